Source: an optimization exercise on an open RTL-to-GDS flow (aim: a short achievable clock period and few clock cycles). Production flows keep margins and buffers that such runs may drop. The RTL was checked by simulation tests, not by an equivalence proof against the original design. Runs are listed by start time; runs that overlapped did not see each other's results, and the first one shown may already differ from the original design. The series may have gaps, and a smaller design here may also do less where the tests do not look. No activity file was given, so power comes from the tool's default toggle rates.

`design.v`:
```
module vx16_core (
    input  wire        clk,
    input  wire        rst,
    input  wire        cmd_valid,
    input  wire [1:0]  cmd_op,
    input  wire [15:0] cmd_pc,
    input  wire        cmd_debug,
    input  wire        cmd_limit_en,
    input  wire [31:0] cmd_limit,
    input  wire        cancel_req,
    output wire        ready,
    output reg         done,
    output reg  [3:0]  status,
    output reg  [31:0] steps,
    output reg  [15:0] fault_info,
    output reg  [2:0]  fault_sub,
    output reg         slot_valid,
    output reg         trace_valid,
    output reg  [15:0] trace_pc,
    output reg  [31:0] trace_ir,
    output reg  [2:0]  trace_flags,
    output wire        mem_re,
    output wire        mem_we,
    output wire [13:0] mem_addr,
    output wire [7:0]  mem_wdata,
    input  wire [7:0]  mem_rdata,
    input  wire [4:0]  dbg_sel,
    output reg  [15:0] dbg_data
);
    localparam [1:0] CMD_ALLOC = 2'd0, CMD_FREE = 2'd1, CMD_SETPC = 2'd2, CMD_EXEC = 2'd3;
    localparam [3:0] ST_HALTED   = 4'd0, ST_OOB       = 4'd1, ST_BADREG = 4'd2,
                     ST_BADOP    = 4'd3, ST_BADSLOT   = 4'd6, ST_LIMIT  = 4'd7,
                     ST_CANCEL   = 4'd8;
    localparam [7:0] OP_HALT = 8'h00, OP_NOP  = 8'h01,
                     OP_LDI  = 8'h10, OP_MOV  = 8'h11, OP_LDB  = 8'h12, OP_LDW  = 8'h13,
                     OP_STB  = 8'h14, OP_STW  = 8'h15,
                     OP_ADD  = 8'h20, OP_SUB  = 8'h21, OP_AND  = 8'h22, OP_OR   = 8'h23,
                     OP_XOR  = 8'h24, OP_SHL  = 8'h25, OP_SHR  = 8'h26,
                     OP_ADDI = 8'h28, OP_SUBI = 8'h29, OP_SHLI = 8'h2A, OP_SHRI = 8'h2B,
                     OP_CMP  = 8'h30, OP_CMPI = 8'h31,
                     OP_JMP  = 8'h40, OP_JZ   = 8'h41, OP_JNZ  = 8'h42, OP_JC   = 8'h43,
                     OP_JNC  = 8'h44, OP_JS   = 8'h45, OP_JNS  = 8'h46,
                     OP_PUSH = 8'h50, OP_POP  = 8'h51, OP_CALL = 8'h52, OP_RET  = 8'h53;
    localparam [3:0] S_IDLE = 4'd0, S_BOUND = 4'd1, S_FREQ = 4'd2, S_FWAIT = 4'd3,
                     S_DECODE = 4'd4, S_MREQ = 4'd5, S_MWAIT = 4'd6, S_STORE = 4'd7,
                     S_COMMIT = 4'd8;
    reg [15:0] x [0:15];
    reg [15:0] pc;
    reg [31:0] ir;
    reg [2:0]  flags;           
    reg [3:0]  state;
    reg        debug_r;
    reg        limit_en_r;
    reg [31:0] limit_r;
    reg [1:0]  cnt;             
    reg [15:0] ea_r;            
    reg [1:0]  nbytes_r;        
    reg [15:0] wdata_r;         
    reg [15:0] ldata;           
    assign ready = (state == S_IDLE);
    wire [7:0]  op    = ir[7:0];
    wire [7:0]  fa    = ir[15:8];
    wire [7:0]  fb    = ir[23:16];
    wire [7:0]  fc    = ir[31:24];
    wire [15:0] imm16 = ir[31:16];
    reg op_ok, use_a, use_b, use_c;
    always @(*) begin
        op_ok = 1'b1; use_a = 1'b0; use_b = 1'b0; use_c = 1'b0;
        case (op)
            OP_HALT, OP_NOP, OP_RET: ;
            OP_JMP, OP_JZ, OP_JNZ, OP_JC, OP_JNC, OP_JS, OP_JNS, OP_CALL: ;
            OP_PUSH, OP_POP, OP_LDI, OP_ADDI, OP_SUBI, OP_CMPI: use_a = 1'b1;
            OP_MOV, OP_CMP, OP_SHLI, OP_SHRI,
            OP_LDB, OP_LDW, OP_STB, OP_STW: begin use_a = 1'b1; use_b = 1'b1; end
            OP_ADD, OP_SUB, OP_AND, OP_OR, OP_XOR, OP_SHL, OP_SHR:
                begin use_a = 1'b1; use_b = 1'b1; use_c = 1'b1; end
            default: op_ok = 1'b0;
        endcase
    end
    wire [15:0] ra = x[fa[3:0]];
    wire [15:0] rb = x[fb[3:0]];
    wire [15:0] rc = x[fc[3:0]];
    wire [15:0] sp = x[15];
    wire is_r3  = (op >= OP_ADD) && (op <= OP_SHR);
    wire is_rs  = (op == OP_SHLI) || (op == OP_SHRI);
    wire is_imm = (op == OP_ADDI) || (op == OP_SUBI) || (op == OP_CMPI);
    wire [15:0] src1 = (is_r3 || is_rs) ? rb : ra;
    wire [15:0] src2 = is_r3  ? rc :
                       is_imm ? imm16 :
                       is_rs  ? {8'h00, fc} : rb;
    wire [16:0] add_w   = {1'b0, src1} + {1'b0, src2};
    wire [15:0] sub_r   = src1 - src2;
    wire        sub_c   = (src1 < src2);
    wire        sh_big  = (src2 >= 16'd16);
    wire [31:0] shl_w   = {16'h0000, src1} << src2[3:0];
    wire [15:0] shl_r   = sh_big ? 16'h0000 : shl_w[15:0];
    wire        shl_c   = sh_big ? (src1 != 16'h0000) : (shl_w[31:16] != 16'h0000);
    wire [15:0] shr_r   = sh_big ? 16'h0000 : (src1 >> src2[3:0]);
    reg [15:0] alu_r;
    reg        alu_c;
    always @(*) begin
        alu_r = 16'h0000; alu_c = 1'b0;
        case (op)
            OP_ADD, OP_ADDI:          begin alu_r = add_w[15:0]; alu_c = add_w[16]; end
            OP_SUB, OP_SUBI, OP_CMP,
            OP_CMPI:                  begin alu_r = sub_r; alu_c = sub_c; end
            OP_AND:                   alu_r = src1 & src2;
            OP_OR:                    alu_r = src1 | src2;
            OP_XOR:                   alu_r = src1 ^ src2;
            OP_SHL, OP_SHLI:          begin alu_r = shl_r; alu_c = shl_c; end
            OP_SHR, OP_SHRI:          alu_r = shr_r;
            default: ;
        endcase
    end
    wire [2:0] alu_flags = {alu_r[15], alu_c, (alu_r == 16'h0000)};
    wire       sets_flags = is_r3 || is_rs || is_imm || (op == OP_CMP);
    wire       writes_alu = is_r3 || is_rs || (op == OP_ADDI) || (op == OP_SUBI);
    wire is_load  = (op == OP_LDB) || (op == OP_LDW) || (op == OP_POP) || (op == OP_RET);
    wire is_store = (op == OP_STB) || (op == OP_STW) || (op == OP_PUSH) || (op == OP_CALL);
    wire is_byte  = (op == OP_LDB) || (op == OP_STB);
    wire [15:0] sp_dn = sp - 16'd2;
    wire [15:0] ea    = ((op == OP_PUSH) || (op == OP_CALL)) ? sp_dn :
                        ((op == OP_POP)  || (op == OP_RET))  ? sp :
                        rb + {{8{fc[7]}}, fc};
    wire [16:0] ea_end = {1'b0, ea} + (is_byte ? 17'd1 : 17'd2);
    wire        ea_oob = (ea_end > 17'd16384);
    wire [15:0] st_data = (op == OP_CALL) ? (pc + 16'd4) : ra;
    reg taken;
    always @(*) begin
        case (op)
            OP_JMP:  taken = 1'b1;
            OP_JZ:   taken =  flags[0];
            OP_JNZ:  taken = ~flags[0];
            OP_JC:   taken =  flags[1];
            OP_JNC:  taken = ~flags[1];
            OP_JS:   taken =  flags[2];
            OP_JNS:  taken = ~flags[2];
            default: taken = 1'b0;
        endcase
    end
    wire [2:0] new_flags = sets_flags ? alu_flags : flags;
    wire [15:0] fetch_addr = pc + {14'd0, cnt};
    wire [15:0] data_addr  = ea_r + {14'd0, cnt};
    assign mem_re    = (state == S_FREQ) || (state == S_MREQ);
    assign mem_we    = (state == S_STORE);
    assign mem_addr  = (state == S_FREQ) ? fetch_addr[13:0] : data_addr[13:0];
    assign mem_wdata = cnt[0] ? wdata_r[15:8] : wdata_r[7:0];
    always @(*) begin
        case (dbg_sel)
            5'd16:   dbg_data = pc;
            5'd17:   dbg_data = {13'h0000, flags};
            5'd18:   dbg_data = ir[15:0];
            5'd19:   dbg_data = ir[31:16];
            default: dbg_data = dbg_sel[4] ? 16'h0000 : x[dbg_sel[3:0]];
        endcase
    end
    integer i;
    task end_run(input [3:0] code);
        begin
            status <= code;
            done   <= 1'b1;
            state  <= S_IDLE;
        end
    endtask
    task fault(input [3:0] code, input [15:0] info, input [2:0] sub);
        begin
            fault_info <= info;
            fault_sub  <= sub;
            end_run(code);
        end
    endtask
    always @(posedge clk) begin
        if (rst) begin
            state       <= S_IDLE;
            slot_valid  <= 1'b0;
            done        <= 1'b0;
            trace_valid <= 1'b0;
        end else begin
            done        <= 1'b0;
            trace_valid <= 1'b0;
            case (state)
                S_IDLE: begin
                    if (cmd_valid) begin
                        case (cmd_op)
                            CMD_ALLOC: begin
                                slot_valid <= 1'b1;
                                pc         <= cmd_pc;
                                ir         <= 32'h0;
                                flags      <= 3'b000;
                                for (i = 0; i < 16; i = i + 1)
                                    x[i] <= 16'h0000;
                            end
                            CMD_FREE:  slot_valid <= 1'b0;
                            CMD_SETPC: if (slot_valid) pc <= cmd_pc;
                            CMD_EXEC: begin
                                if (!slot_valid) begin
                                    status <= ST_BADSLOT;
                                    done   <= 1'b1;
                                end else begin
                                    debug_r    <= cmd_debug;
                                    limit_en_r <= cmd_limit_en;
                                    limit_r    <= cmd_limit;
                                    steps      <= 32'd0;
                                    state      <= S_BOUND;
                                end
                            end
                        endcase
                    end
                end
                S_BOUND: begin
                    if (cancel_req)
                        end_run(ST_CANCEL);
                    else if (limit_en_r && (steps == limit_r))
                        end_run(ST_LIMIT);
                    else if (pc > 16'd16380)
                        fault(ST_OOB, pc, 3'd4);
                    else begin
                        cnt   <= 2'd0;
                        state <= S_FREQ;
                    end
                end
                S_FREQ: state <= S_FWAIT;
                S_FWAIT: begin
                    ir[cnt*8 +: 8] <= mem_rdata;
                    if (cnt == 2'd3)
                        state <= S_DECODE;
                    else begin
                        cnt   <= cnt + 2'd1;
                        state <= S_FREQ;
                    end
                end
                S_DECODE: begin
                    cnt      <= 2'd0;
                    ea_r     <= ea;
                    nbytes_r <= is_byte ? 2'd1 : 2'd2;
                    wdata_r  <= st_data;
                    if (!op_ok)
                        fault(ST_BADOP, {8'h00, op}, 3'd0);
                    else if (use_a && (fa >= 8'd16))
                        fault(ST_BADREG, {8'h00, fa}, 3'd1);
                    else if (use_b && (fb >= 8'd16))
                        fault(ST_BADREG, {8'h00, fb}, 3'd2);
                    else if (use_c && (fc >= 8'd16))
                        fault(ST_BADREG, {8'h00, fc}, 3'd3);
                    else if ((is_load || is_store) && ea_oob)
                        fault(ST_OOB, ea, is_byte ? 3'd1 : 3'd2);
                    else if (is_load)
                        state <= S_MREQ;
                    else if (is_store)
                        state <= S_STORE;
                    else
                        state <= S_COMMIT;
                end
                S_MREQ: state <= S_MWAIT;
                S_MWAIT: begin
                    if (cnt == 2'd0)
                        ldata <= {8'h00, mem_rdata};
                    else
                        ldata[15:8] <= mem_rdata;
                    if ({1'b0, cnt} + 3'd1 == {1'b0, nbytes_r})
                        state <= S_COMMIT;
                    else begin
                        cnt   <= cnt + 2'd1;
                        state <= S_MREQ;
                    end
                end
                S_STORE: begin
                    if ({1'b0, cnt} + 3'd1 == {1'b0, nbytes_r})
                        state <= S_COMMIT;
                    else
                        cnt <= cnt + 2'd1;
                end
                S_COMMIT: begin
                    flags <= new_flags;
                    if (writes_alu)                       x[fa[3:0]] <= alu_r;
                    if (op == OP_LDI)                     x[fa[3:0]] <= imm16;
                    if (op == OP_MOV)                     x[fa[3:0]] <= rb;
                    if ((op == OP_LDB) || (op == OP_LDW)) x[fa[3:0]] <= ldata;
                    if ((op == OP_PUSH) || (op == OP_CALL)) x[15] <= ea_r;
                    if ((op == OP_POP) || (op == OP_RET))   x[15] <= sp + 16'd2;
                    if (op == OP_POP)                     x[fa[3:0]] <= ldata;   
                    if (op == OP_RET)
                        pc <= ldata;
                    else if ((op == OP_CALL) || taken)
                        pc <= imm16;
                    else
                        pc <= pc + 16'd4;
                    if (steps != 32'hFFFF_FFFF)
                        steps <= steps + 32'd1;
                    if (debug_r) begin
                        trace_valid <= 1'b1;
                        trace_pc    <= pc;
                        trace_ir    <= ir;
                        trace_flags <= new_flags;
                    end
                    if (op == OP_HALT)
                        end_run(ST_HALTED);
                    else
                        state <= S_BOUND;
                end
                default: state <= S_IDLE;
            endcase
        end
    end
endmodule
```
`run.sh`:
```
#!/bin/bash
# synth_recipe.tcl (not shown) runs the flow's synth.tcl, then flattens the netlist and writes it again
# the make line also repeats each setting of config.mk as NAME=value (left out here)
make -C /OpenROAD-flow-scripts/flow DESIGN_CONFIG=/design/flow/config.mk WORK_HOME=/design/flow/orfs CLKGATE_MAP_FILE= SYNTH_SCRIPT=/design/flow/synth_recipe.tcl finish
```
`config.mk`:
```
export PLATFORM = sky130hd
export DESIGN_NAME = vx16_core
export DESIGN_NICKNAME = vx16_core
export VERILOG_FILES = /design/flow/design.v
export SDC_FILE = /design/flow/constraint.sdc
export NUM_CORES = 4
export LEC_CHECK = 0
export CAP_MARGIN = 20
export CORE_MARGIN = 2
export CORE_UTILIZATION = 40
export SLEW_MARGIN = 20
```
`constraint.sdc`:
```
create_clock -name core_clock -period 10.0 [get_ports {clk}]
set_input_delay 2.0000 -clock core_clock [delete_from_list [all_inputs] [get_ports {clk}]]
set_output_delay 2.0000 -clock core_clock [all_outputs]
set_load 0.01 [all_outputs]
```
==> results.json, run 1 <==
{
  "synth_edf_count": 499,
  "peakVddDrop_mv": 0.141,
  "path_clk_slew_ps": 60,
  "finalSetupTns_ps": 0,
  "crit_top_cell": "a21o_1",
  "wl_um": 160000,
  "core_sq_um": 91800,
  "grt_usage_pct": 33.0,
  "portBuffers": 218,
  "grt_start_max_net_pins": 55,
  "cp.required_ps": 10370,
  "rows": 111,
  "grt_pass1_wl_um": 224000,
  "dp_hpwl_um": 114000,
  "area_growth_pct": 14.8,
  "async_reset_ff_share_pct": 0,
  "status": "timing/DRC/antenna clean",
  "synth_seq_cells": 522,
  "antenna_found_initial": 3,
  "hp-class": "flip-flop to flip-flop",
  "synth_nets": 3527,
  "cts_tree": "done",
  "ys.flop_type": "edfxtp_1",
  "layout_commonest_cell": "edfxtp_1",
  "drc_errors": 0,
  "worst_slew_pin_slew_ps": 1230,
  "clock_sinks": 522,
  "die_y_um": 309,
  "fin_crit_sh_pct": 75.4,
  "regArea_sq_um": 15500,
  "finClkSkew_ps": 32.2,
  "num_vias": 32300,
  "grt_remaining_overflow": 0,
  "fmax_mhz": 133,
  "post_cts_buffers": 0,
  "hold_viol_final": 0,
  "synthCells": 3377,
  "endpoint_kind": "flip-flop",
  "critPathMaxStageDelay_ps": 880,
  "chipWidth_um": 309,
  "grt_pass1_vias": 30500,
  "relSlewSlack_pct": 17.9,
  "p_per_area_nw_per_um2": 132,
  "cts_buffers": 60,
  "postCtsHoldBufs": 0,
  "yosysWarnings": 1,
  "setup_viol": 0,
  "htree_levels": 2,
  "cp_slowest_cell": "dfxtp_4",
  "grt_setup_unrepaired": "no",
  "start_kind": "flip-flop",
  "path_max_fanout": 39,
  "worst-setup-path-type": "flip-flop to flip-flop",
  "drtPass1Iterations": 8,
  "drt_iter0_drc": 5183,
  "cts-root-buf": "clkbuf_16",
  "viasPerCell": 6.74,
  "drv_slew": 0,
  "dieArea_sq_um": 95200,
  "place.gp.congestion": 1.02,
  "initial_core_util_pct": 40.4,
  "clk_latency_ps": 670,
  "min_period_ps": 7540,
  "ys_types": 101,
  "drive_gt1_share_pct": 16.8,
  "ant_nets": 0,
  "cp_cell_sequence": "mux4_1 > a22oi_1 > nand2_1 > nand3_1 > nand2_1 > buf_4 > ha_1 > fa_1 > a21o_1 > a21oi_1 > o21ai_0 > a221o_1 > a211o_1 > a21o_1 > a21o_1 > a21o_1 > o21ai_0 > o211a_1 > and2_1 > o21ai_0",
  "clockBufferDepth": 3,
  "syn-mean-instance-area_sq_um": 11.0,
  "nets": 3646,
  "yosysSeqAreaShare_pct": 41.6,
  "cts_resized": 0,
  "syn_area_sq_um": 37100,
  "fin_hold_ws_ps": 522,
  "leakagePower_nw": 14.5,
  "cap_violations": 0,
  "ios": 219,
  "layout_common_cells": "499 x edfxtp_1, 477 x nor2_1, 274 x mux4_2",
  "fillers": 8368,
  "avgRoutedWirePerCell_um": 33.4,
  "cp_data_arrival_time_ps": 7900,
  "multiInputGateArea_sq_um": 20100
}
## cell families (layout without fill, tap and decap cells)
group | Yosys count | in the layout | synth area share [%]
AOI/OAI and AO/OA | 728 | 728 | 13.4
adders and majority gates | 81 | 81 | 2.83
DFF | 522 | 522 | 41.6
xor gates and xnor gates | 127 | 127 | 3.00
muxes | 394 | 394 | 20.7
buffers and inverters | 375 | 540 | 4.27
other | 0 | 1 | 0
and+or+nand+nor | 1150 | 1150 | 14.2
## flip-flops by register name, summed over array words and instances, names as in the netlist, 3 cells and up, named ones only
| name | cells |
|---|---|
| x | 256 |
| flags | 3 |
| ir | 32 |
| fault_sub | 3 |
| wdata_r | 16 |
| trace_flags | 3 |
| status | 4 |
| ldata | 16 |
| pc | 16 |
| state | 4 |
| ea_r | 16 |
| trace_ir | 32 |
| fault_info | 16 |
| trace_pc | 16 |
| limit_r | 32 |
| steps | 32 |
## final timing paths
| check | startpoint | endpoint | slack, ps | cells after the start |
|---|---|---|---|---|
| worst max register to register | flip-flop | x[15][14] | 2460 | 20 |
| worst min register to register | debug_r | trace_valid | 520 | 1 |
| worst max-delay path | flip-flop | x[15][14] | 2460 | 20 |
| worst min-delay path | debug_r | trace_valid | 520 | 1 |
## worst max-delay path, delay by kind of cell (launching register included)
kind                       cells  cell delay (ps)
and+or+nand+nor                4             1860
buffers and inverters          1              310
AOI/OAI and AO/OA             12             2810
muxes                          1              640
adders and majority gates      2              670
DFF                            1              880
## cells in the mapped netlist, types with 12 or more instances
cell type / instances / area (sq um)
edfxtp_1: 499 / 15000
nor2_1: 478 / 1790
mux4_2: 274 / 6170
nand2_1: 240 / 901
clkbuf_1: 171 / 642
a21oi_1: 163 / 816
o21ai_0: 143 / 716
nand3_1: 118 / 591
inv_1: 94 / 353
ha_1: 76 / 951
xnor2_1: 72 / 631
o22ai_1: 70 / 438
mux2i_1: 66 / 661
nor2b_1: 62 / 388
xor2_1: 55 / 482
nor3_1: 51 / 255
buf_2: 42 / 210
a22oi_1: 40 / 300
a22o_1: 37 / 324
buf_1: 37 / 139
mux2_2: 33 / 372
a211oi_1: 29 / 218
and3_1: 29 / 181
a31oi_1: 28 / 175
nand4_1: 26 / 163
nor4_1: 24 / 150
dfxtp_1: 23 / 460
a21o_1: 19 / 143
nand2b_1: 19 / 119
or3_1: 19 / 119
o211ai_1: 18 / 135
and2_1: 17 / 106
o221ai_1: 15 / 131
nor3b_1: 14 / 105
buf_4: 13 / 97.6
nor2_2: 13 / 81.3
o21ai_1: 13 / 65.1
a221oi_1: 12 / 105
mux4_1: 12 / 315
## area by class of cell
cell class                 instances  area share [%]
sequential                       522            36.3
inverter                         104           0.917
multi-input combinational       2480            47.3
clock inverter                    32            1.00
timing repair buffer             328            7.11
clock buffer                      76            3.74
antenna                            1         0.00588
tap                             1243            3.65
## power breakdown
| part | switching (mW) | total, mW | internal (mW) |
|---|---|---|---|
| combinational | 0.509 | 0.810 | 0.300 |
| sequential | 0.0501 | 2.45 | 2.40 |
| clock | 0.967 | 2.35 | 1.38 |
| total | 1.53 | 5.61 | 4.08 |
## per-layer routing
layer / up-vias / routed length, um / global-route usage [%]
met5: - / 26 / 0
met4: 4 / 11600 / 20.2
met3: 581 / 21400 / 10.5
met2: 2621 / 71200 / 49.7
met1: 15800 / 55800 / 41.4
li1: 13200 / - / -
## metrics by stage
| step | util (%) | total power, mW | cells | setup WS [ps] | area (sq um) |
|---|---|---|---|---|---|
| after floorplan | - | 2.96 | 3377 | 3660 | 37100 |
| after global placement | 44.1 | 3.27 | 4674 | 2580 | 40500 |
| after detailed placement | 44.2 | 3.27 | 4676 | 2760 | 40500 |
| after CTS | 46.4 | 5.58 | 4784 | 2710 | 42600 |
| after global routing | 46.4 | 5.72 | 4785 | 2070 | 42600 |
| final | 46.4 | 5.61 | 4786 | 2460 | 42600 |
Testbench counts, summed over its fixed seeds: cycles 787,813.
==> run 2: changes to the inputs <==
==> design.v (replaced) <==
module vx16_core (
    input  wire        clk,
    input  wire        rst,
    input  wire        cmd_valid,
    input  wire [1:0]  cmd_op,
    input  wire [15:0] cmd_pc,
    input  wire        cmd_debug,
    input  wire        cmd_limit_en,
    input  wire [31:0] cmd_limit,
    input  wire        cancel_req,
    output wire        ready,
    output reg         done,
    output reg  [3:0]  status,
    output reg  [31:0] steps,
    output reg  [15:0] fault_info,
    output reg  [2:0]  fault_sub,
    output reg         slot_valid,
    output reg         trace_valid,
    output reg  [15:0] trace_pc,
    output reg  [31:0] trace_ir,
    output reg  [2:0]  trace_flags,
    output wire        mem_re,
    output wire        mem_we,
    output wire [13:0] mem_addr,
    output wire [7:0]  mem_wdata,
    input  wire [7:0]  mem_rdata,
    input  wire [4:0]  dbg_sel,
    output reg  [15:0] dbg_data
);
    localparam [1:0] CMD_ALLOC = 2'd0, CMD_FREE = 2'd1, CMD_SETPC = 2'd2, CMD_EXEC = 2'd3;
    localparam [3:0] ST_HALTED   = 4'd0, ST_OOB       = 4'd1, ST_BADREG = 4'd2,
                     ST_BADOP    = 4'd3, ST_BADSLOT   = 4'd6, ST_LIMIT  = 4'd7,
                     ST_CANCEL   = 4'd8;
    localparam [7:0] OP_HALT = 8'h00, OP_NOP  = 8'h01,
                     OP_LDI  = 8'h10, OP_MOV  = 8'h11, OP_LDB  = 8'h12, OP_LDW  = 8'h13,
                     OP_STB  = 8'h14, OP_STW  = 8'h15,
                     OP_ADD  = 8'h20, OP_SUB  = 8'h21, OP_AND  = 8'h22, OP_OR   = 8'h23,
                     OP_XOR  = 8'h24, OP_SHL  = 8'h25, OP_SHR  = 8'h26,
                     OP_ADDI = 8'h28, OP_SUBI = 8'h29, OP_SHLI = 8'h2A, OP_SHRI = 8'h2B,
                     OP_CMP  = 8'h30, OP_CMPI = 8'h31,
                     OP_JMP  = 8'h40, OP_JZ   = 8'h41, OP_JNZ  = 8'h42, OP_JC   = 8'h43,
                     OP_JNC  = 8'h44, OP_JS   = 8'h45, OP_JNS  = 8'h46,
                     OP_PUSH = 8'h50, OP_POP  = 8'h51, OP_CALL = 8'h52, OP_RET  = 8'h53;
    reg [15:0] x [0:15];
    reg [15:0] pc;              
    reg [31:0] ir;              
    reg [15:0] ipc;             
    reg [2:0]  flags;           
    reg        run;
    reg        ex_v;            
    reg [1:0]  ms;              
    reg        debug_r;
    reg        limit_en_r;
    reg [31:0] rem;             
    reg        rem0;            
    reg        cancel_r;
    reg        sb_v;
    reg        sb_two;
    reg [13:0] sb_addr;
    reg [15:0] sb_data;
    reg [13:0] ea1_r;
    reg [7:0]  ld_lo;
    reg        pf_on;
    reg        rd_pf;           
    reg [15:0] pf_wa;           
    reg [15:0] pf_ba;           
    reg [1:0]  pf_k;            
    reg [23:0] pf_buf;
    reg        fb_v;            
    reg [15:0] fb_a;
    reg [31:0] fb_d;
    reg [15:0] win_lo, win_hi;  
    reg [31:0]  c_data [0:127];
    reg [4:0]   c_tag  [0:127];
    reg [127:0] c_val;
    assign ready = ~run;
    wire [7:0]  op    = ir[7:0];
    wire [7:0]  fa    = ir[15:8];
    wire [7:0]  fb    = ir[23:16];
    wire [7:0]  fc    = ir[31:24];
    wire [15:0] imm16 = ir[31:16];
    reg op_ok, use_a, use_b, use_c;
    always @(*) begin
        op_ok = 1'b1; use_a = 1'b0; use_b = 1'b0; use_c = 1'b0;
        case (op)
            OP_HALT, OP_NOP, OP_RET: ;
            OP_JMP, OP_JZ, OP_JNZ, OP_JC, OP_JNC, OP_JS, OP_JNS, OP_CALL: ;
            OP_PUSH, OP_POP, OP_LDI, OP_ADDI, OP_SUBI, OP_CMPI: use_a = 1'b1;
            OP_MOV, OP_CMP, OP_SHLI, OP_SHRI,
            OP_LDB, OP_LDW, OP_STB, OP_STW: begin use_a = 1'b1; use_b = 1'b1; end
            OP_ADD, OP_SUB, OP_AND, OP_OR, OP_XOR, OP_SHL, OP_SHR:
                begin use_a = 1'b1; use_b = 1'b1; use_c = 1'b1; end
            default: op_ok = 1'b0;
        endcase
    end
    wire bad_a = use_a && (fa[7:4] != 4'd0);
    wire bad_b = use_b && (fb[7:4] != 4'd0);
    wire bad_c = use_c && (fc[7:4] != 4'd0);
    wire [15:0] ra = x[fa[3:0]];
    wire [15:0] rb = x[fb[3:0]];
    wire [15:0] rc = x[fc[3:0]];
    wire [15:0] sp = x[15];
    wire is_r3   = (op >= OP_ADD) && (op <= OP_SHR);
    wire is_rs   = (op == OP_SHLI) || (op == OP_SHRI);
    wire is_imm  = (op == OP_ADDI) || (op == OP_SUBI) || (op == OP_CMPI);
    wire is_halt = (op == OP_HALT);
    wire is_ldb  = (op == OP_LDB);
    wire is_ldw  = (op == OP_LDW);
    wire is_push = (op == OP_PUSH);
    wire is_pop  = (op == OP_POP);
    wire is_call = (op == OP_CALL);
    wire is_ret  = (op == OP_RET);
    wire [15:0] src1 = (is_r3 || is_rs) ? rb : ra;
    wire [15:0] src2 = is_r3  ? rc :
                       is_imm ? imm16 :
                       is_rs  ? {8'h00, fc} : rb;
    wire [16:0] add_w   = {1'b0, src1} + {1'b0, src2};
    wire [15:0] sub_r   = src1 - src2;
    wire        sub_c   = (src1 < src2);
    wire        sh_big  = (src2 >= 16'd16);
    wire [31:0] shl_w   = {16'h0000, src1} << src2[3:0];
    wire [15:0] shl_r   = sh_big ? 16'h0000 : shl_w[15:0];
    wire        shl_c   = sh_big ? (src1 != 16'h0000) : (shl_w[31:16] != 16'h0000);
    wire [15:0] shr_r   = sh_big ? 16'h0000 : (src1 >> src2[3:0]);
    reg [15:0] alu_r;
    reg        alu_c;
    always @(*) begin
        alu_r = 16'h0000; alu_c = 1'b0;
        case (op)
            OP_ADD, OP_ADDI:          begin alu_r = add_w[15:0]; alu_c = add_w[16]; end
            OP_SUB, OP_SUBI, OP_CMP,
            OP_CMPI:                  begin alu_r = sub_r; alu_c = sub_c; end
            OP_AND:                   alu_r = src1 & src2;
            OP_OR:                    alu_r = src1 | src2;
            OP_XOR:                   alu_r = src1 ^ src2;
            OP_SHL, OP_SHLI:          begin alu_r = shl_r; alu_c = shl_c; end
            OP_SHR, OP_SHRI:          alu_r = shr_r;
            default: ;
        endcase
    end
    wire [2:0] alu_flags  = {alu_r[15], alu_c, (alu_r == 16'h0000)};
    wire       sets_flags = is_r3 || is_rs || is_imm || (op == OP_CMP);
    wire       writes_alu = is_r3 || is_rs || (op == OP_ADDI) || (op == OP_SUBI);
    wire [2:0] new_flags  = sets_flags ? alu_flags : flags;
    wire is_load  = (op == OP_LDB) || (op == OP_LDW) || is_pop || is_ret;
    wire is_store = (op == OP_STB) || (op == OP_STW) || is_push || is_call;
    wire is_byte  = (op == OP_LDB) || (op == OP_STB);
    wire [15:0] sp_dn = sp - 16'd2;
    wire [15:0] sp_up = sp + 16'd2;
    wire [15:0] ea    = (is_push || is_call) ? sp_dn :
                        (is_pop  || is_ret)  ? sp :
                        rb + {{8{fc[7]}}, fc};
    wire        ea_oob = (ea[15:14] != 2'd0) || (!is_byte && (ea[13:0] == 14'h3FFF));
    wire [15:0] st_data = is_call ? pc : ra;
    wire dec_fault = !op_ok || bad_a || bad_b || bad_c;
    wire any_fault = dec_fault || ((is_load || is_store) && ea_oob);
    reg cond;
    always @(*) begin
        case (op)
            OP_JMP:  cond = 1'b1;
            OP_JZ:   cond =  flags[0];
            OP_JNZ:  cond = ~flags[0];
            OP_JC:   cond =  flags[1];
            OP_JNC:  cond = ~flags[1];
            OP_JS:   cond =  flags[2];
            OP_JNS:  cond = ~flags[2];
            default: cond = 1'b0;
        endcase
    end
    wire ex0      = ex_v && (ms == 2'd0);
    wire fault_go = ex0 && any_fault && !sb_v;
    wire halt_go  = ex0 && is_halt && !sb_v;
    wire st_go    = ex0 && is_store && !any_fault && !sb_v;
    wire ld_go    = ex0 && is_load && !any_fault && !sb_v;
    wire ld_done  = ex_v && is_load && (is_ldb ? (ms == 2'd1) : (ms == 2'd2));
    wire alu_go   = ex0 && !is_load && !is_store && !is_halt && !dec_fault;
    wire commit   = alu_go || st_go || ld_done || halt_go;
    wire leave    = commit && !is_halt;
    wire [15:0] ea_p1 = ea + 16'd1;
    wire flush = st_go && (ea <= win_hi) && (ea_p1 >= win_lo);
    wire [15:0] ld_val = is_ldb ? {8'h00, mem_rdata} : {mem_rdata, ld_lo};
    wire        wr_en   = (alu_go && (writes_alu || (op == OP_LDI) || (op == OP_MOV))) ||
                          (ld_done && !is_ret);
    wire [15:0] wr_data = is_load       ? ld_val :
                          (op == OP_LDI) ? imm16 :
                          (op == OP_MOV) ? rb : alu_r;
    wire        sp_en   = (st_go && (is_push || is_call)) || (ld_done && (is_pop || is_ret));
    wire [15:0] sp_val  = is_load ? sp_up : sp_dn;
    wire        br_now = ex_v && (cond || is_call);
    wire [15:0] la     = br_now ? imm16 : pc;
    wire [6:0]  li     = {la[8:7] ^ la[10:9] ^ la[12:11], la[6:2]};
    wire        la_oob = (la[15:14] != 2'd0) || ((la[13:2] == 12'hFFF) && (la[1:0] != 2'd0));
    wire        c_hit  = c_val[li] && (c_tag[li] == la[13:9]) && (la[1:0] == 2'd0);
    wire        f_hit  = fb_v && (fb_a == la);
    wire        s_done = rd_pf && (pf_k == 2'd3);
    wire [31:0] s_word = {mem_rdata, pf_buf};
    wire        s_hit  = s_done && (pf_wa == la);
    wire        hit    = (c_hit || f_hit || s_hit) && !la_oob;
    wire [31:0] hit_data = s_hit ? s_word : f_hit ? fb_d : c_data[li];
    wire stop     = cancel_r || (limit_en_r && rem0);
    wire ex_free  = !ex_v || (leave && !is_ret && !flush);
    wire enter    = run && ex_free && hit && !stop;
    wire restart  = run && ex_free && !hit && !stop && !la_oob && !(pf_on && (pf_wa == la));
    wire idle_end = run && !ex_v && !sb_v && (stop || la_oob);
    wire [6:0]  wi     = {pf_wa[8:7] ^ pf_wa[10:9] ^ pf_wa[12:11], pf_wa[6:2]};
    wire        wa_ok  = (pf_wa[1:0] == 2'd0) && (pf_wa[15:14] == 2'd0) && (pf_wa[13:2] != 12'hFFF || 1'b1);
    wire ex_port   = ex_v && is_load && (((ms == 2'd0) && !sb_v) || ((ms == 2'd1) && !is_ldb));
    wire [15:0] ahead = pf_ba - pc;
    wire pf_issue  = run && pf_on && !sb_v && !ex_port && !(ex_v && is_store) && (ahead < 16'd12);
    assign mem_we    = sb_v;
    assign mem_re    = run && !sb_v;
    assign mem_wdata = sb_data[7:0];
    assign mem_addr  = sb_v ? sb_addr :
                       ex_port ? ((ms == 2'd0) ? ea[13:0] : ea1_r) :
                       pf_ba[13:0];
    always @(*) begin
        case (dbg_sel)
            5'd16:   dbg_data = pc;
            5'd17:   dbg_data = {13'h0000, flags};
            5'd18:   dbg_data = ir[15:0];
            5'd19:   dbg_data = ir[31:16];
            default: dbg_data = dbg_sel[4] ? 16'h0000 : x[dbg_sel[3:0]];
        endcase
    end
    integer i;
    always @(posedge clk) begin
        if (rst) begin
            run         <= 1'b0;
            slot_valid  <= 1'b0;
            done        <= 1'b0;
            trace_valid <= 1'b0;
            sb_v        <= 1'b0;
            ex_v        <= 1'b0;
            pf_on       <= 1'b0;
            rd_pf       <= 1'b0;
        end else begin
            done        <= 1'b0;
            trace_valid <= 1'b0;
            cancel_r    <= cancel_req;
            if (!run) begin
                if (cmd_valid) begin
                    case (cmd_op)
                        CMD_ALLOC: begin
                            slot_valid <= 1'b1;
                            pc         <= cmd_pc;
                            ir         <= 32'h0;
                            flags      <= 3'b000;
                            for (i = 0; i < 16; i = i + 1)
                                x[i] <= 16'h0000;
                        end
                        CMD_FREE:  slot_valid <= 1'b0;
                        CMD_SETPC: if (slot_valid) pc <= cmd_pc;
                        CMD_EXEC: begin
                            if (!slot_valid) begin
                                status <= ST_BADSLOT;
                                done   <= 1'b1;
                            end else begin
                                run        <= 1'b1;
                                debug_r    <= cmd_debug;
                                limit_en_r <= cmd_limit_en;
                                rem        <= cmd_limit;
                                rem0       <= (cmd_limit == 32'd0);
                                steps      <= 32'd0;
                                ex_v       <= 1'b0;
                                ms         <= 2'd0;
                                pf_on      <= 1'b1;
                                pf_wa      <= pc;
                                pf_ba      <= pc;
                                pf_k       <= 2'd0;
                                rd_pf      <= 1'b0;
                                fb_v       <= 1'b0;
                                c_val      <= 128'd0;
                                win_lo     <= 16'hFFFF;
                                win_hi     <= 16'h0000;
                            end
                        end
                    endcase
                end
            end else begin
                if (sb_v) begin
                    sb_v    <= sb_two;
                    sb_two  <= 1'b0;
                    sb_addr <= sb_addr + 14'd1;
                    sb_data <= {8'h00, sb_data[15:8]};
                end
                if (rd_pf) begin
                    case (pf_k)
                        2'd0: pf_buf[7:0]   <= mem_rdata;
                        2'd1: pf_buf[15:8]  <= mem_rdata;
                        2'd2: pf_buf[23:16] <= mem_rdata;
                        default: ;
                    endcase
                    pf_k <= pf_k + 2'd1;
                    if (pf_k == 2'd3) begin
                        fb_v  <= 1'b1;
                        fb_a  <= pf_wa;
                        fb_d  <= s_word;
                        if (wa_ok) begin
                            c_data[wi] <= s_word;
                            c_tag[wi]  <= pf_wa[13:9];
                            c_val[wi]  <= 1'b1;
                        end
                        pf_wa <= pf_wa + 16'd4;
                    end
                end
                rd_pf <= pf_issue;
                if (pf_issue) begin
                    pf_ba <= pf_ba + 16'd1;
                    if (pf_ba < win_lo) win_lo <= pf_ba;
                    if (pf_ba > win_hi) win_hi <= pf_ba;
                end
                if (restart) begin
                    pf_on <= 1'b1;
                    pf_wa <= la;
                    pf_ba <= la;
                    pf_k  <= 2'd0;
                    rd_pf <= 1'b0;
                end
                if (ld_go) begin
                    ms    <= 2'd1;
                    ea1_r <= ea[13:0] + 14'd1;
                end
                if (ex_v && is_load && !is_ldb && (ms == 2'd1)) begin
                    ld_lo <= mem_rdata;
                    ms    <= 2'd2;
                end
                if (st_go) begin
                    sb_v    <= 1'b1;
                    sb_two  <= !is_byte;
                    sb_addr <= ea[13:0];
                    sb_data <= st_data;
                end
                if (sp_en) x[15] <= sp_val;
                if (wr_en) x[fa[3:0]] <= wr_data;
                if (commit) begin
                    flags <= new_flags;
                    if (steps != 32'hFFFF_FFFF)
                        steps <= steps + 32'd1;
                    if (debug_r) begin
                        trace_valid <= 1'b1;
                        trace_pc    <= ipc;
                        trace_ir    <= ir;
                        trace_flags <= new_flags;
                    end
                end
                if (enter) begin
                    ex_v <= 1'b1;
                    ms   <= 2'd0;
                    ir   <= hit_data;
                    ipc  <= la;
                    pc   <= la + 16'd4;
                    rem  <= rem - 32'd1;
                    rem0 <= (rem == 32'd1);
                end else if (leave) begin
                    ex_v <= 1'b0;
                    pc   <= is_ret ? ld_val : la;
                end
                if (flush) begin
                    c_val  <= 128'd0;
                    fb_v   <= 1'b0;
                    pf_on  <= 1'b0;
                    rd_pf  <= 1'b0;
                    win_lo <= 16'hFFFF;
                    win_hi <= 16'h0000;
                end
                if (halt_go) begin
                    status <= ST_HALTED;
                    done   <= 1'b1;
                    run    <= 1'b0;
                    ex_v   <= 1'b0;
                end else if (fault_go) begin
                    if (!op_ok) begin
                        status <= ST_BADOP; fault_info <= {8'h00, op}; fault_sub <= 3'd0;
                    end else if (bad_a) begin
                        status <= ST_BADREG; fault_info <= {8'h00, fa}; fault_sub <= 3'd1;
                    end else if (bad_b) begin
                        status <= ST_BADREG; fault_info <= {8'h00, fb}; fault_sub <= 3'd2;
                    end else if (bad_c) begin
                        status <= ST_BADREG; fault_info <= {8'h00, fc}; fault_sub <= 3'd3;
                    end else begin
                        status <= ST_OOB; fault_info <= ea; fault_sub <= is_byte ? 3'd1 : 3'd2;
                    end
                    done <= 1'b1;
                    run  <= 1'b0;
                    ex_v <= 1'b0;
                    pc   <= ipc;
                end else if (idle_end) begin
                    if (cancel_r)
                        status <= ST_CANCEL;
                    else if (limit_en_r && rem0)
                        status <= ST_LIMIT;
                    else begin
                        status     <= ST_OOB;
                        fault_info <= pc;
                        fault_sub  <= 3'd4;
                    end
                    done <= 1'b1;
                    run  <= 1'b0;
                end
            end
        end
    end
endmodule
==> results.json, run 2 <==
{
  "status": "timing/DRC/antenna clean",
  "grt_start_max_net_pins": 186,
  "async_reset_ff_share_pct": 0,
  "placedCellCount": 26800,
  "layout_common_cells": "5,523 x edfxtp_1, 4,694 x nand2_1, 1,495 x nand3_1",
  "path_max_fanout": 26,
  "grt_pass1_vias": 159000,
  "cp_data_arrival_time_ps": 7220,
  "nets": 19500,
  "cap_violations": 0,
  "synth.most_common_cell": "edfxtp_1",
  "fin_hold_ws_ps": 539,
  "htree_levels": 6,
  "ys_types": 109,
  "synth.largest_area_cell": "edfxtp_1",
  "viasPerCell": 6.17,
  "hold_viol_final": 0,
  "cts_buffers": 579,
  "synth_seq_cells": 5547,
  "cts_tree": "done",
  "fmax_mhz": 108,
  "clk_latency_ps": 1150,
  "fillers": 54200,
  "largest_reg_flops": 4096,
  "place.gp.congestion": 0.970,
  "portBuffers": 218,
  "grt_pass1_wl_um": 1230000,
  "worst_slew_pin_slew_ps": 1330,
  "grt_setup_unrepaired": "no",
  "area_growth_pct": 12.7,
  "p_per_area_nw_per_um2": 176,
  "drc_errors": 0,
  "cts_resized": 0,
  "fin_crit_sh_pct": 92.2,
  "clockBufferDepth": 4,
  "placed_area_sq_um": 258000,
  "die_y_um": 785,
  "syn-mean-instance-area_sq_um": 12.7,
  "drt_iter0_drc": 26300,
  "cts-root-buf": "clkbuf_16",
  "chipWidth_um": 785,
  "hp-class": "flip-flop to flip-flop",
  "grt_usage_pct": 27.7,
  "core_sq_um": 610000,
  "setup_viol": 0,
  "peakVddDrop_mv": 0.188,
  "yosysSeqAreaShare_pct": 68.1,
  "instances_no_fill": 27900,
  "clock_sinks": 5547,
  "start_kind": "flip-flop",
  "syn_area_sq_um": 244000,
  "synth_top_area_share_pct": 67.9,
  "dp_hpwl_um": 526000,
  "dieArea_sq_um": 617000,
  "fin_util_pct": 45.1,
  "grt_remaining_overflow": 0,
  "yosysWarnings": 1,
  "finalWorstSetupSlack_ps": 777,
  "worst-setup-path-type": "flip-flop to output pin",
  "antenna_found_initial": 52,
  "min_period_ps": 9220,
  "synthTopCellsByArea": "edfxtp_1 68%, nand2_1 7.2%, mux4_2 3.1%",
  "relSlewSlack_pct": 11.0,
  "rows": 287,
  "synth_nets": 19400,
  "drv_slew": 0,
  "ios": 219,
  "drtPass1Iterations": 7,
  "cp.required_ps": 8000,
  "finClkSkew_ps": 50.8,
  "wl_um": 887000,
  "leakagePower_nw": 92.7,
  "num_vias": 172000,
  "ys.flop_type": "edfxtp_1",
  "post_cts_buffers": 0,
  "drive_gt1_share_pct": 11.2,
  "synthCells": 19200,
  "post-place-ws_ps": 1350,
  "design_area_sq_um": 275000,
  "reg.largest.list": "c_data x4096, c_tag x640, x x256",
  "hold_path_depth": 2,
  "ant_nets": 0,
  "initial_core_util_pct": 40.1,
  "r2r_cells": 27,
  "postCtsHoldBufs": 0,
  "avgRoutedWirePerCell_um": 31.8,
  "endpoint_kind": "output pin",
  "layout_commonest_cell": "edfxtp_1",
  "finalSetupTns_ps": 0,
  "synth_edf_count": 5523,
  "power.total_mw": 48.5,
  "synth_common_cells": "5,523 x edfxtp_1, 4,698 x nand2_1, 1,500 x nand3_1",
  "path_clk_slew_ps": 60,
  "top_register": "c_data"
}
==> run 2: cell count changes in the layout (fill, tap and decap cells not counted), moves of 137 or more <==
cell       previous run  this run
mux2i_1              66       242
nor2_1              477       782
a21oi_1             163       579
a311oi_1              4       685
edfxtp_1            499      5523
nand2_1             237      4694
buf_4               110       674
a211oi_1             28       266
and3_1               29       470
a31oi_1              28       305
clkbuf_16            61       592
clkbuf_1             14       151
nand3_1             118      1495
==> run 2: routing by layer <==
layer	GRT usage [%]	share of wire (%)	vias to the layer above
met4	16.1	6.9	22
met3	7.23	12	2264
met5	0	0.016	-
li1	-	-	72500
met1	36.4	37	86400
met2	41.6	44	10700
==> run 2: cell families (layout without fill, tap and decap cells) <==
kind of cell               Yosys count  in the layout  synth area share (%)
AOI/OAI and AO/OA                 2881           2881                  8.45
xor gates and xnor gates           204            204                 0.732
adders and majority gates          161            161                 0.834
buffers and inverters             1627           2183                  3.15
DFF                               5547           5547                  68.1
muxes                              632            632                  4.36
other                                0             19                     0
and+or+nand+nor                   8137           8137                  14.4
==> run 2: final timing paths <==
check / from / to / slack, ps
setup / recovery: flip-flop / mem_addr[12] / 780
hold / removal: sb_two / sb_v / 540
setup reg to reg: flip-flop / c_val[123] / 1160
hold reg to reg: sb_two / sb_v / 540
==> run 2: worst max-delay path, stage by stage, from the launching register on <==
cell	delay, ps
dfxtp_4	740
mux4_2	590
a22oi_1	260
nand2_1	170
ha_1	250
fa_1	440
a21o_1	200
a21oi_1	260
o21bai_1	130
a21oi_1	370
o21ai_0	250
a2111oi_0	680
buf_4	230
a21o_1	300
nor2_1	70
a21oi_1	130
nor2_1	50
a21oi_1	210
o21ai_0	190
clkdlybuf4s50_1	540
==> run 2: power by group <==
group | total [mW] | internal (mW) | switching (mW)
Clock | 20.4 | 11.2 | 9.23
Sequential | 25.4 | 25.3 | 0.0614
Combinational | 2.76 | 0.814 | 1.95
Total | 48.5 | 37.3 | 11.2
==> run 2: final cells by class <==
class | count | area [sq um] | share of cell area (%)
Antenna cell | 19 | 47.5 | 0.0173
Timing Repair Buffer | 954 | 8500 | 3.09
Clock inverter | 279 | 2000 | 0.726
Inverter | 207 | 841 | 0.306
Multi-Input combinational cell | 12000 | 72000 | 26.1
Tap cell | 8092 | 10100 | 3.68
Clock buffer | 743 | 15400 | 5.59
Sequential cell | 5547 | 166000 | 60.4
Testbench counts for the RTL of run 2, summed over its fixed seeds: cycles 120,131.
==> run 3: changes to the inputs <==
--- a/design.v
+++ b/design.v
@@ -47,4 +47,6 @@
     reg [15:0] ipc;             
     reg [2:0]  flags;           
+    reg [31:0] ir_prev;         
+    reg [15:0] ipc_prev;
     reg        run;
     reg        ex_v;            
@@ -55,4 +57,9 @@
     reg        rem0;            
     reg        cancel_r;
+    reg        fault_r;
+    reg        flush_r;
+    reg [3:0]  fst_r;
+    reg [15:0] finfo_r;
+    reg [2:0]  fsub_r;
     reg        sb_v;
     reg        sb_two;
@@ -61,4 +68,10 @@
     reg [13:0] ea1_r;
     reg [7:0]  ld_lo;
+    reg        lu_v;
+    reg        lu_two;
+    reg [1:0]  lu_st;           
+    reg [3:0]  lu_rd;
+    reg [13:0] lu_addr;
+    reg [7:0]  lu_lo;
     reg        pf_on;
     reg        rd_pf;           
@@ -97,4 +110,5 @@
     wire bad_b = use_b && (fb[7:4] != 4'd0);
     wire bad_c = use_c && (fc[7:4] != 4'd0);
+    wire dec_fault = !op_ok || bad_a || bad_b || bad_c;
     wire [15:0] ra = x[fa[3:0]];
     wire [15:0] rb = x[fb[3:0]];
@@ -106,9 +120,12 @@
     wire is_halt = (op == OP_HALT);
     wire is_ldb  = (op == OP_LDB);
-    wire is_ldw  = (op == OP_LDW);
     wire is_push = (op == OP_PUSH);
     wire is_pop  = (op == OP_POP);
     wire is_call = (op == OP_CALL);
     wire is_ret  = (op == OP_RET);
+    wire is_luop = (op == OP_LDB) || (op == OP_LDW) || is_pop;
+    wire is_store = (op == OP_STB) || (op == OP_STW) || is_push || is_call;
+    wire is_byte  = (op == OP_LDB) || (op == OP_STB);
+    wire is_mem   = is_luop || is_ret || is_store;
     wire [15:0] src1 = (is_r3 || is_rs) ? rb : ra;
     wire [15:0] src2 = is_r3  ? rc :
@@ -143,7 +160,4 @@
     wire       writes_alu = is_r3 || is_rs || (op == OP_ADDI) || (op == OP_SUBI);
     wire [2:0] new_flags  = sets_flags ? alu_flags : flags;
-    wire is_load  = (op == OP_LDB) || (op == OP_LDW) || is_pop || is_ret;
-    wire is_store = (op == OP_STB) || (op == OP_STW) || is_push || is_call;
-    wire is_byte  = (op == OP_LDB) || (op == OP_STB);
     wire [15:0] sp_dn = sp - 16'd2;
     wire [15:0] sp_up = sp + 16'd2;
@@ -153,6 +167,4 @@
     wire        ea_oob = (ea[15:14] != 2'd0) || (!is_byte && (ea[13:0] == 14'h3FFF));
     wire [15:0] st_data = is_call ? pc : ra;
-    wire dec_fault = !op_ok || bad_a || bad_b || bad_c;
-    wire any_fault = dec_fault || ((is_load || is_store) && ea_oob);
     reg cond;
     always @(*) begin
@@ -168,49 +180,70 @@
         endcase
     end
-    wire ex0      = ex_v && (ms == 2'd0);
-    wire fault_go = ex0 && any_fault && !sb_v;
-    wire halt_go  = ex0 && is_halt && !sb_v;
-    wire st_go    = ex0 && is_store && !any_fault && !sb_v;
-    wire ld_go    = ex0 && is_load && !any_fault && !sb_v;
-    wire ld_done  = ex_v && is_load && (is_ldb ? (ms == 2'd1) : (ms == 2'd2));
-    wire alu_go   = ex0 && !is_load && !is_store && !is_halt && !dec_fault;
-    wire commit   = alu_go || st_go || ld_done || halt_go;
-    wire leave    = commit && !is_halt;
-    wire [15:0] ea_p1 = ea + 16'd1;
-    wire flush = st_go && (ea <= win_hi) && (ea_p1 >= win_lo);
-    wire [15:0] ld_val = is_ldb ? {8'h00, mem_rdata} : {mem_rdata, ld_lo};
-    wire        wr_en   = (alu_go && (writes_alu || (op == OP_LDI) || (op == OP_MOV))) ||
-                          (ld_done && !is_ret);
-    wire [15:0] wr_data = is_load       ? ld_val :
-                          (op == OP_LDI) ? imm16 :
+    wire kill     = fault_r || flush_r;
+    wire ex0      = ex_v && (ms == 2'd0) && !kill;
+    wire mem_free = !sb_v && !lu_v;
+    wire lu_dep   = lu_v && ((use_a && (fa[3:0] == lu_rd)) ||
+                             (use_b && (fb[3:0] == lu_rd)) ||
+                             (use_c && (fc[3:0] == lu_rd)));
+    wire mem_go   = ex0 && is_mem && !dec_fault && mem_free;
+    wire halt_go  = ex0 && is_halt && mem_free;
+    wire st_go    = mem_go && is_store;
+    wire lu_go    = mem_go && is_luop;
+    wire ret_go   = mem_go && is_ret;
+    wire ret_done = ex_v && is_ret && (ms == 2'd2);
+    wire alu_go   = ex0 && !is_mem && !is_halt && !dec_fault && !lu_dep;
+    wire leave    = alu_go || st_go || lu_go || ret_done;
+    wire ea_ok    = !ea_oob;
+    wire commit   = ((st_go || lu_go) && ea_ok) || alu_go || ret_done || halt_go;
+    wire fault_now = (ex0 && dec_fault && mem_free) || (mem_go && ea_oob);
+    wire flush_now = st_go && ea_ok && (ea <= win_hi) && ((ea + 16'd1) >= win_lo);
+    wire [15:0] ret_val = {mem_rdata, ld_lo};
+    wire        lu_wr   = lu_v && (lu_st == (lu_two ? 2'd2 : 2'd1));
+    wire [15:0] lu_val  = lu_two ? {mem_rdata, lu_lo} : {8'h00, mem_rdata};
+    wire        lu_port = lu_v && ((lu_st == 2'd0) || ((lu_st == 2'd1) && lu_two));
+    wire        ret_port = ex_v && is_ret && !kill && (((ms == 2'd0) && mem_free) || (ms == 2'd1));
+    wire        wr_en   = alu_go && (writes_alu || (op == OP_LDI) || (op == OP_MOV));
+    wire [15:0] wr_data = (op == OP_LDI) ? imm16 :
                           (op == OP_MOV) ? rb : alu_r;
-    wire        sp_en   = (st_go && (is_push || is_call)) || (ld_done && (is_pop || is_ret));
-    wire [15:0] sp_val  = is_load ? sp_up : sp_dn;
+    wire        sp_en   = (((st_go && (is_push || is_call)) || (lu_go && is_pop)) && ea_ok) || ret_done;
+    wire [15:0] sp_val  = (is_pop || is_ret) ? sp_up : sp_dn;
     wire        br_now = ex_v && (cond || is_call);
     wire [15:0] la     = br_now ? imm16 : pc;
-    wire [6:0]  li     = {la[8:7] ^ la[10:9] ^ la[12:11], la[6:2]};
-    wire        la_oob = (la[15:14] != 2'd0) || ((la[13:2] == 12'hFFF) && (la[1:0] != 2'd0));
-    wire        c_hit  = c_val[li] && (c_tag[li] == la[13:9]) && (la[1:0] == 2'd0);
-    wire        f_hit  = fb_v && (fb_a == la);
+    wire [6:0]  li_s   = {pc[8:7] ^ pc[10:9] ^ pc[12:11], pc[6:2]};
+    wire [6:0]  li_t   = {imm16[8:7] ^ imm16[10:9] ^ imm16[12:11], imm16[6:2]};
+    wire        oob_s  = (pc[15:14] != 2'd0) || ((pc[13:2] == 12'hFFF) && (pc[1:0] != 2'd0));
+    wire        oob_t  = (imm16[15:14] != 2'd0) || ((imm16[13:2] == 12'hFFF) && (imm16[1:0] != 2'd0));
     wire        s_done = rd_pf && (pf_k == 2'd3);
     wire [31:0] s_word = {mem_rdata, pf_buf};
-    wire        s_hit  = s_done && (pf_wa == la);
-    wire        hit    = (c_hit || f_hit || s_hit) && !la_oob;
-    wire [31:0] hit_data = s_hit ? s_word : f_hit ? fb_d : c_data[li];
+    wire        c_hit_s = c_val[li_s] && (c_tag[li_s] == pc[13:9]) && (pc[1:0] == 2'd0);
+    wire        f_hit_s = fb_v && (fb_a == pc);
+    wire        s_hit_s = s_done && (pf_wa == pc);
+    wire        hit_s   = (c_hit_s || f_hit_s || s_hit_s) && !oob_s;
+    wire [31:0] dat_s   = s_hit_s ? s_word : f_hit_s ? fb_d : c_data[li_s];
+    wire        c_hit_t = c_val[li_t] && (c_tag[li_t] == imm16[13:9]) && (imm16[1:0] == 2'd0);
+    wire        f_hit_t = fb_v && (fb_a == imm16);
+    wire        s_hit_t = s_done && (pf_wa == imm16);
+    wire        hit_t   = (c_hit_t || f_hit_t || s_hit_t) && !oob_t;
+    wire [31:0] dat_t   = s_hit_t ? s_word : f_hit_t ? fb_d : c_data[li_t];
+    wire        hit      = br_now ? hit_t : hit_s;
+    wire [31:0] hit_data = br_now ? dat_t : dat_s;
+    wire        la_oob   = br_now ? oob_t : oob_s;
+    wire [15:0] la4      = br_now ? (imm16 + 16'd4) : (pc + 16'd4);
     wire stop     = cancel_r || (limit_en_r && rem0);
-    wire ex_free  = !ex_v || (leave && !is_ret && !flush);
-    wire enter    = run && ex_free && hit && !stop;
-    wire restart  = run && ex_free && !hit && !stop && !la_oob && !(pf_on && (pf_wa == la));
-    wire idle_end = run && !ex_v && !sb_v && (stop || la_oob);
+    wire ex_free  = !ex_v || (leave && !is_ret);
+    wire enter    = run && !kill && ex_free && hit && !stop;
+    wire restart  = run && !kill && ex_free && !hit && !stop && !la_oob && !(pf_on && (pf_wa == la));
+    wire idle_end = run && !kill && !ex_v && mem_free && (stop || oob_s);
     wire [6:0]  wi     = {pf_wa[8:7] ^ pf_wa[10:9] ^ pf_wa[12:11], pf_wa[6:2]};
-    wire        wa_ok  = (pf_wa[1:0] == 2'd0) && (pf_wa[15:14] == 2'd0) && (pf_wa[13:2] != 12'hFFF || 1'b1);
-    wire ex_port   = ex_v && is_load && (((ms == 2'd0) && !sb_v) || ((ms == 2'd1) && !is_ldb));
+    wire        wa_ok  = (pf_wa[1:0] == 2'd0) && (pf_wa[15:14] == 2'd0);
     wire [15:0] ahead = pf_ba - pc;
-    wire pf_issue  = run && pf_on && !sb_v && !ex_port && !(ex_v && is_store) && (ahead < 16'd12);
+    wire pf_issue  = run && pf_on && !sb_v && !lu_port && !ret_port && !(ex_v && is_store) &&
+                     (ahead < 16'd12);
     assign mem_we    = sb_v;
     assign mem_re    = run && !sb_v;
     assign mem_wdata = sb_data[7:0];
     assign mem_addr  = sb_v ? sb_addr :
-                       ex_port ? ((ms == 2'd0) ? ea[13:0] : ea1_r) :
+                       lu_port ? lu_addr :
+                       ret_port ? ((ms == 2'd0) ? sp[13:0] : ea1_r) :
                        pf_ba[13:0];
     always @(*) begin
@@ -225,4 +258,9 @@
     integer i;
     always @(posedge clk) begin
+        ir_prev  <= ir;
+        ipc_prev <= ipc;
+        trace_pc <= ipc;
+        trace_ir <= ir;
+        trace_flags <= new_flags;
         if (rst) begin
             run         <= 1'b0;
@@ -234,8 +272,13 @@
             pf_on       <= 1'b0;
             rd_pf       <= 1'b0;
+            lu_v        <= 1'b0;
+            fault_r     <= 1'b0;
+            flush_r     <= 1'b0;
         end else begin
             done        <= 1'b0;
             trace_valid <= 1'b0;
             cancel_r    <= cancel_req;
+            fault_r     <= 1'b0;
+            flush_r     <= 1'b0;
             if (!run) begin
                 if (cmd_valid) begin
@@ -317,30 +360,39 @@
                     rd_pf <= 1'b0;
                 end
-                if (ld_go) begin
+                if (ret_go && ea_ok) begin
                     ms    <= 2'd1;
-                    ea1_r <= ea[13:0] + 14'd1;
+                    ea1_r <= sp[13:0] + 14'd1;
                 end
-                if (ex_v && is_load && !is_ldb && (ms == 2'd1)) begin
+                if (ex_v && is_ret && (ms == 2'd1)) begin
                     ld_lo <= mem_rdata;
                     ms    <= 2'd2;
                 end
+                if (lu_v) begin
+                    lu_st   <= lu_st + 2'd1;
+                    lu_lo   <= mem_rdata;
+                    lu_addr <= lu_addr + 14'd1;
+                    if (lu_wr) lu_v <= 1'b0;
+                end
+                if (lu_go) begin
+                    lu_v    <= ea_ok;
+                    lu_two  <= !is_ldb;
+                    lu_st   <= 2'd0;
+                    lu_rd   <= fa[3:0];
+                    lu_addr <= ea[13:0];
+                end
                 if (st_go) begin
-                    sb_v    <= 1'b1;
+                    sb_v    <= ea_ok;
                     sb_two  <= !is_byte;
                     sb_addr <= ea[13:0];
                     sb_data <= st_data;
                 end
+                if (lu_wr) x[lu_rd] <= lu_val;
                 if (sp_en) x[15] <= sp_val;
                 if (wr_en) x[fa[3:0]] <= wr_data;
+                if (alu_go) flags <= new_flags;
                 if (commit) begin
-                    flags <= new_flags;
                     if (steps != 32'hFFFF_FFFF)
                         steps <= steps + 32'd1;
-                    if (debug_r) begin
-                        trace_valid <= 1'b1;
-                        trace_pc    <= ipc;
-                        trace_ir    <= ir;
-                        trace_flags <= new_flags;
-                    end
+                    trace_valid <= debug_r;
                 end
                 if (enter) begin
@@ -349,12 +401,25 @@
                     ir   <= hit_data;
                     ipc  <= la;
-                    pc   <= la + 16'd4;
+                    pc   <= la4;
                     rem  <= rem - 32'd1;
                     rem0 <= (rem == 32'd1);
                 end else if (leave) begin
                     ex_v <= 1'b0;
-                    pc   <= is_ret ? ld_val : la;
+                    pc   <= is_ret ? ret_val : la;
+                end
+                fault_r <= fault_now;
+                flush_r <= flush_now;
+                if (!op_ok) begin
+                    fst_r <= ST_BADOP; finfo_r <= {8'h00, op}; fsub_r <= 3'd0;
+                end else if (bad_a) begin
+                    fst_r <= ST_BADREG; finfo_r <= {8'h00, fa}; fsub_r <= 3'd1;
+                end else if (bad_b) begin
+                    fst_r <= ST_BADREG; finfo_r <= {8'h00, fb}; fsub_r <= 3'd2;
+                end else if (bad_c) begin
+                    fst_r <= ST_BADREG; finfo_r <= {8'h00, fc}; fsub_r <= 3'd3;
+                end else begin
+                    fst_r <= ST_OOB; finfo_r <= ea; fsub_r <= is_byte ? 3'd1 : 3'd2;
                 end
-                if (flush) begin
+                if (flush_r) begin
                     c_val  <= 128'd0;
                     fb_v   <= 1'b0;
@@ -363,26 +428,26 @@
                     win_lo <= 16'hFFFF;
                     win_hi <= 16'h0000;
+                    ex_v   <= 1'b0;
+                    ir     <= ir_prev;
+                    if (ex_v) begin
+                        pc   <= ipc;
+                        rem  <= rem + 32'd1;
+                        rem0 <= 1'b0;
+                    end
                 end
-                if (halt_go) begin
+                if (fault_r) begin
+                    status     <= fst_r;
+                    fault_info <= finfo_r;
+                    fault_sub  <= fsub_r;
+                    done       <= 1'b1;
+                    run        <= 1'b0;
+                    ex_v       <= 1'b0;
+                    ir         <= ir_prev;
+                    pc         <= ipc_prev;
+                end else if (halt_go) begin
                     status <= ST_HALTED;
                     done   <= 1'b1;
                     run    <= 1'b0;
                     ex_v   <= 1'b0;
-                end else if (fault_go) begin
-                    if (!op_ok) begin
-                        status <= ST_BADOP; fault_info <= {8'h00, op}; fault_sub <= 3'd0;
-                    end else if (bad_a) begin
-                        status <= ST_BADREG; fault_info <= {8'h00, fa}; fault_sub <= 3'd1;
-                    end else if (bad_b) begin
-                        status <= ST_BADREG; fault_info <= {8'h00, fb}; fault_sub <= 3'd2;
-                    end else if (bad_c) begin
-                        status <= ST_BADREG; fault_info <= {8'h00, fc}; fault_sub <= 3'd3;
-                    end else begin
-                        status <= ST_OOB; fault_info <= ea; fault_sub <= is_byte ? 3'd1 : 3'd2;
-                    end
-                    done <= 1'b1;
-                    run  <= 1'b0;
-                    ex_v <= 1'b0;
-                    pc   <= ipc;
                 end else if (idle_end) begin
                     if (cancel_r)
--- a/config.mk
+++ b/config.mk
@@ -6,6 +6,8 @@
 export NUM_CORES = 4
 export LEC_CHECK = 0
+export ABC_CLOCK_PERIOD_IN_PS = 4000
 export CAP_MARGIN = 20
 export CORE_MARGIN = 2
 export CORE_UTILIZATION = 40
+export SETUP_SLACK_MARGIN = 4
 export SLEW_MARGIN = 20
==> results.json, run 3 <==
{
  "core_sq_um": 694000,
  "drv_slew": 0,
  "fin_crit_sh_pct": 62.4,
  "htree_levels": 6,
  "min_period_ps": 6240,
  "crit_top_cell": "clkdlybuf4s50_1",
  "design_area_sq_um": 318000,
  "synthCells": 15200,
  "grt_usage_pct": 29.8,
  "synthAdderAreaFrac_pct": 0.758,
  "grt_use_met2_pct": 44.0,
  "grt_busiest_layer": "met2",
  "ios": 219,
  "ys.flop_type": "edfxtp_1",
  "rows": 306,
  "synth_xor_xnor_area_share_pct": 1.02,
  "grt_start_max_net_pins": 129,
  "async_reset_ff_share_pct": 0,
  "synth_seq_cells": 5599,
  "p_per_area_nw_per_um2": 161,
  "synth_common_cells": "5,521 x edfxtp_1, 3,251 x mux4_2, 781 x nor2_1",
  "layout_common_cells": "5,521 x edfxtp_1, 3,251 x mux4_2, 671 x buf_4",
  "chipWidth_um": 838,
  "fmax_mhz": 160,
  "synth_edf_count": 5521,
  "drtPass1Iterations": 8,
  "antenna_found_initial": 92,
  "leakagePower_nw": 101,
  "viasPerCell": 6.92,
  "met3_usage_pct": 9.05,
  "synth.most_common_cell": "edfxtp_1",
  "synth.largest_area_cell": "edfxtp_1",
  "dieArea_sq_um": 703000,
  "use_met1_pct": 39.4,
  "ant_nets": 0,
  "portBuffers": 218,
  "syn_area_sq_um": 278000,
  "worst_slew_pin_slew_ps": 1310,
  "wl_um": 1080000,
  "path_clk_slew_ps": 60,
  "die_y_um": 838,
  "layout_commonest_cell": "edfxtp_1",
  "peakVddDrop_mv": 0.198,
  "drive_gt1_share_pct": 34.3,
  "fin_hold_ws_ps": 365,
  "relSlewSlack_pct": 12.7,
  "synth-compound-area-share_pct": 4.05,
  "crit_family": "buffers and inverters",
  "clockBufferDepth": 4,
  "start_kind": "input port",
  "avgRoutedWirePerCell_um": 42.2,
  "synth_nets": 15500,
  "synth_comb_area_leader": "multiplexers",
  "cp.required_ps": 8000,
  "synth_top_area_share_pct": 59.5,
  "grt_pass1_vias": 170000,
  "area_growth_pct": 14.4,
  "hp-class": "flip-flop to flip-flop",
  "finClkSkew_ps": 72.3,
  "synthSimpleGateAreaFrac_pct": 3.63,
  "cts_tree": "done",
  "worst-setup-path-type": "input port to output pin",
  "endpoint_kind": "output pin",
  "place.gp.congestion": 0.965,
  "top_register": "c_data",
  "reg.largest.list": "c_data x4096, c_tag x640, x x256",
  "initial_core_util_pct": 40.1,
  "ys_types": 94,
  "yosysWarnings": 1,
  "setup_viol": 0,
  "drc_errors": 0,
  "grt_setup_unrepaired": "yes",
  "clock_sinks": 5599,
  "cp_cell_sequence": "clkdlybuf4s50_1 > buf_6 > mux4_2 > clkinvlp_4 > o22ai_4 > clkdlybuf4s50_1",
  "hold_viol_final": 0,
  "postCtsHoldBufs": 0,
  "cap_violations": 0,
  "dp_hpwl_um": 658000,
  "grt_remaining_overflow": 0,
  "critPathMaxStageDelay_ps": 610,
  "cts-root-buf": "clkbuf_16",
  "cts_buffers": 609,
  "num_vias": 177000,
  "placed_area_sq_um": 294000,
  "clk_latency_ps": 1140,
  "yosysSeqAreaShare_pct": 60.1,
  "nets": 16000,
  "grt_pass1_wl_um": 1450000,
  "finalSetupTns_ps": 0,
  "syn-mean-instance-area_sq_um": 18.3,
  "path_buf_inv": 4,
  "power.total_mw": 51.4,
  "path_max_fanout": 10,
  "largest_reg_flops": 4096,
  "muxShareOfSynthArea_pct": 28.1,
  "status": "timing/DRC/antenna clean",
  "cp_data_arrival_time_ps": 4240,
  "cp_slowest_cell": "clkdlybuf4s50_1",
  "drt_iter0_drc": 30800,
  "synthTopCellsByArea": "edfxtp_1 60%, mux4_2 26%, mux2i_1 1.4%"
}
==> run 3: timing repair <==
| action | in CTS | in global routing |
|---|---|---|
| pin swaps | 41 | 42 |
| gates resized for setup | 326 | 216 |
| setup buffers | 94 | 65 |
| gates cloned | 26 | 21 |
| setup endpoints to repair | 660 | 648 |
==> run 3: layout make-up <==
type | instances | area [sq um]
Antenna cell | 68 | 170
Timing Repair inverter | 1 | 5.00
Fill cell | 58500 | 376000
Timing Repair Buffer | 1127 | 12000
Tap cell | 9240 | 11600
Clock inverter | 366 | 3490
Inverter | 199 | 822
Multi-Input combinational cell | 8228 | 107000
Clock buffer | 746 | 16000
Sequential cell | 5599 | 167000
==> run 3: cell families after synthesis <==
| group | count (synthesis) |
|---|---|
| flip-flops | 5599 |
| multiplexers | 3731 |
| AO/OA/AOI/OAI | 1798 |
| adder cells (fa/ha/maj) | 167 |
| AND/OR/NAND/NOR | 2212 |
| XOR/XNOR | 314 |
| buffers and inverters | 1428 |
==> run 3: through the flow <==
step / setup WS, ps / cells / util, %
2_1_floorplan: 3990 / 15200 / -
3_3_place_gp: 2100 / 24200 / 42.3
3_5_place_dp: 2130 / 24200 / 42.3
4_1_cts: 3720 / 25400 / 45.6
5_1_grt: 3780 / 25500 / 45.9
6_report: 3760 / 25600 / 45.9
==> run 3: power by group <==
part	switching (mW)	total (mW)	internal (mW)
combinational	1.98	3.25	1.27
sequential	0.0628	25.6	25.5
clock	9.88	22.6	12.7
total	11.9	51.4	39.5
==> run 3: worst reg2reg max path, cell delays in order (launching register included) <==
cell	delay, ps
edfxtp_1	830
buf_4	380
xnor3_4	570
buf_6	270
nor2_1	890
a221oi_1	220
a31oi_1	450
a2111oi_2	110
nand4_1	170
buf_4	190
a21o_2	340
o311a_1	250
buf_4	390
nand2b_1	460
nor2_1	70
nor2_1	190
==> run 3: worst paths after layout <==
path,depth (start not counted),startpoint,slack [ps],to
max reg2reg,15,ir[28],3900,pf_k[0]
min,0,ipc[15],360,ipc_prev[15]
max,6,dbg_sel[3],3760,dbg_data[13]
min reg2reg,0,ipc[15],360,ipc_prev[15]
==> run 3: metal layers <==
layer  routed length, um  share of wire, %
met3              147000                14
met4               75000               6.9
met2              475000                44
met5                 205             0.019
met1              383000                35
Testbench counts for the RTL of run 3, summed over its fixed seeds: cycles 118,426.
==> run 4: changes to the inputs <==
--- a/design.v
+++ b/design.v
@@ -19,5 +19,5 @@
     output reg  [15:0] trace_pc,
     output reg  [31:0] trace_ir,
-    output reg  [2:0]  trace_flags,
+    output wire [2:0]  trace_flags,
     output wire        mem_re,
     output wire        mem_we,
@@ -46,5 +46,10 @@
     reg [31:0] ir;              
     reg [15:0] ipc;             
-    reg [2:0]  flags;           
+    reg [1:0]  fl_sc;           
+    reg [15:0] zres;            
+    wire [2:0] flags = {fl_sc, (zres == 16'h0000)};
+    reg [1:0]  tr_sc;
+    reg [15:0] tr_zres;
+    assign trace_flags = {tr_sc, (tr_zres == 16'h0000)};
     reg [31:0] ir_prev;         
     reg [15:0] ipc_prev;
@@ -58,4 +63,5 @@
     reg        cancel_r;
     reg        fault_r;
+    reg        fault_w;         
     reg        flush_r;
     reg [3:0]  fst_r;
@@ -69,8 +75,13 @@
     reg [7:0]  ld_lo;
     reg        lu_v;
-    reg        lu_two;
-    reg [1:0]  lu_st;           
+    reg        lu_two;          
+    reg        lu_word;         
+    reg        lu_hold;         
     reg [3:0]  lu_rd;
     reg [13:0] lu_addr;
+    reg        rt_v;
+    reg        rt_last;
+    reg        rt_word;
+    reg [3:0]  rt_rd;
     reg [7:0]  lu_lo;
     reg        pf_on;
@@ -156,8 +167,6 @@
         endcase
     end
-    wire [2:0] alu_flags  = {alu_r[15], alu_c, (alu_r == 16'h0000)};
     wire       sets_flags = is_r3 || is_rs || is_imm || (op == OP_CMP);
     wire       writes_alu = is_r3 || is_rs || (op == OP_ADDI) || (op == OP_SUBI);
-    wire [2:0] new_flags  = sets_flags ? alu_flags : flags;
     wire [15:0] sp_dn = sp - 16'd2;
     wire [15:0] sp_up = sp + 16'd2;
@@ -180,15 +189,22 @@
         endcase
     end
-    wire kill     = fault_r || flush_r;
+    wire kill     = fault_r || fault_w || flush_r;
     wire ex0      = ex_v && (ms == 2'd0) && !kill;
-    wire mem_free = !sb_v && !lu_v;
-    wire lu_dep   = lu_v && ((use_a && (fa[3:0] == lu_rd)) ||
-                             (use_b && (fb[3:0] == lu_rd)) ||
-                             (use_c && (fc[3:0] == lu_rd)));
-    wire mem_go   = ex0 && is_mem && !dec_fault && mem_free;
+    wire mem_free = !sb_v && !lu_v && !rt_v;
+    wire lu_dep   = (lu_v && ((use_a && (fa[3:0] == lu_rd)) ||
+                              (use_b && (fb[3:0] == lu_rd)) ||
+                              (use_c && (fc[3:0] == lu_rd)) ||
+                              ((lu_rd == 4'd15) && (is_push || is_call || is_pop)))) ||
+                    (rt_v && ((use_a && (fa[3:0] == rt_rd)) ||
+                              (use_b && (fb[3:0] == rt_rd)) ||
+                              (use_c && (fc[3:0] == rt_rd)) ||
+                              ((rt_rd == 4'd15) && (is_push || is_call || is_pop))));
     wire halt_go  = ex0 && is_halt && mem_free;
-    wire st_go    = mem_go && is_store;
-    wire lu_go    = mem_go && is_luop;
-    wire ret_go   = mem_go && is_ret;
+    wire st_go    = ex0 && is_store && !dec_fault && !sb_v && !lu_dep;
+    wire lu_port;
+    wire lu_free  = !lu_v || (!lu_two && lu_port);
+    wire lu_go    = ex0 && is_luop && !dec_fault && lu_free && !lu_dep;
+    wire ret_go   = ex0 && is_ret && mem_free;
+    wire mem_go   = st_go || lu_go || ret_go;
     wire ret_done = ex_v && is_ret && (ms == 2'd2);
     wire alu_go   = ex0 && !is_mem && !is_halt && !dec_fault && !lu_dep;
@@ -199,7 +215,8 @@
     wire flush_now = st_go && ea_ok && (ea <= win_hi) && ((ea + 16'd1) >= win_lo);
     wire [15:0] ret_val = {mem_rdata, ld_lo};
-    wire        lu_wr   = lu_v && (lu_st == (lu_two ? 2'd2 : 2'd1));
-    wire [15:0] lu_val  = lu_two ? {mem_rdata, lu_lo} : {8'h00, mem_rdata};
-    wire        lu_port = lu_v && ((lu_st == 2'd0) || ((lu_st == 2'd1) && lu_two));
+    wire        lu_wr   = rt_v && rt_last;
+    wire [15:0] lu_val  = rt_word ? {mem_rdata, lu_lo} : {8'h00, mem_rdata};
+    assign      lu_port = lu_v && !(lu_hold && sb_v);
+    wire        sb_wr   = sb_v && !lu_port;
     wire        ret_port = ex_v && is_ret && !kill && (((ms == 2'd0) && mem_free) || (ms == 2'd1));
     wire        wr_en   = alu_go && (writes_alu || (op == OP_LDI) || (op == OP_MOV));
@@ -210,6 +227,6 @@
     wire        br_now = ex_v && (cond || is_call);
     wire [15:0] la     = br_now ? imm16 : pc;
-    wire [6:0]  li_s   = {pc[8:7] ^ pc[10:9] ^ pc[12:11], pc[6:2]};
-    wire [6:0]  li_t   = {imm16[8:7] ^ imm16[10:9] ^ imm16[12:11], imm16[6:2]};
+    wire [6:0]  li_s   = {pc[8:7] ^ pc[11:10], pc[6:2]};
+    wire [6:0]  li_t   = {imm16[8:7] ^ imm16[11:10], imm16[6:2]};
     wire        oob_s  = (pc[15:14] != 2'd0) || ((pc[13:2] == 12'hFFF) && (pc[1:0] != 2'd0));
     wire        oob_t  = (imm16[15:14] != 2'd0) || ((imm16[13:2] == 12'hFFF) && (imm16[1:0] != 2'd0));
@@ -235,14 +252,14 @@
     wire restart  = run && !kill && ex_free && !hit && !stop && !la_oob && !(pf_on && (pf_wa == la));
     wire idle_end = run && !kill && !ex_v && mem_free && (stop || oob_s);
-    wire [6:0]  wi     = {pf_wa[8:7] ^ pf_wa[10:9] ^ pf_wa[12:11], pf_wa[6:2]};
+    wire [6:0]  wi     = {pf_wa[8:7] ^ pf_wa[11:10], pf_wa[6:2]};
     wire        wa_ok  = (pf_wa[1:0] == 2'd0) && (pf_wa[15:14] == 2'd0);
     wire [15:0] ahead = pf_ba - pc;
     wire pf_issue  = run && pf_on && !sb_v && !lu_port && !ret_port && !(ex_v && is_store) &&
                      (ahead < 16'd12);
-    assign mem_we    = sb_v;
-    assign mem_re    = run && !sb_v;
+    assign mem_we    = sb_wr;
+    assign mem_re    = run && !sb_wr;
     assign mem_wdata = sb_data[7:0];
-    assign mem_addr  = sb_v ? sb_addr :
-                       lu_port ? lu_addr :
+    assign mem_addr  = lu_port ? lu_addr :
+                       sb_v ? sb_addr :
                        ret_port ? ((ms == 2'd0) ? sp[13:0] : ea1_r) :
                        pf_ba[13:0];
@@ -262,5 +279,6 @@
         trace_pc <= ipc;
         trace_ir <= ir;
-        trace_flags <= new_flags;
+        tr_sc       <= sets_flags ? {alu_r[15], alu_c} : fl_sc;
+        tr_zres     <= sets_flags ? alu_r : zres;
         if (rst) begin
             run         <= 1'b0;
@@ -273,5 +291,7 @@
             rd_pf       <= 1'b0;
             lu_v        <= 1'b0;
+            rt_v        <= 1'b0;
             fault_r     <= 1'b0;
+            fault_w     <= 1'b0;
             flush_r     <= 1'b0;
         end else begin
@@ -288,5 +308,6 @@
                             pc         <= cmd_pc;
                             ir         <= 32'h0;
-                            flags      <= 3'b000;
+                            fl_sc      <= 2'b00;
+                            zres       <= 16'h0001;
                             for (i = 0; i < 16; i = i + 1)
                                 x[i] <= 16'h0000;
@@ -321,5 +342,5 @@
                 end
             end else begin
-                if (sb_v) begin
+                if (sb_wr) begin
                     sb_v    <= sb_two;
                     sb_two  <= 1'b0;
@@ -368,14 +389,20 @@
                     ms    <= 2'd2;
                 end
-                if (lu_v) begin
-                    lu_st   <= lu_st + 2'd1;
-                    lu_lo   <= mem_rdata;
+                lu_lo   <= mem_rdata;
+                rt_v    <= lu_port;
+                rt_last <= !lu_two;
+                rt_word <= lu_word;
+                rt_rd   <= lu_rd;
+                if (lu_port) begin
+                    lu_hold <= 1'b0;
+                    lu_two  <= 1'b0;
                     lu_addr <= lu_addr + 14'd1;
-                    if (lu_wr) lu_v <= 1'b0;
+                    if (!lu_two) lu_v <= 1'b0;
                 end
                 if (lu_go) begin
                     lu_v    <= ea_ok;
                     lu_two  <= !is_ldb;
-                    lu_st   <= 2'd0;
+                    lu_word <= !is_ldb;
+                    lu_hold <= sb_v;
                     lu_rd   <= fa[3:0];
                     lu_addr <= ea[13:0];
@@ -387,8 +414,11 @@
                     sb_data <= st_data;
                 end
-                if (lu_wr) x[lu_rd] <= lu_val;
+                if (lu_wr) x[rt_rd] <= lu_val;
                 if (sp_en) x[15] <= sp_val;
                 if (wr_en) x[fa[3:0]] <= wr_data;
-                if (alu_go) flags <= new_flags;
+                if (alu_go && sets_flags) begin
+                    fl_sc <= {alu_r[15], alu_c};
+                    zres  <= alu_r;
+                end
                 if (commit) begin
                     if (steps != 32'hFFFF_FFFF)
@@ -410,4 +440,5 @@
                 fault_r <= fault_now;
                 flush_r <= flush_now;
+                if (!kill) begin
                 if (!op_ok) begin
                     fst_r <= ST_BADOP; finfo_r <= {8'h00, op}; fsub_r <= 3'd0;
@@ -421,4 +452,5 @@
                     fst_r <= ST_OOB; finfo_r <= ea; fsub_r <= is_byte ? 3'd1 : 3'd2;
                 end
+                end
                 if (flush_r) begin
                     c_val  <= 128'd0;
@@ -437,4 +469,11 @@
                 end
                 if (fault_r) begin
+                    ex_v <= 1'b0;
+                    ir   <= ir_prev;
+                    pc   <= ipc_prev;
+                end
+                if ((fault_r || fault_w) && !mem_free)
+                    fault_w <= 1'b1;
+                if ((fault_r || fault_w) && mem_free) begin
                     status     <= fst_r;
                     fault_info <= finfo_r;
@@ -442,7 +481,5 @@
                     done       <= 1'b1;
                     run        <= 1'b0;
-                    ex_v       <= 1'b0;
-                    ir         <= ir_prev;
-                    pc         <= ipc_prev;
+                    fault_w    <= 1'b0;
                 end else if (halt_go) begin
                     status <= ST_HALTED;
==> results.json, run 4 <==
{
  "cts-root-buf": "clkbuf_16",
  "wl_um": 1050000,
  "finalWorstSetupSlack_ps": 3760,
  "ios": 219,
  "finalSetupTns_ps": 0,
  "endpoint_kind": "flip-flop",
  "cp_data_arrival_time_ps": 7040,
  "die_y_um": 841,
  "antenna_found_initial": 64,
  "grt_pass1_vias": 169000,
  "syn_area_sq_um": 280000,
  "ys_types": 104,
  "synthSimpleGateAreaFrac_pct": 3.97,
  "fillers": 58500,
  "clk_latency_ps": 1140,
  "drive_gt1_share_pct": 34.9,
  "grt_start_max_net_pins": 130,
  "path_clk_slew_ps": 60,
  "core_sq_um": 698000,
  "critPathMaxStageDelay_ps": 610,
  "synthAdderAreaFrac_pct": 0.741,
  "synthTopCellsByArea": "edfxtp_1 59%, mux4_2 27%, mux2i_1 1.1%",
  "drtPass1Iterations": 9,
  "top_register": "c_data",
  "dieArea_sq_um": 706000,
  "largest_reg_flops": 4096,
  "synth_edf_count": 5541,
  "htree_levels": 6,
  "ys.flop_type": "edfxtp_1",
  "synth_top_area_share_pct": 59.4,
  "rows": 307,
  "start_kind": "flip-flop",
  "status": "timing/DRC/antenna clean",
  "peakVddDrop_mv": 0.192,
  "instances_no_fill": 25700,
  "synth.largest_area_cell": "edfxtp_1",
  "synthCells": 15400,
  "hold_path_depth": 0,
  "grt_pass1_wl_um": 1420000,
  "path_buf_inv": 14,
  "r2r_cells": 29,
  "grt_usage_pct": 29.1,
  "synth_seq_cells": 5635,
  "initial_core_util_pct": 40.1,
  "synth_comb_area_leader": "multiplexers",
  "cp_slowest_cell": "mux4_2",
  "finClkSkew_ps": 91.1,
  "leakagePower_nw": 99.7,
  "portBuffers": 218,
  "hp-class": "flip-flop to flip-flop",
  "synth_xor_xnor_area_share_pct": 0.932,
  "fmax_mhz": 160,
  "worst_slew_pin_slew_ps": 1280,
  "path_max_fanout": 8,
  "hp-start": "ipc[1]",
  "p_per_area_nw_per_um2": 159,
  "layout_common_cells": "5,541 x edfxtp_1, 3,311 x mux4_2, 689 x buf_4",
  "syn-mean-instance-area_sq_um": 18.2,
  "cp.required_ps": 10800,
  "min_period_ps": 6240,
  "crit_family": "compound AO/OA/AOI/OAI gates",
  "cap_violations": 0,
  "num_vias": 176000,
  "cts_buffers": 617,
  "dp_hpwl_um": 636000,
  "placedCellCount": 24300,
  "relSlewSlack_pct": 14.3,
  "place.gp.congestion": 0.958,
  "avgRoutedWirePerCell_um": 41.1,
  "setup_viol": 0,
  "drt_iter0_drc": 30700,
  "drc_errors": 0,
  "layout_commonest_cell": "edfxtp_1",
  "fin_crit_sh_pct": 62.4,
  "clockBufferDepth": 4,
  "fin_hold_ws_ps": 338,
  "hold_viol_final": 0,
  "viasPerCell": 6.84,
  "nets": 16100,
  "rrSetupSlack_ps": 3760,
  "reg.largest.list": "c_data x4096, c_tag x640, x x256",
  "synth.most_common_cell": "edfxtp_1",
  "crit_top_cell": "buf_12",
  "async_reset_ff_share_pct": 0,
  "post-place-ws_ps": 2050,
  "synth-compound-area-share_pct": 3.81,
  "yosysSeqAreaShare_pct": 60.1,
  "muxShareOfSynthArea_pct": 28.0,
  "drv_slew": 0,
  "synth_common_cells": "5,541 x edfxtp_1, 3,311 x mux4_2, 762 x nor2_1",
  "worst-setup-path-type": "flip-flop to flip-flop",
  "yosysWarnings": 1,
  "grt_remaining_overflow": 0,
  "r2r-end": "x[15][13]",
  "grt_setup_unrepaired": "yes",
  "synth_nets": 15600,
  "worstHoldEndpoint": "ipc_prev[1]",
  "area_growth_pct": 14.4,
  "chipWidth_um": 841,
  "cts_tree": "done",
  "clock_sinks": 5635,
  "ant_nets": 0
}
==> run 4: final cells by class <==
cell class / count / area (sq um) / area share (%)
clock buffers: 765 / 16300 / 5.09
clock inverters: 361 / 3780 / 1.18
inverters: 201 / 801 / 0.250
well taps: 9270 / 11600 / 3.62
flip-flops and latches: 5635 / 168000 / 52.6
diodes: 40 / 100 / 0.0313
repair inverters: 1 / 5.00 / 0.00156
multi-input cells: 8300 / 108000 / 33.7
repair buffers: 1102 / 11400 / 3.56
==> run 4: per-layer routing <==
| metal | track usage (%) | vias up | wire (um) |
|---|---|---|---|
| met5 | 0 | - | 182 |
| met4 | 14.6 | 28 | 65700 |
| met2 | 43.5 | 13600 | 468000 |
| met3 | 8.52 | 2680 | 143000 |
| li1 | - | 66300 | - |
| met1 | 38.9 | 93100 | 377000 |
==> run 4: logic make-up (layout without fill, tap and decap cells) <==
| logic type | count (synthesis) | after routing |
|---|---|---|
| AOI/OAI and AO/OA | 1728 | 1730 |
| xor gates and xnor gates | 298 | 298 |
| adders and majority gates | 164 | 164 |
| buffers and inverters | 1467 | 2430 |
| DFF | 5635 | 5635 |
| muxes | 3687 | 3687 |
| other | 0 | 40 |
| and+or+nand+nor | 2417 | 2421 |
==> run 4: repair_timing <==
action / CTS / global route
setup endpoints to repair: 814 / 784
setup buffers: 129 / 56
gates cloned: 22 / 18
pin swaps: 66 / 105
hold buffers: 0 / 0
resized for setup: 305 / 221
==> run 4: how the worst max path moves through the flow <==
stage,from,end,slack [ps],cells past startpoint
floorplan,rst,c_data[14][0],3580,8
global placement,flip-flop,steps[11],1930,17
detailed placement,flip-flop,steps[11],2050,17
CTS,ir[5],mem_addr[0],3870,11
global route,flip-flop,x[15][13],3710,30
finish,flip-flop,x[15][13],3760,29
==> run 4: through the flow <==
step	util (%)	instance area, sq um	power (mW)
2_1_floorplan	-	280000	27.3
3_3_place_gp	42.3	295000	28.1
3_5_place_dp	42.3	295000	28.1
4_1_cts	45.6	318000	50.9
5_1_grt	45.9	320000	52.0
6_report	45.9	320000	50.9
==> run 4: power by group <==
group | total, mW | switching, mW | internal (mW)
registers | 25.7 | 0.0469 | 25.7
logic | 2.13 | 1.29 | 0.834
clock network | 23.1 | 9.96 | 13.1
Testbench counts for the RTL of run 4, summed over its fixed seeds: cycles 109,363.
==> run 5: changes to the inputs <==
--- a/design.v
+++ b/design.v
@@ -74,4 +74,5 @@
     reg [13:0] ea1_r;
     reg [7:0]  ld_lo;
+    reg [15:0] ras;             
     reg        lu_v;
     reg        lu_two;          
@@ -122,7 +123,9 @@
     wire bad_c = use_c && (fc[7:4] != 4'd0);
     wire dec_fault = !op_ok || bad_a || bad_b || bad_c;
-    wire [15:0] ra = x[fa[3:0]];
-    wire [15:0] rb = x[fb[3:0]];
-    wire [15:0] rc = x[fc[3:0]];
+    wire        fwd = rt_v && rt_last;
+    wire [15:0] lu_val  = rt_word ? {mem_rdata, lu_lo} : {8'h00, mem_rdata};
+    wire [15:0] ra = (fwd && (fa[3:0] == rt_rd)) ? lu_val : x[fa[3:0]];
+    wire [15:0] rb = (fwd && (fb[3:0] == rt_rd)) ? lu_val : x[fb[3:0]];
+    wire [15:0] rc = (fwd && (fc[3:0] == rt_rd)) ? lu_val : x[fc[3:0]];
     wire [15:0] sp = x[15];
     wire is_r3   = (op >= OP_ADD) && (op <= OP_SHR);
@@ -196,8 +199,8 @@
                               (use_c && (fc[3:0] == lu_rd)) ||
                               ((lu_rd == 4'd15) && (is_push || is_call || is_pop)))) ||
-                    (rt_v && ((use_a && (fa[3:0] == rt_rd)) ||
-                              (use_b && (fb[3:0] == rt_rd)) ||
-                              (use_c && (fc[3:0] == rt_rd)) ||
-                              ((rt_rd == 4'd15) && (is_push || is_call || is_pop))));
+                    (rt_v && !rt_last && ((use_a && (fa[3:0] == rt_rd)) ||
+                                          (use_b && (fb[3:0] == rt_rd)) ||
+                                          (use_c && (fc[3:0] == rt_rd)))) ||
+                    (rt_v && (rt_rd == 4'd15) && (is_push || is_call || is_pop));
     wire halt_go  = ex0 && is_halt && mem_free;
     wire st_go    = ex0 && is_store && !dec_fault && !sb_v && !lu_dep;
@@ -215,6 +218,6 @@
     wire flush_now = st_go && ea_ok && (ea <= win_hi) && ((ea + 16'd1) >= win_lo);
     wire [15:0] ret_val = {mem_rdata, ld_lo};
+    wire        ret_hit = (ret_val == pc);
     wire        lu_wr   = rt_v && rt_last;
-    wire [15:0] lu_val  = rt_word ? {mem_rdata, lu_lo} : {8'h00, mem_rdata};
     assign      lu_port = lu_v && !(lu_hold && sb_v);
     wire        sb_wr   = sb_v && !lu_port;
@@ -248,5 +251,5 @@
     wire [15:0] la4      = br_now ? (imm16 + 16'd4) : (pc + 16'd4);
     wire stop     = cancel_r || (limit_en_r && rem0);
-    wire ex_free  = !ex_v || (leave && !is_ret);
+    wire ex_free  = !ex_v || (leave && (!is_ret || ret_hit));
     wire enter    = run && !kill && ex_free && hit && !stop;
     wire restart  = run && !kill && ex_free && !hit && !stop && !la_oob && !(pf_on && (pf_wa == la));
@@ -310,4 +313,5 @@
                             fl_sc      <= 2'b00;
                             zres       <= 16'h0001;
+                            ras        <= 16'h0000;
                             for (i = 0; i < 16; i = i + 1)
                                 x[i] <= 16'h0000;
@@ -381,5 +385,8 @@
                     rd_pf <= 1'b0;
                 end
+                if (st_go && is_call && ea_ok)
+                    ras <= pc;
                 if (ret_go && ea_ok) begin
+                    pc    <= ras;
                     ms    <= 2'd1;
                     ea1_r <= sp[13:0] + 14'd1;
--- a/config.mk
+++ b/config.mk
@@ -9,5 +9,5 @@
 export CAP_MARGIN = 20
 export CORE_MARGIN = 2
-export CORE_UTILIZATION = 40
+export CORE_UTILIZATION = 55
 export SETUP_SLACK_MARGIN = 4
 export SLEW_MARGIN = 20
==> results.json, run 5 <==
{
  "cp_cell_sequence": "buf_12 > nor2_4 > buf_4 > a22o_1 > o221ai_2 > a222oi_1 > xor2_1 > nor4b_2 > a21boi_1 > nor3_4 > buf_12 > and2_4 > nand2_2 > o31ai_2 > xor2_1 > mux2_2",
  "wl_met3_um": 144000,
  "worst_slew_pin_slew_ps": 1220,
  "hp-class": "flip-flop to flip-flop",
  "cts-root-buf": "clkbuf_16",
  "num_vias": 179000,
  "p_int_mw": 40.0,
  "synth_top_area_share_pct": 59.3,
  "synth_comb_area_leader": "multiplexers",
  "top_layer_used": "met5",
  "initial_core_util_pct": 55.2,
  "clk_latency_ps": 1100,
  "cts_tree": "done",
  "clock_sinks": 5651,
  "comb_power_share_pct": 6.5,
  "endpoint": "rem[22]",
  "portBuffers": 218,
  "path_buf_inv": 3,
  "fillers": 35600,
  "chipWidth_um": 719,
  "async_reset_ff_share_pct": 0,
  "critical_path_depth": 16,
  "r2r-end": "rem[22]",
  "area_growth_pct": 13.9,
  "ios": 219,
  "antenna_found_initial": 102,
  "wl_met1_um": 368000,
  "seqPwrFrac_pct": 49.5,
  "yosysSeqAreaShare_pct": 60.0,
  "grt_pass1_vias": 175000,
  "synth_edf_count": 5557,
  "dp_hpwl_um": 667000,
  "synth.largest_area_cell": "edfxtp_1",
  "critPathMaxStageDelay_ps": 1110,
  "muxShareOfSynthArea_pct": 28.3,
  "layout_common_cells": "5,557 x edfxtp_1, 3,325 x mux4_2, 745 x nor2_1",
  "viasPerCell": 7.67,
  "path_max_fanout": 46,
  "wl_um": 1080000,
  "worst-setup-path-type": "flip-flop to flip-flop",
  "path_clk_slew_ps": 60,
  "endpoint_kind": "flip-flop",
  "drt_iter0_drc": 30300,
  "rows": 262,
  "layout_commonest_cell": "edfxtp_1",
  "drive_gt1_share_pct": 35.4,
  "reg2reg_from": "ir[21]",
  "yosysWarnings": 1,
  "reg.largest.list": "c_data x4096, c_tag x640, x x256",
  "cp.required_ps": 10840,
  "p_switching_mw": 12.1,
  "cap_violations": 0,
  "crit_start": "ir[21]",
  "hold_viol_final": 0,
  "cp_slowest_cell": "a222oi_1",
  "fmax_mhz": 163,
  "drc_errors": 0,
  "fin_hold_ws_ps": 373,
  "synthSimpleGateAreaFrac_pct": 3.80,
  "syn_area_sq_um": 281000,
  "instances_no_fill": 23300,
  "leakagePower_nw": 103,
  "top_register": "c_data",
  "finalSetupTns_ps": 0,
  "setup_viol": 0,
  "drtPass1Iterations": 8,
  "grt_start_max_net_pins": 130,
  "drv_slew": 0,
  "rrSetupSlack_ps": 3870,
  "synthAdderAreaFrac_pct": 0.742,
  "relSlewSlack_pct": 18.7,
  "wl_met2_um": 481000,
  "clockBufferDepth": 4,
  "dieArea_sq_um": 517000,
  "clkPwrFrac_pct": 44.0,
  "grt_pass1_wl_um": 1460000,
  "synth_seq_cells": 5651,
  "min_period_ps": 6130,
  "htree_levels": 6,
  "nets": 16200,
  "core_sq_um": 509000,
  "die_y_um": 719,
  "ant_nets": 0,
  "synth.most_common_cell": "edfxtp_1",
  "p_per_area_nw_per_um2": 163,
  "synth_common_cells": "5,557 x edfxtp_1, 3,320 x mux4_2, 899 x nor2_1",
  "fin_crit_sh_pct": 61.3,
  "synthCells": 15400,
  "fin_util_pct": 62.9,
  "avgRoutedWirePerCell_um": 46.3,
  "start_kind": "flip-flop",
  "synth_xor_xnor_area_share_pct": 1.01,
  "ys_types": 118,
  "peakVddDrop_mv": 0.219,
  "grt_remaining_overflow": 0,
  "switching_share_pct": 23.2,
  "synth-compound-area-share_pct": 3.86,
  "largest_reg_flops": 4096,
  "grt_usage_pct": 41.3,
  "crit_family": "compound AO/OA/AOI/OAI gates",
  "postCtsHoldBufs": 0,
  "cp_data_arrival_time_ps": 6980,
  "r2r_cells": 16,
  "synth_nets": 15700,
  "synthTopCellsByArea": "edfxtp_1 59%, mux4_2 27%, nor2_1 1.2%",
  "place.gp.congestion": 0.962,
  "ys.flop_type": "edfxtp_1",
  "placedCellCount": 21800,
  "grt_setup_unrepaired": "yes",
  "finClkSkew_ps": 61.2,
  "cts_buffers": 613,
  "status": "timing/DRC/antenna clean",
  "syn-mean-instance-area_sq_um": 18.2
}
run 5: logic make-up (layout without fill, tap and decap cells):
| kind of cell | after synthesis | count (layout) |
|---|---|---|
| other cells | 0 | 134 |
| compound gates | 1754 | 1757 |
| mux | 3738 | 3738 |
| buf+inv | 1468 | 2509 |
| xor+xnor | 326 | 326 |
| simple gates | 2333 | 2334 |
| fa+ha+maj | 165 | 165 |
| flops | 5651 | 5651 |
run 5: how the worst min path moves through the flow:
stage	slack [ps]	cells after the start	to	start
finish	370	0	ipc_prev[13]	ipc[13]
global route	380	0	ipc_prev[14]	ipc[14]
CTS	370	0	ipc_prev[12]	ipc[12]
global placement	350	0	ipc_prev[8]	ipc[8]
detailed placement	360	0	ipc_prev[14]	ipc[14]
floorplan	340	0	ir_prev[18]	ir[18]
run 5: through the flow:
| stage | instance area [sq um] | worst slack [ps] | power, mW |
|---|---|---|---|
| floorplan | 282000 | 3470 | 28.1 |
| global placement | 294000 | 1680 | 29.3 |
| global route | 321000 | 3840 | 53.2 |
| finish | 321000 | 3870 | 52.1 |
| detailed placement | 294000 | 1760 | 29.3 |
| CTS | 318000 | 3790 | 51.9 |
run 5: layout make-up:
type | instances | area, sq um | area share [%]
well taps | 6732 | 8420 | 2.63
repair inverters | 1 | 5.00 | 0.00156
diodes | 134 | 335 | 0.105
multi-input cells | 8320 | 109000 | 34.1
clock inverters | 392 | 3980 | 1.24
clock buffers | 729 | 15900 | 4.97
flip-flops and latches | 5651 | 169000 | 52.6
inverters | 199 | 832 | 0.260
repair buffers | 1188 | 13000 | 4.07
run 5: repair_timing:
| action | in CTS | in global routing |
|---|---|---|
| endpoints found under the setup margin | 1742 | 2322 |
| gates cloned | 28 | 16 |
| setup buffers | 171 | 105 |
| resized for setup | 361 | 232 |
| pin swaps | 51 | 61 |
run 5: layer usage:
layer,vias to the layer above,global-route usage [%]
met3,3003,11.6
met4,42,27.1
met2,14800,60.5
met1,94500,54.8
li1,66700,-
met5,-,0
run 5: power groups by stage:
| stage | clock, mW | sequential (mW) | combinational (mW) |
|---|---|---|---|
| floorplan | 0 | 26.3 | 1.83 |
| global placement | 0 | 26.3 | 3.00 |
| detailed placement | 0 | 26.3 | 3.00 |
| CTS | 23.0 | 25.8 | 3.19 |
| global route | 23.9 | 25.8 | 3.47 |
| finish | 22.9 | 25.8 | 3.40 |
Testbench counts for the RTL of run 5, summed over its fixed seeds: cycles 105,774.
==> run 6: changes to the inputs <==
--- a/design.v
+++ b/design.v
@@ -105,22 +105,10 @@
     wire [7:0]  fc    = ir[31:24];
     wire [15:0] imm16 = ir[31:16];
-    reg op_ok, use_a, use_b, use_c;
-    always @(*) begin
-        op_ok = 1'b1; use_a = 1'b0; use_b = 1'b0; use_c = 1'b0;
-        case (op)
-            OP_HALT, OP_NOP, OP_RET: ;
-            OP_JMP, OP_JZ, OP_JNZ, OP_JC, OP_JNC, OP_JS, OP_JNS, OP_CALL: ;
-            OP_PUSH, OP_POP, OP_LDI, OP_ADDI, OP_SUBI, OP_CMPI: use_a = 1'b1;
-            OP_MOV, OP_CMP, OP_SHLI, OP_SHRI,
-            OP_LDB, OP_LDW, OP_STB, OP_STW: begin use_a = 1'b1; use_b = 1'b1; end
-            OP_ADD, OP_SUB, OP_AND, OP_OR, OP_XOR, OP_SHL, OP_SHR:
-                begin use_a = 1'b1; use_b = 1'b1; use_c = 1'b1; end
-            default: op_ok = 1'b0;
-        endcase
-    end
+    wire       op_ok, use_a, use_b, use_c, dec_fault, is_halt, is_ret, is_luop, is_store;
+    reg  [8:0] pd, pd_prev;
+    assign {op_ok, use_a, use_b, use_c, dec_fault, is_halt, is_ret, is_luop, is_store} = pd;
     wire bad_a = use_a && (fa[7:4] != 4'd0);
     wire bad_b = use_b && (fb[7:4] != 4'd0);
     wire bad_c = use_c && (fc[7:4] != 4'd0);
-    wire dec_fault = !op_ok || bad_a || bad_b || bad_c;
     wire        fwd = rt_v && rt_last;
     wire [15:0] lu_val  = rt_word ? {mem_rdata, lu_lo} : {8'h00, mem_rdata};
@@ -132,12 +120,8 @@
     wire is_rs   = (op == OP_SHLI) || (op == OP_SHRI);
     wire is_imm  = (op == OP_ADDI) || (op == OP_SUBI) || (op == OP_CMPI);
-    wire is_halt = (op == OP_HALT);
     wire is_ldb  = (op == OP_LDB);
     wire is_push = (op == OP_PUSH);
     wire is_pop  = (op == OP_POP);
     wire is_call = (op == OP_CALL);
-    wire is_ret  = (op == OP_RET);
-    wire is_luop = (op == OP_LDB) || (op == OP_LDW) || is_pop;
-    wire is_store = (op == OP_STB) || (op == OP_STW) || is_push || is_call;
     wire is_byte  = (op == OP_LDB) || (op == OP_STB);
     wire is_mem   = is_luop || is_ret || is_store;
@@ -248,4 +232,25 @@
     wire        hit      = br_now ? hit_t : hit_s;
     wire [31:0] hit_data = br_now ? dat_t : dat_s;
+    wire [7:0]  n_op = hit_data[7:0];
+    reg n_ok, n_ua, n_ub, n_uc;
+    always @(*) begin
+        n_ok = 1'b1; n_ua = 1'b0; n_ub = 1'b0; n_uc = 1'b0;
+        case (n_op)
+            OP_HALT, OP_NOP, OP_RET: ;
+            OP_JMP, OP_JZ, OP_JNZ, OP_JC, OP_JNC, OP_JS, OP_JNS, OP_CALL: ;
+            OP_PUSH, OP_POP, OP_LDI, OP_ADDI, OP_SUBI, OP_CMPI: n_ua = 1'b1;
+            OP_MOV, OP_CMP, OP_SHLI, OP_SHRI,
+            OP_LDB, OP_LDW, OP_STB, OP_STW: begin n_ua = 1'b1; n_ub = 1'b1; end
+            OP_ADD, OP_SUB, OP_AND, OP_OR, OP_XOR, OP_SHL, OP_SHR:
+                begin n_ua = 1'b1; n_ub = 1'b1; n_uc = 1'b1; end
+            default: n_ok = 1'b0;
+        endcase
+    end
+    wire n_dfault = !n_ok || (n_ua && (hit_data[15:12] != 4'd0)) ||
+                    (n_ub && (hit_data[23:20] != 4'd0)) || (n_uc && (hit_data[31:28] != 4'd0));
+    wire [8:0] pd_n = {n_ok, n_ua, n_ub, n_uc, n_dfault,
+                       (n_op == OP_HALT), (n_op == OP_RET),
+                       (n_op == OP_LDB) || (n_op == OP_LDW) || (n_op == OP_POP),
+                       (n_op == OP_STB) || (n_op == OP_STW) || (n_op == OP_PUSH) || (n_op == OP_CALL)};
     wire        la_oob   = br_now ? oob_t : oob_s;
     wire [15:0] la4      = br_now ? (imm16 + 16'd4) : (pc + 16'd4);
@@ -279,4 +284,5 @@
     always @(posedge clk) begin
         ir_prev  <= ir;
+        pd_prev  <= pd;
         ipc_prev <= ipc;
         trace_pc <= ipc;
@@ -311,4 +317,5 @@
                             pc         <= cmd_pc;
                             ir         <= 32'h0;
+                            pd         <= 9'b1_0000_1_0_0_0;
                             fl_sc      <= 2'b00;
                             zres       <= 16'h0001;
@@ -437,4 +444,5 @@
                     ms   <= 2'd0;
                     ir   <= hit_data;
+                    pd   <= pd_n;
                     ipc  <= la;
                     pc   <= la4;
@@ -469,4 +477,5 @@
                     ex_v   <= 1'b0;
                     ir     <= ir_prev;
+                    pd     <= pd_prev;
                     if (ex_v) begin
                         pc   <= ipc;
@@ -478,4 +487,5 @@
                     ex_v <= 1'b0;
                     ir   <= ir_prev;
+                    pd   <= pd_prev;
                     pc   <= ipc_prev;
                 end
==> results.json, run 6 <==
{
  "status": "timing/DRC/antenna clean",
  "drc_errors": 0,
  "dieArea_sq_um": 523000,
  "grt_pass1_wl_um": 1520000,
  "synth_nets": 16300,
  "cp_slowest_cell": "a211oi_1",
  "drtPass1Iterations": 9,
  "async_reset_ff_share_pct": 0,
  "start_kind": "flip-flop",
  "grt_pass1_vias": 181000,
  "p_per_area_nw_per_um2": 160,
  "synthTopCellsByArea": "edfxtp_1 59%, mux4_2 25%, nor2_1 1.1%",
  "ys.flop_type": "edfxtp_1",
  "wl_um": 1130000,
  "finClkSkew_ps": 75.2,
  "hp-class": "flip-flop to flip-flop",
  "clk_latency_ps": 1150,
  "synth_top_area_share_pct": 58.7,
  "drv_slew": 0,
  "synth_edf_count": 5566,
  "peakVddDrop_mv": 0.223,
  "worst-setup-path-type": "flip-flop to flip-flop",
  "cts_buffers": 614,
  "cts-root-buf": "clkbuf_16",
  "reg.largest.list": "c_data x4096, c_tag x640, x x256",
  "critPathMaxStageDelay_ps": 810,
  "largest_reg_flops": 4096,
  "clock_sinks": 5665,
  "chipWidth_um": 723,
  "relSlewSlack_pct": 7.91,
  "area_growth_pct": 13.1,
  "fin_crit_sh_pct": 61.9,
  "rows": 264,
  "ant_nets": 0,
  "cp_cell_sequence": "buf_6 > buf_6 > buf_6 > mux4_2 > mux4_2 > mux4_2 > mux2i_1 > a211oi_1 > a211oi_1 > nor2_1 > a22o_1",
  "syn_area_sq_um": 285000,
  "top_register": "c_data",
  "cap_violations": 0,
  "r2r_cells": 11,
  "viasPerCell": 7.82,
  "die_y_um": 723,
  "finalSetupTns_ps": 0,
  "seqPwrFrac_pct": 50.3,
  "syn-mean-instance-area_sq_um": 17.7,
  "num_vias": 187000,
  "grt_remaining_overflow": 0,
  "leakagePower_nw": 101,
  "htree_levels": 6,
  "power.total_mw": 51.5,
  "hold_viol_final": 0,
  "clkPwrFrac_pct": 44.3,
  "layout_commonest_cell": "edfxtp_1",
  "layout_common_cells": "5,566 x edfxtp_1, 3,186 x mux4_2, 672 x nor2_1",
  "setup_viol": 0,
  "yosysSeqAreaShare_pct": 59.4,
  "p_int_mw": 39.8,
  "path_max_fanout": 56,
  "grt_usage_pct": 42.8,
  "portBuffers": 218,
  "synth_common_cells": "5,566 x edfxtp_1, 3,186 x mux4_2, 830 x nor2_1",
  "place.gp.congestion": 0.979,
  "cp_data_arrival_time_ps": 7200,
  "grt_start_max_net_pins": 148,
  "dp_hpwl_um": 703000,
  "switching_share_pct": 22.7,
  "yosysWarnings": 1,
  "cp.required_ps": 11020,
  "path_clk_slew_ps": 60,
  "synth.largest_area_cell": "edfxtp_1",
  "core_sq_um": 516000,
  "synth_seq_cells": 5665,
  "comb_power_share_pct": 5.5,
  "endpoint_kind": "flip-flop",
  "nets": 16700,
  "ys_types": 102,
  "synth.most_common_cell": "edfxtp_1",
  "avgRoutedWirePerCell_um": 47.3,
  "fmax_mhz": 162,
  "drt_iter0_drc": 35300,
  "hold_path_depth": 0,
  "initial_core_util_pct": 55.1,
  "cts_tree": "done",
  "min_period_ps": 6190,
  "synthCells": 16100,
  "ios": 219,
  "worst_slew_pin_slew_ps": 1380,
  "antenna_found_initial": 83,
  "clockBufferDepth": 4,
  "p_switching_mw": 11.7,
  "drive_gt1_share_pct": 33.1,
  "grt_setup_unrepaired": "yes"
}
## run 6: cell count changes in the layout (fill, tap and decap cells not counted), moves of 75 or more
cell | previous run | this run
nor3_1 | 71 | 168
o21ai_0 | 495 | 420
diode_2 | 134 | 41
nand2_1 | 467 | 623
mux4_2 | 3325 | 3186
nand3_1 | 379 | 463
## run 6: timing repair
action,CTS,global route
setup endpoints to repair,605,445
setup buffers,89,57
pin swaps,41,74
hold buffers,0,0
gates resized for setup,352,267
gates cloned,16,22
## run 6: logic make-up after synthesis
group | Yosys count | synth area share, %
AND/OR/NAND/NOR | 2763 | 4.56
adder cells (fa/ha/maj) | 165 | 0.733
multiplexers | 3581 | 26.9
flip-flops | 5665 | 59.4
XOR/XNOR | 301 | 0.926
AO/OA/AOI/OAI | 2050 | 4.76
buffers and inverters | 1535 | 2.72
## run 6: final timing paths
kind                      end    from  slack, ps
setup / recovery    flip-flop  ir[19]       3810
hold / removal    ipc_prev[8]  ipc[8]        370
setup reg to reg    flip-flop  ir[19]       3810
hold reg to reg   ipc_prev[8]  ipc[8]        370
## run 6: area by class of cell
cell class                 instances  area, sq um
antenna                           41          103
clock buffer                     740        16100
clock inverter                   360         3620
fill                           36500       194000
inverter                         208          833
multi-input combinational       8866       111000
sequential                      5665       169000
tap                             6916         8650
timing repair buffer            1147        12500
## run 6: per-stage QoR
step                instances  cell area (sq um)  hold WS [ps]  setup slack (ps)  utilization, %
finish                  23900             322000           375              3810            62.4
global route            23900             322000           377              3810            62.4
CTS                     23800             320000           373              3870            61.9
detailed placement      22600             297000           359              1900            57.6
global placement        22600             297000           352              1940            57.5
floorplan               16100             285000           343              3780               -
## run 6: power by group through the flow
stage | registers (mW) | clock network, mW | logic [mW]
after floorplan | 26.3 | 0 | 1.51
after global placement | 26.4 | 0 | 2.51
after detailed placement | 26.4 | 0 | 2.52
after CTS | 25.9 | 22.8 | 2.62
after global routing | 25.9 | 23.7 | 2.86
final | 25.9 | 22.8 | 2.82
## run 6: routing by layer
layer | track usage (%) | up-vias | share of wire [%]
li1 | - | 69100 | -
met1 | 58.1 | 98000 | 34
met2 | 60.8 | 16800 | 43
met3 | 15.1 | 3331 | 15
met4 | 23.9 | 44 | 7.1
met5 | 0.376 | - | 0.024
## run 6: worst max-delay path, delay by kind of cell (launching register included)
kind	cells	cell delay [ps]
buf+inv	3	1690
compound gates	3	1240
mux	4	2230
simple gates	1	160
flops	1	530
Testbench counts for the RTL of run 6, summed over its fixed seeds: cycles 105,774.
==> run 7: changes to the inputs <==
--- a/design.v
+++ b/design.v
@@ -113,7 +113,18 @@
     wire        fwd = rt_v && rt_last;
     wire [15:0] lu_val  = rt_word ? {mem_rdata, lu_lo} : {8'h00, mem_rdata};
-    wire [15:0] ra = (fwd && (fa[3:0] == rt_rd)) ? lu_val : x[fa[3:0]];
-    wire [15:0] rb = (fwd && (fb[3:0] == rt_rd)) ? lu_val : x[fb[3:0]];
-    wire [15:0] rc = (fwd && (fc[3:0] == rt_rd)) ? lu_val : x[fc[3:0]];
+    reg  [15:0] oh_a, oh_b, oh_c, oh_a_prev, oh_b_prev, oh_c_prev;
+    reg  [15:0] xa, xb, xc;
+    integer k;
+    always @(*) begin
+        xa = 16'h0000; xb = 16'h0000; xc = 16'h0000;
+        for (k = 0; k < 16; k = k + 1) begin
+            xa = xa | ({16{oh_a[k]}} & x[k]);
+            xb = xb | ({16{oh_b[k]}} & x[k]);
+            xc = xc | ({16{oh_c[k]}} & x[k]);
+        end
+    end
+    wire [15:0] ra = (fwd && (fa[3:0] == rt_rd)) ? lu_val : xa;
+    wire [15:0] rb = (fwd && (fb[3:0] == rt_rd)) ? lu_val : xb;
+    wire [15:0] rc = (fwd && (fc[3:0] == rt_rd)) ? lu_val : xc;
     wire [15:0] sp = x[15];
     wire is_r3   = (op >= OP_ADD) && (op <= OP_SHR);
@@ -206,5 +217,5 @@
     assign      lu_port = lu_v && !(lu_hold && sb_v);
     wire        sb_wr   = sb_v && !lu_port;
-    wire        ret_port = ex_v && is_ret && !kill && (((ms == 2'd0) && mem_free) || (ms == 2'd1));
+    wire        ret_port = ex_v && is_ret && (((ms == 2'd0) && mem_free) || (ms == 2'd1));
     wire        wr_en   = alu_go && (writes_alu || (op == OP_LDI) || (op == OP_MOV));
     wire [15:0] wr_data = (op == OP_LDI) ? imm16 :
@@ -281,8 +292,11 @@
         endcase
     end
-    integer i;
+    integer i, j;
     always @(posedge clk) begin
         ir_prev  <= ir;
         pd_prev  <= pd;
+        oh_a_prev <= oh_a;
+        oh_b_prev <= oh_b;
+        oh_c_prev <= oh_c;
         ipc_prev <= ipc;
         trace_pc <= ipc;
@@ -318,4 +332,7 @@
                             ir         <= 32'h0;
                             pd         <= 9'b1_0000_1_0_0_0;
+                            oh_a       <= 16'h0001;
+                            oh_b       <= 16'h0001;
+                            oh_c       <= 16'h0001;
                             fl_sc      <= 2'b00;
                             zres       <= 16'h0001;
@@ -430,5 +447,6 @@
                 if (lu_wr) x[rt_rd] <= lu_val;
                 if (sp_en) x[15] <= sp_val;
-                if (wr_en) x[fa[3:0]] <= wr_data;
+                for (j = 0; j < 16; j = j + 1)
+                    if (wr_en && oh_a[j]) x[j] <= wr_data;
                 if (alu_go && sets_flags) begin
                     fl_sc <= {alu_r[15], alu_c};
@@ -445,4 +463,7 @@
                     ir   <= hit_data;
                     pd   <= pd_n;
+                    oh_a <= 16'h0001 << hit_data[11:8];
+                    oh_b <= 16'h0001 << hit_data[19:16];
+                    oh_c <= 16'h0001 << hit_data[27:24];
                     ipc  <= la;
                     pc   <= la4;
@@ -478,4 +499,7 @@
                     ir     <= ir_prev;
                     pd     <= pd_prev;
+                    oh_a   <= oh_a_prev;
+                    oh_b   <= oh_b_prev;
+                    oh_c   <= oh_c_prev;
                     if (ex_v) begin
                         pc   <= ipc;
@@ -488,4 +512,7 @@
                     ir   <= ir_prev;
                     pd   <= pd_prev;
+                    oh_a <= oh_a_prev;
+                    oh_b <= oh_b_prev;
+                    oh_c <= oh_c_prev;
                     pc   <= ipc_prev;
                 end
==> results.json, run 7 <==
{
  "yosysWarnings": 1,
  "clock_sinks": 5749,
  "antenna_found_initial": 98,
  "cts-root-buf": "clkbuf_16",
  "area_growth_pct": 13.5,
  "grt_setup_unrepaired": "yes",
  "top_register": "c_data",
  "relSlewSlack_pct": 6.27,
  "ys.flop_type": "edfxtp_1",
  "cp.required_ps": 10860,
  "wl_um": 1170000,
  "crit_top_cell": "buf_4",
  "r2r_cells": 15,
  "endpoint_kind": "flip-flop",
  "dp_hpwl_um": 728000,
  "syn_area_sq_um": 284000,
  "place.gp.congestion": 1.06,
  "synthCells": 16200,
  "critPathMaxStageDelay_ps": 730,
  "drtPass1Iterations": 13,
  "cts_tree": "done",
  "drv_slew": 0,
  "nets": 16900,
  "initial_core_util_pct": 55.3,
  "start_kind": "flip-flop",
  "worst-setup-path-type": "flip-flop to flip-flop",
  "synth.most_common_cell": "edfxtp_1",
  "synth_common_cells": "5,614 x edfxtp_1, 2,978 x mux4_2, 842 x nor2_1",
  "syn-mean-instance-area_sq_um": 17.5,
  "use_met1_pct": 58.0,
  "cp_cell_sequence": "buf_4 > xnor2_2 > buf_4 > buf_4 > nand2_1 > a221oi_1 > o21ai_0 > a221oi_1 > nor3_1 > a211o_1 > or3_1 > o2111ai_1 > mux2i_1 > a211oi_1 > a31oi_1",
  "async_reset_ff_share_pct": 0,
  "r2r-end": "pd[4]",
  "dieArea_sq_um": 522000,
  "grt_use_met2_pct": 63.2,
  "synth_edf_count": 5614,
  "layout_common_cells": "5,614 x edfxtp_1, 2,978 x mux4_2, 773 x buf_4",
  "clockBufferDepth": 4,
  "hp-class": "flip-flop to flip-flop",
  "postCtsHoldBufs": 0,
  "reg.largest.list": "c_data x4096, c_tag x640, x x256",
  "finClkSkew_ps": 100,
  "core_sq_um": 514000,
  "layout_commonest_cell": "edfxtp_1",
  "crit_start": "pc[8]",
  "portBuffers": 218,
  "ant_nets": 0,
  "synthTopCellsByArea": "edfxtp_1 59%, mux4_2 24%, mux2i_1 1.3%",
  "crit_family": "compound AO/OA/AOI/OAI gates",
  "drc_errors": 0,
  "hold_viol_final": 0,
  "cp_slowest_cell": "a221oi_1",
  "status": "timing/DRC/antenna clean",
  "cp_data_arrival_time_ps": 7090,
  "avgRoutedWirePerCell_um": 48.5,
  "min_period_ps": 6230,
  "ys_types": 109,
  "reg2reg_from": "pc[8]",
  "setup_viol": 0,
  "yosysSeqAreaShare_pct": 60.3,
  "cap_violations": 0,
  "largest_reg_flops": 4096,
  "chipWidth_um": 723,
  "worst_slew_pin_slew_ps": 1400,
  "ios": 219,
  "grt_busiest_layer": "met2",
  "fillers": 36100,
  "grt_usage_pct": 44.6,
  "p_per_area_nw_per_um2": 161,
  "leakagePower_nw": 103,
  "met3_usage_pct": 16.3,
  "grt_pass1_vias": 184000,
  "instances_no_fill": 24200,
  "drive_gt1_share_pct": 32.2,
  "worstHoldEndpoint": "oh_a_prev[10]",
  "fin_util_pct": 62.8,
  "rrSetupSlack_ps": 3770,
  "peakVddDrop_mv": 0.188,
  "grt_remaining_overflow": 0,
  "viasPerCell": 7.90,
  "grt_start_max_net_pins": 132,
  "finalSetupTns_ps": 0,
  "synth_seq_cells": 5749,
  "cts_buffers": 618,
  "synth.largest_area_cell": "edfxtp_1",
  "fin_crit_sh_pct": 62.3,
  "hold_path_depth": 0,
  "path_clk_slew_ps": 60,
  "fmax_mhz": 161,
  "clk_latency_ps": 1150,
  "num_vias": 191000,
  "hp-start": "oh_a[10]",
  "rows": 263,
  "grt_pass1_wl_um": 1580000,
  "path_max_fanout": 23,
  "drt_iter0_drc": 37200,
  "die_y_um": 723,
  "placedCellCount": 22800,
  "synth_nets": 16500,
  "htree_levels": 6,
  "path_buf_inv": 3,
  "synth_top_area_share_pct": 59.3
}
-- run 7: cell count changes after synthesis, moves of 44 or more --
cell / delta
mux4_2: -208
a22oi_1: +108
o22ai_1: +168
mux2i_1: +89
a21oi_1: +76
a221oi_1: +136
nand3_1: -252
o21ai_0: -167
nand2_1: +46
a22o_1: +136
buf_4: +44
edfxtp_1: +48
-- run 7: report_power, final --
part / internal [mW] / total, mW / switching (mW)
registers: 26.2 / 26.2 / 0.0620
clock network: 13.0 / 23.2 / 10.1
logic: 0.960 / 2.64 / 1.68
-- run 7: cell type report --
type | count | area (sq um) | area share, %
multi-input combinational | 8929 | 109000 | 33.7
antenna | 92 | 230 | 0.0714
sequential | 5749 | 171000 | 53.1
tap | 6890 | 8620 | 2.67
timing repair buffer | 1210 | 12700 | 3.93
clock buffer | 737 | 16200 | 5.04
clock inverter | 396 | 3930 | 1.22
inverter | 206 | 851 | 0.264
-- run 7: worst max path at each step --
| stage | cells past startpoint | slack (ps) | endpoint |
|---|---|---|---|
| finish | 15 | 3770 | pd[4] |
| global route | 18 | 3850 | rem[21] |
| CTS | 6 | 3820 | dbg_data[12] |
| detailed placement | 18 | 1670 | steps[12] |
| global placement | 18 | 1670 | steps[14] |
| floorplan | 23 | 3590 | x[8][14] |
-- run 7: what timing repair did --
item,4_1_cts,5_1_grt
pin swaps,23,24
resized for setup,346,161
gates cloned,32,10
endpoints found under the setup margin,892,650
setup buffers,108,56
-- run 7: layer usage --
layer / vias to the layer above / wire length, um
met1: 99000 / 389000
met3: 4088 / 182000
li1: 69900 / -
met2: 18300 / 503000
met4: 54 / 99200
met5: - / 835
-- run 7: metrics by stage --
stage / setup WS (ps) / power [mW] / hold WS (ps) / cell area (sq um)
after floorplan: 3590 / 28.1 / 343 / 285000
after global placement: 1670 / 29.1 / 361 / 297000
after detailed placement: 1670 / 29.2 / 358 / 297000
after CTS: 3820 / 51.9 / 370 / 321000
after global routing: 3850 / 53.0 / 369 / 322000
final: 3770 / 52.0 / 372 / 322000
-- run 7: cell families after synthesis --
logic type / Yosys count / share of synthesized area, %
flops: 5749 / 60.3
fa+ha+maj: 164 / 0.730
simple gates: 2560 / 4.22
compound gates: 2473 / 6.00
xor+xnor: 317 / 0.982
buf+inv: 1550 / 2.63
mux: 3411 / 25.2
Testbench counts for the RTL of run 7, summed over its fixed seeds: cycles 105,774.
==> run 8: changes to the inputs <==
==> flow/run.sh (new file) <==
#!/bin/bash
set -euo pipefail
bash standard.sh 'BUFFER_PORTS_ARGS=-buffer_cell sky130_fd_sc_hd__buf_4' finish > run_standard.log 2>&1
==> standard.sh (new file) <==
#!/bin/bash
# synth_recipe.tcl (not shown) runs the flow's synth.tcl, then flattens the netlist and writes it again
# the make line also repeats each setting of config.mk as NAME=value (left out here)
make -C /OpenROAD-flow-scripts/flow DESIGN_CONFIG=/design/flow/config.mk WORK_HOME=/design/flow/orfs CLKGATE_MAP_FILE= SYNTH_SCRIPT=/design/flow/synth_recipe.tcl "${@:-finish}"
removed: run.sh
==> results.json, run 8 <==
{
  "syn_area_sq_um": 284000,
  "setup_viol": 0,
  "clk_latency_ps": 1160,
  "peakVddDrop_mv": 0.191,
  "area_growth_pct": 13.2,
  "grt_setup_unrepaired": "yes",
  "antenna_found_initial": 90,
  "worst_slew_pin_slew_ps": 1410,
  "muxShareOfSynthArea_pct": 25.2,
  "layout_common_cells": "5,614 x edfxtp_1, 2,978 x mux4_2, 1,026 x buf_4",
  "ant_nets": 0,
  "clock_sinks": 5749,
  "post-place-ws_ps": 1540,
  "cap_violations": 0,
  "grt_pass1_wl_um": 1580000,
  "synth_seq_cells": 5749,
  "min_period_ps": 6260,
  "portBuffers": 218,
  "worst-setup-path-type": "flip-flop to flip-flop",
  "status": "timing/DRC/antenna clean",
  "ios": 219,
  "regArea_sq_um": 171000,
  "fin_crit_sh_pct": 62.6,
  "drt_iter0_drc": 36200,
  "grt_start_max_net_pins": 139,
  "cp.required_ps": 10830,
  "synthAdderAreaFrac_pct": 0.730,
  "viasPerCell": 7.93,
  "synth_edf_count": 5614,
  "drc_errors": 0,
  "htree_levels": 6,
  "fin_hold_ws_ps": 369,
  "largest_reg_flops": 4096,
  "place.gp.congestion": 1.04,
  "syn-mean-instance-area_sq_um": 17.5,
  "num_vias": 192000,
  "synth_comb_area_leader": "multiplexers",
  "synthSimpleGateAreaFrac_pct": 4.22,
  "async_reset_ff_share_pct": 0,
  "relSlewSlack_pct": 5.79,
  "cts-root-buf": "clkbuf_16",
  "synth_common_cells": "5,614 x edfxtp_1, 2,978 x mux4_2, 842 x nor2_1",
  "finalSetupTns_ps": 0,
  "die_y_um": 723,
  "cts_buffers": 614,
  "yosysWarnings": 1,
  "synthCells": 16200,
  "path_clk_slew_ps": 70,
  "hold_viol_final": 0,
  "path_max_fanout": 21,
  "rows": 263,
  "synth_top_area_share_pct": 59.3,
  "reg.largest.list": "c_data x4096, c_tag x640, x x256",
  "synth-compound-area-share_pct": 6.00,
  "yosysSeqAreaShare_pct": 60.3,
  "chipWidth_um": 723,
  "avgRoutedWirePerCell_um": 48.9,
  "nets": 17000,
  "rrSetupSlack_ps": 3740,
  "synth_xor_xnor_area_share_pct": 0.982,
  "wl_um": 1190000,
  "layout_commonest_cell": "edfxtp_1",
  "dieArea_sq_um": 522000,
  "initial_core_util_pct": 55.3,
  "grt_pass1_vias": 184000,
  "synth.most_common_cell": "edfxtp_1",
  "synthTopCellsByArea": "edfxtp_1 59%, mux4_2 24%, mux2i_1 1.3%",
  "leakagePower_nw": 103,
  "clockBufferDepth": 4,
  "ys.flop_type": "edfxtp_1",
  "cp_data_arrival_time_ps": 7090,
  "endpoint_kind": "flip-flop",
  "synth.largest_area_cell": "edfxtp_1",
  "drv_slew": 0,
  "finalWorstSetupSlack_ps": 3740,
  "cts_tree": "done",
  "drtPass1Iterations": 13,
  "core_sq_um": 514000,
  "grt_remaining_overflow": 0,
  "ys_types": 109,
  "start_kind": "flip-flop",
  "multiInputGateArea_sq_um": 109000,
  "fillers": 36300,
  "drive_gt1_share_pct": 33.1,
  "grt_usage_pct": 44.8,
  "dp_hpwl_um": 734000,
  "fmax_mhz": 160,
  "hp-class": "flip-flop to flip-flop",
  "top_register": "c_data",
  "p_per_area_nw_per_um2": 160,
  "synth_nets": 16500,
  "finClkSkew_ps": 77.8
}
[run 8: kinds of logic after synthesis]
family,Yosys count
flops,5749
mux,3411
simple gates,2560
compound gates,2473
buf+inv,1550
xor+xnor,317
fa+ha+maj,164
[run 8: path summary, 6_finish.rpt]
check	startpoint	end	depth (start not counted)
max	pc[5]	pd[4]	15
min	ipc[11]	ipc_prev[11]	0
max reg2reg	pc[5]	pd[4]	15
min reg2reg	ipc[11]	ipc_prev[11]	0
[run 8: layout make-up]
| cell class | count | area share [%] |
|---|---|---|
| sequential | 5749 | 53.3 |
| multi-input combinational | 8927 | 33.8 |
| timing repair buffer | 1271 | 3.90 |
| inverter | 206 | 0.262 |
| clock inverter | 339 | 1.05 |
| clock buffer | 775 | 5.04 |
| tap | 6890 | 2.68 |
| antenna | 80 | 0.0622 |
[run 8: worst max-delay path: stages, from the launching register on]
cell	delay, ps
edfxtp_1	340
buf_6	440
buf_4	690
xor2_1	210
nor4_1	260
nand3_1	110
or4b_2	880
mux2i_2	720
a32oi_1	100
o21ai_1	620
nor2_1	290
and3_1	300
a221oi_1	350
o21ai_1	170
a211oi_1	230
a31oi_1	110
[run 8: timing repair]
action | 4_1_cts | 5_1_grt
setup buffers | 86 | 124
hold buffers | 0 | 0
resized for setup | 268 | 259
pin swaps | 20 | 53
cloned | 21 | 23
setup endpoints to repair | 786 | 644
[run 8: where the power goes]
group | total (mW) | switching (mW) | leakage, nW | internal, mW
Sequential | 26.2 | 0.0615 | 51.7 | 26.2
Clock | 22.7 | 10.1 | 9.49 | 12.6
Combinational | 2.67 | 1.71 | 41.9 | 0.959
[run 8: per-layer routing]
metal	vias up	part of all wire, %	global-route usage, %	routed length, um
met4	66	9.0	30.8	107000
li1	69900	-	-	-
met3	4489	16	17.5	186000
met5	-	0.12	1.45	1460
met1	99500	33	56.7	387000
met2	18200	43	63.7	505000
[run 8: stage by stage]
step           instance area, sq um  total power, mW  instances  util, %
4_1_cts                      319000             51.4      24000     62.0
3_3_place_gp                 296000             29.1      22800     57.7
2_1_floorplan                285000             28.1      16200        -
6_report                     322000             51.6      24200     62.6
3_5_place_dp                 296000             29.1      22800     57.7
5_1_grt                      321000             52.5      24200     62.6

## separate check: timing with driven ports
No port has a modelled driver above. Below, the same layouts with a new extraction and two added sets of constraints. Step 1 (the two cells are an assumption about what drives the block):
set clk [get_ports {clk}]
set_driving_cell -lib_cell sky130_fd_sc_hd__clkbuf_16 $clk
set_driving_cell -lib_cell sky130_fd_sc_hd__buf_2 [delete_from_list [all_inputs] $clk]
Step 2 times the ports against the registers' clock, not the clock port: input delays grow and output delays shrink by t, the midpoint of the rising clock arrivals with the driver on. a / b / c = no drivers / after step 1 / after step 2; a / b = the first two.
| run | t, ns | slack for setup (ns) | worst setup path at the end | clock arrival spread, ns |
|---|---|---|---|---|
| run 1 | 0.726 | 2.461 / 2.455 / 2.455 | input to output | 0.032 / 0.032 |
| run 2 | 1.251 | 0.777 / 0.649 / 1.157 | register to register | 0.052 / 0.052 |
| run 3 | 1.253 | 3.762 / 3.554 / 2.801 | input to register | 0.092 / 0.092 |
| run 4 | 1.224 | 3.764 / 3.726 / 2.750 | input to register | 0.097 / 0.097 |
| run 5 | 1.202 | 3.866 / 3.762 / 2.611 | input to register | 0.090 / 0.090 |
| run 6 | 1.251 | 3.815 / 3.720 / 2.751 | input to register | 0.092 / 0.091 |
| run 7 | 1.236 | 3.770 / 3.563 / 2.840 | input to register | 0.103 / 0.103 |
| run 8 | 1.265 | 3.740 / 3.551 / 2.655 | input to register | 0.090 / 0.090 |
After both steps setup and hold are still met in every run listed. For run 5, which loses most, drivers alone change the setup slack by -0.104 ns; drivers and shift together by -1.255 ns.
